This design comes from an exercise in tuning for small area on the open sky130 flow, not from production work.
Where RTL was checked, it was by simulation tests only, not by an equivalence proof against the original.
Runs are listed by start time; runs that overlapped did not see each other's results, and the first one shown may already differ from the original design.
Some runs may be left out. An edit can pass the tests and still lose a function that they never use.
For run 2, only the layout was checked, not whether the RTL still works.
In runs 10 to 14 the design's own scripts or RTL, not TritonCTS, make the clock network.
No driver is modelled on the clock port, so clock power and skew are understated where the tree is cut down; a real chip needs a root buffer or a tree.
No activity file was given, so power comes from the tool's default toggle rates.

`flow/design.v`:
```
module flashmap (
    input  wire        clk,
    input  wire        rst,           
    input  wire        cpu_valid,
    input  wire        cpu_we,
    input  wire [15:0] cpu_addr,
    input  wire [7:0]  cpu_wdata,
    output wire        cpu_ready,
    output reg         cpu_rvalid,
    output wire [7:0]  cpu_rdata,
    output wire [18:0] mem_addr,
    output wire        mem_we,
    output wire [7:0]  mem_wdata,
    input  wire [7:0]  mem_rdata,
    output wire [12:0] ram_addr,
    output wire        ram_we,
    output wire [7:0]  ram_wdata,
    input  wire [7:0]  ram_rdata,
    output wire [1:0]  game_slot,
    output wire [2:0]  bank_slot2
);
    localparam [2:0] RESET_BANK2 = 3'd2;
    localparam [1:0] MODE_NONE = 2'd0;
    localparam [1:0] MODE_ID   = 2'd1;
    localparam [1:0] MODE_SE   = 2'd2;
    localparam [1:0] MODE_BP   = 2'd3;
    reg  [1:0]  game_slot_q;
    reg  [2:0]  bank_slot2_q;
    reg  [4:0]  msa0_q, msa1_q, msa2_q;    
    reg  [1:0]  mode_q;
    reg  [2:0]  cnt_bp_q;
    reg  [1:0]  cnt_se_q;
    reg  [1:0]  cnt_id_q;
    reg         erase_busy_q;
    reg  [4:0]  erase_bank_q;
    reg  [13:0] erase_cnt_q;
    reg  [1:0]  rsrc_q;                    
    reg  [7:0]  rconst_q;                  
    localparam [1:0] RSRC_MEM = 2'd0;
    localparam [1:0] RSRC_RAM = 2'd1;
    localparam [1:0] RSRC_CONST = 2'd2;
    wire        accept   = cpu_valid && cpu_ready;
    wire        do_read  = accept && !cpu_we;
    wire        do_write = accept && cpu_we;
    wire [1:0]  window   = cpu_addr[15:14];
    wire        in_rom   = (window != 2'd3);
    wire        addr_5555 = (cpu_addr == 16'h5555);
    wire        addr_2aaa = (cpu_addr == 16'h2AAA);
    wire        is_cmd    = addr_5555 || addr_2aaa;
    wire        wr_low    = do_write && in_rom;
    wire        wr_ram    = do_write && !in_rom;
    reg  [4:0]  win_bank;
    always @(*) begin
        case (window)
            2'd0:    win_bank = msa0_q;
            2'd1:    win_bank = msa1_q;
            default: win_bank = msa2_q;
        endcase
    end
    wire [18:0] xlat_addr = {win_bank, cpu_addr[13:0]};
    reg match_bp;
    always @(*) begin
        case (cnt_bp_q)
            3'd0:    match_bp = addr_5555 && cpu_wdata == 8'hAA;
            3'd1:    match_bp = addr_2aaa && cpu_wdata == 8'h55;
            3'd2:    match_bp = addr_5555 && cpu_wdata == 8'h80;
            3'd3:    match_bp = addr_5555 && cpu_wdata == 8'hAA;
            3'd4:    match_bp = addr_2aaa && cpu_wdata == 8'h55;
            default: match_bp = 1'b0;
        endcase
    end
    reg match_se;
    always @(*) begin
        case (cnt_se_q)
            2'd0:    match_se = addr_5555 && cpu_wdata == 8'hAA;
            2'd1:    match_se = addr_2aaa && cpu_wdata == 8'h55;
            2'd2:    match_se = addr_5555 && cpu_wdata == 8'hA0;
            default: match_se = 1'b0;
        endcase
    end
    reg match_id;
    always @(*) begin
        case (cnt_id_q)
            2'd0:    match_id = addr_5555 && cpu_wdata == 8'hAA;
            2'd1:    match_id = addr_2aaa && cpu_wdata == 8'h55;
            2'd2:    match_id = addr_5555 && cpu_wdata == 8'h90;
            default: match_id = 1'b0;
        endcase
    end
    wire seq_step  = wr_low && is_cmd;
    wire done_bp   = match_bp && cnt_bp_q == 3'd4;
    wire done_se   = match_se && cnt_se_q == 2'd2;
    wire done_id   = match_id && cnt_id_q == 2'd2;
    wire seq_done  = seq_step && (done_bp || done_se || done_id);
    wire consume    = wr_low && !seq_done;
    wire do_program = consume && mode_q == MODE_BP;
    wire [5:0]  erase_sect  = {1'b0, msa2_q} - {4'b0, 2'd2 - window};
    wire        erase_start = consume && mode_q == MODE_SE &&
                              cpu_wdata == 8'h30 && !erase_sect[5];
    always @(posedge clk) begin
        if (rst) begin
            game_slot_q  <= 2'd0;
            bank_slot2_q <= RESET_BANK2;
            msa0_q       <= 5'd0;
            msa1_q       <= 5'd1;
            msa2_q       <= {2'd0, RESET_BANK2};
            mode_q       <= MODE_NONE;
            cnt_bp_q     <= 3'd0;
            cnt_se_q     <= 2'd0;
            cnt_id_q     <= 2'd0;
            erase_busy_q <= 1'b0;
            erase_bank_q <= 5'd0;
            erase_cnt_q  <= 14'd0;
        end else begin
            if (do_write && cpu_addr == 16'hFFFE) begin
                game_slot_q <= cpu_wdata[1:0];
                msa0_q      <= {cpu_wdata[1:0], 3'd0};
                msa1_q      <= {cpu_wdata[1:0], 3'd1};
                msa2_q      <= {cpu_wdata[1:0], bank_slot2_q};
            end
            if (do_write && cpu_addr == 16'hFFFF) begin
                bank_slot2_q <= cpu_wdata[2:0];
                msa2_q       <= {game_slot_q, cpu_wdata[2:0]};
            end
            if (seq_step) begin
                cnt_bp_q <= (match_bp && !done_bp) ? cnt_bp_q + 3'd1 : 3'd0;
                cnt_se_q <= (match_se && !done_se) ? cnt_se_q + 2'd1 : 2'd0;
                cnt_id_q <= (match_id && !done_id) ? cnt_id_q + 2'd1 : 2'd0;
            end
            if (seq_done) begin
                if (done_bp)      mode_q <= MODE_BP;
                else if (done_se) mode_q <= MODE_SE;
                else              mode_q <= MODE_ID;
            end else if (consume) begin
                mode_q <= MODE_NONE;
            end
            if (erase_start) begin
                erase_busy_q <= 1'b1;
                erase_bank_q <= erase_sect[4:0];
                erase_cnt_q  <= 14'd0;
            end else if (erase_busy_q) begin
                erase_cnt_q <= erase_cnt_q + 14'd1;
                if (erase_cnt_q == 14'h3FFF)
                    erase_busy_q <= 1'b0;
            end
        end
    end
    always @(posedge clk) begin
        if (rst)
            cpu_rvalid <= 1'b0;
        else
            cpu_rvalid <= do_read;
    end
    always @(posedge clk) begin
        if (do_read) begin
            if (!in_rom) begin
                rsrc_q <= RSRC_RAM;
            end else if (window == 2'd0 && mode_q == MODE_ID) begin
                rsrc_q <= RSRC_CONST;
                if (cpu_addr == 16'h0000)      rconst_q <= 8'hBF;
                else if (cpu_addr == 16'h0001) rconst_q <= 8'hB7;
                else                           rconst_q <= 8'hFF;
            end else begin
                rsrc_q <= RSRC_MEM;
            end
        end
    end
    assign cpu_rdata = (rsrc_q == RSRC_RAM)   ? ram_rdata :
                       (rsrc_q == RSRC_CONST) ? rconst_q  :
                                                mem_rdata;
    assign cpu_ready  = !erase_busy_q;
    assign mem_addr   = erase_busy_q ? {erase_bank_q, erase_cnt_q} : xlat_addr;
    assign mem_we     = erase_busy_q || do_program;
    assign mem_wdata  = erase_busy_q ? 8'hFF : cpu_wdata;
    assign ram_addr   = cpu_addr[12:0];
    assign ram_we     = wr_ram;
    assign ram_wdata  = cpu_wdata;
    assign game_slot  = game_slot_q;
    assign bank_slot2 = bank_slot2_q;
endmodule
```
`flow/run.sh`:
```
#!/bin/bash
# synth_recipe.tcl (not shown) runs the flow's synth.tcl, then flattens the netlist and writes it again
# the make line also repeats each setting of config.mk as NAME=value (left out here)
make -C /OpenROAD-flow-scripts/flow DESIGN_CONFIG=/design/flow/config.mk WORK_HOME=/design/flow/orfs CLKGATE_MAP_FILE= SYNTH_SCRIPT=/design/flow/synth_recipe.tcl finish
```
`flow/config.mk`:
```
export PLATFORM = sky130hd
export DESIGN_NAME = flashmap
export DESIGN_NICKNAME = flashmap
export VERILOG_FILES = /design/flow/design.v
export SDC_FILE = /design/flow/constraint.sdc
export NUM_CORES = 4
export LEC_CHECK = 0
export CAP_MARGIN = 20
export CORE_MARGIN = 2
export CORE_UTILIZATION = 40
export SLEW_MARGIN = 20
```
`flow/constraint.sdc`:
```
create_clock -name core_clock -period 7.0 [get_ports {clk}]
set_input_delay 1.4000 -clock core_clock [delete_from_list [all_inputs] [get_ports {clk}]]
set_output_delay 1.4000 -clock core_clock [all_outputs]
set_load 0.01 [all_outputs]
```
==> results.toml, run 1 <==
[floorplan]
initial_core_util_pct = 41.2
core_area_um2 = 7690
fp.dieH_um = 93.0
dieArea_um2 = 8650
io_pins = 109
die_w_um = 93.0
rows = 32

[setup_path]
reg2reg_depth = 8
end_kind = "output pin"
worstSetupPathType = "in2out"
worstPathMaxFanout = 11
arrival_ps = 4790
critPathMaxStageDelay_ps = 510
crit_chain = "clkdlybuf4s50_1 -> inv_1 -> ha_1 -> or4b_4 -> nor4_2 -> o21ai_1 -> a211oi_1 -> a22oi_1 -> a41o_1 -> clkdlybuf4s50_1"
slowest_stage = "clkdlybuf4s50_1"
start_kind = "primary input"
critical_path_required_ps = 5600
r2r_setup_slack_ps = 4420
crit_top_cell = "clkdlybuf4s50_1"

[clock_network]
worst_skew_pair.late_latency_ps = 300
clockBufferDepth = 2
cts_resized = 0
clkSinkCount = 44
clockRootBuffer = "clkbuf_8"
cts_buffers = 5
cts_tree = "done"
htree_levels = 2
holdBufCountCts = 0
clk_transition_reported_paths_ps = 80
cts_setup_buffers = 0

[sta]
fin_setup_tns_ps = 0
setup_viol = 0
finalClockSkew_ps = 4.42
timing.slew.headroom_pct = 45.2
fin_crit_sh_pct = 88.4
tightest_slew_ps = 816
rsz0062_at_grt = "no"
fmax_mhz = 162
hold_viol = 0
slew_violations = 0
min_period_ps = 6190

[synth]
yosysWarnings = 1
synth_top_flop_cell = "dfxtp_1"
syn_avg_cell_area_um2 = 8.30
synth.area.top_cells = "dfxtp_1 (25%), ha_1 (7.5%), mux2i_1 (7.3%), nor2_1 (6.0%), buf_4 (5.0%)"
synth_common_cells = "nor2_1 (51), dfxtp_1 (40), nand2_1 (29), mux2i_1 (23)"
synth_xor_area_share_pct = 4.42
synth.distinct_cells = 51
synth_top_area_cell = "dfxtp_1"
synth-edff-count = 4
yosysSeqAreaShare_pct = 29.1
synth_compound_area_share_pct = 11.9
synth_top_area_share_pct = 25.3
synth_comb_area_leader = "simple AND/OR/NAND/NOR gates"
synth_seq_cells = 44
synth_cells = 382
syn_area_um2 = 3170
synthAdderAreaFrac_pct = 8.13
yosysMostFrequentCell = "nor2_1"
muxShareOfSynthArea_pct = 12.2
async_reset_ff_share_pct = 0
synth-simple-area-share_pct = 24.8
synth_nets = 446

[placed_design]
gp_congestion = 0.839
dpl.hpwl_mm = 6.61
portBuffers = 108

[route]
final_antenna_net_count = 0
dr.pass1.iters = 4
routed_wirelength_mm = 8.71
viasPerCell = 5.20
initialDrtViolationCount = 122
drc = 0
wl_per_cell_um = 15.4
vias = 2937

[pwr]
p_leak_uw = 0.00165
vdd_drop_max_mv = 0.0768
p_per_area_nw_per_um2 = 131
fin_total_pwr_uw = 561

[global_routing]
grt_pass1_vias = 2760
antenna_found_initial = 0
grt_pass1_wl_mm = 14.0
grt_usage_pct = 20.2
grt_overflow_total = 0
grt_max_degree = 41

[status]
status = "complete, no violations"

[worst_hold_path]
hold_depth = 2
hold_path.class = "reg2reg"

[finish]
fillers = 733
drive_above_1_share_pct = 8.64
nets = 527
final_core_util_pct = 55.7
antenna_cells = 0
area_delta_synth_final_pct = 35.1

[flow_run]
max_cap_violations = 0
## layer usage
layer	vias up	wire, µm	GRT usage [%]
li1	1487	-	-
met1	1348	4150	27.6
met2	93	3940	32.5
met3	9	537	4.19
met4	0	85	5.15
met5	-	0	0
## power breakdown
part / internal [µW] / total [µW] / switching [µW]
registers: 254 / 256 / 1.63
logic: 66.1 / 115 / 49.1
clock network: 105 / 190 / 85.5
## worst paths after layout
check / from / endpoint
setup / recovery: cpu_addr[14] / mem_we
hold / removal: bank_slot2_q[0] / bank_slot2_q[0]
setup reg to reg: cnt_se_q[0] / mode_q[0]
hold reg to reg: bank_slot2_q[0] / bank_slot2_q[0]
## cells by family after synthesis
group | after synthesis
adders and majority gates | 20
muxes | 37
buffers and inverters | 58
and+or+nand+nor | 151
AOI/OAI and AO/OA | 56
DFF | 44
xor gates and xnor gates | 16
## state kept, by name, indices dropped and copies added, names as in the netlist, 3 cells and up
register and flops:
cnt_bp_q 3, erase_bank_q 5, msa2_q 5, bank_slot2_q 3
erase_cnt_q 14
## layout make-up
cell class	count	area (µm²)	share of cell area (%)
multi-input cells	280	1950	45.5
repair buffers	111	1100	25.8
flip-flops and latches	44	921	21.5
well taps	102	128	2.98
inverters	21	78.8	1.84
clock buffers	6	72.6	1.69
clock inverters	1	30.0	0.701
## worst max-delay path, delay by kind of cell
kind / cells / cell delay, ps
compound gates: 4 / 1090
simple gates: 2 / 990
buf+inv: 3 / 1090
fa+ha+maj: 1 / 220
## placed cells by master, fill, tap and decap left out, drive strengths merged, types with 9 or more instances in the layout
cell | netlist | final
inv | 21 | 21
nand4 | 14 | 14
nand3 | 11 | 11
a211oi | 9 | 9
dfxtp | 40 | 40
nor2 | 51 | 51
o21ai | 12 | 12
ha | 19 | 19
nand2 | 29 | 29
mux2i | 23 | 23
xor2 | 9 | 9
clkdlybuf4s50 | 0 | 108
mux2 | 14 | 14
a21oi | 20 | 20
## through the flow
stage | hold slack, ps | instances | setup slack (ps) | area [µm²]
3_5_place_dp | 471 | 558 | 809 | 4180
3_3_place_gp | 465 | 558 | 984 | 4180
5_1_grt | 489 | 565 | 586 | 4280
2_1_floorplan | 464 | 382 | 2340 | 3170
4_1_cts | 481 | 565 | 809 | 4280
6_report | 483 | 565 | 810 | 4280
==> run 2, diff against run 1 <==
==> flow/design.v (replaced) <==
module flashmap (
    input  wire        clk,
    input  wire        rst,           
    input  wire        cpu_valid,
    input  wire        cpu_we,
    input  wire [15:0] cpu_addr,
    input  wire [7:0]  cpu_wdata,
    output wire        cpu_ready,
    output reg         cpu_rvalid,
    output wire [7:0]  cpu_rdata,
    output wire [18:0] mem_addr,
    output wire        mem_we,
    output wire [7:0]  mem_wdata,
    input  wire [7:0]  mem_rdata,
    output wire [12:0] ram_addr,
    output wire        ram_we,
    output wire [7:0]  ram_wdata,
    input  wire [7:0]  ram_rdata,
    output wire [1:0]  game_slot,
    output wire [2:0]  bank_slot2
);
    localparam [1:0] MODE_NONE = 2'd0;
    localparam [1:0] MODE_ID   = 2'd1;
    localparam [1:0] MODE_SE   = 2'd2;
    localparam [1:0] MODE_BP   = 2'd3;
    reg  [1:0]  game_slot_q;
    reg  [2:0]  bank_slot2_q;
    reg         busy_q;
    reg  [1:0]  mode_q;
    reg  [1:0]  sc_q;
    reg  [2:0]  bp_q;
    localparam [13:0] ERASE_POL = 14'b10101010101010;
    reg  [13:0] cnt_q;
    reg         p_q, u_q, v_q;
    wire        accept   = cpu_valid && !busy_q;
    wire        do_read  = accept && !cpu_we;
    wire        do_write = accept && cpu_we;
    wire [1:0]  window   = cpu_addr[15:14];
    wire        in_rom   = (window != 2'd3);
    wire        wr_low   = do_write && in_rom;
    wire        addr_5555 = (cpu_addr == 16'h5555);
    wire        addr_2aaa = (cpu_addr == 16'h2AAA);
    wire        p_aa = addr_5555 && cpu_wdata == 8'hAA;
    wire        p_55 = addr_2aaa && cpu_wdata == 8'h55;
    wire        p_80 = addr_5555 && cpu_wdata == 8'h80;
    wire        p_a0 = addr_5555 && cpu_wdata == 8'hA0;
    wire        p_90 = addr_5555 && cpu_wdata == 8'h90;
    wire seq_step = do_write && (addr_5555 || addr_2aaa);
    wire done_bp  = bp_q == 3'd4 && p_55;
    wire done_se  = sc_q[1] && p_a0;
    wire done_id  = sc_q[1] && p_90;
    wire seq_done = done_bp || done_se || done_id;
    reg [2:0] bp_nx;
    always @(*) begin
        case (bp_q)
            3'd0:    bp_nx = p_aa ? 3'd1 : 3'd0;
            3'd1:    bp_nx = p_55 ? 3'd2 : 3'd0;
            3'd2:    bp_nx = p_80 ? 3'd3 : 3'd0;
            3'd3:    bp_nx = p_aa ? 3'd4 : 3'd0;
            default: bp_nx = 3'd0;
        endcase
    end
    wire [1:0] sc_nx = {sc_q[0] && p_55, !sc_q[0] && !sc_q[1] && p_aa};
    wire consume    = wr_low && !(seq_step && seq_done);
    wire do_program = consume && mode_q == MODE_BP;
    wire [5:0] sect_w  = {1'b0, game_slot_q, bank_slot2_q} - {4'd0, 2'd2 - window};
    wire       erase_start = consume && mode_q == MODE_SE &&
                             cpu_wdata == 8'h30 && !sect_w[5];
    wire [13:0] es      = cnt_q ^ ERASE_POL;      
    wire        es_z    = es[12:0] == 13'd0;
    wire        es_fb   = es[13] ^ es[4] ^ es[2] ^ es[0] ^ es_z;
    wire        erase_end = busy_q && es_z && es[13];
    always @(posedge clk) begin
        if (rst) begin
            game_slot_q  <= 2'd0;
            bank_slot2_q <= 3'd2;
            busy_q       <= 1'b0;
            mode_q       <= MODE_NONE;
            sc_q         <= 2'd0;
            bp_q         <= 3'd0;
        end else begin
            if (do_write && cpu_addr == 16'hFFFE)
                game_slot_q <= cpu_wdata[1:0];
            if (do_write && cpu_addr == 16'hFFFF)
                bank_slot2_q <= cpu_wdata[2:0];
            if (seq_step) begin
                sc_q <= sc_nx;
                bp_q <= bp_nx;
            end
            if (busy_q) begin
                if (erase_end) begin
                    busy_q <= 1'b0;
                    mode_q <= MODE_NONE;
                end
            end else if (seq_step && seq_done) begin
                if (done_bp)      mode_q <= MODE_BP;
                else if (done_se) mode_q <= MODE_SE;
                else              mode_q <= MODE_ID;
            end else if (erase_start) begin
                busy_q <= 1'b1;
                mode_q <= window;
            end else if (consume) begin
                mode_q <= MODE_NONE;
            end
        end
    end
    always @(posedge clk) begin
        if (busy_q && !rst)
            cnt_q <= {es[12:0], es_fb} ^ ERASE_POL;
        else
            cnt_q <= ERASE_POL;
    end
    wire id_rd = window == 2'd0 && mode_q == MODE_ID;
    always @(posedge clk) begin
        cpu_rvalid <= do_read && !rst;
        p_q <= !in_rom;
        u_q <= id_rd && cpu_addr[13:0] != 14'd0;
        v_q <= id_rd && cpu_addr[13:0] != 14'd1;
    end
    wire       sel_mem = !p_q && !u_q && !v_q;
    wire [7:0] cval    = {u_q | v_q, u_q & v_q, u_q | v_q, u_q | v_q,
                          v_q, u_q | v_q, u_q | v_q, u_q | v_q};
    assign cpu_rdata = ({8{p_q}} & ram_rdata) | ({8{sel_mem}} & mem_rdata) | cval;
    wire [4:0] ebank = {game_slot_q, bank_slot2_q} - {3'd0, 2'd2 - mode_q};
    wire [4:0] wbank = {game_slot_q, window[1] ? bank_slot2_q : {2'd0, window[0]}};
    assign cpu_ready  = !busy_q;
    assign mem_addr   = {busy_q ? ebank : wbank,
                         (cnt_q & (cpu_addr[13:0] | {14{busy_q}}) & ERASE_POL) |
                         ((cnt_q | (cpu_addr[13:0] & {14{!busy_q}})) & ~ERASE_POL)};
    assign mem_we     = busy_q || do_program;
    assign mem_wdata  = cpu_wdata | {8{busy_q}};
    assign ram_addr   = cpu_addr[12:0];
    assign ram_we     = do_write && !in_rom;
    assign ram_wdata  = cpu_wdata;
    assign game_slot  = game_slot_q;
    assign bank_slot2 = bank_slot2_q;
endmodule
==> flow/flow/run.sh (new file) <==
#!/bin/bash
# Standard ORFS layout, with the smallest buffer on every port and small
# clock buffers; each tool's output goes to standard.log (ORFS logs are
# kept under orfs/logs).
set -e
bash standard.sh "BUFFER_PORTS_ARGS=-buffer_cell sky130_fd_sc_hd__buf_1" finish > standard.log 2>&1
==> flow/standard.sh (new file) <==
#!/bin/bash
# synth_recipe.tcl (not shown) runs the flow's synth.tcl, then flattens the netlist and writes it again
# the make line also repeats each setting of config.mk as NAME=value (left out here)
make -C /OpenROAD-flow-scripts/flow DESIGN_CONFIG=/design/flow/config.mk WORK_HOME=/design/flow/orfs CLKGATE_MAP_FILE= SYNTH_SCRIPT=/design/flow/synth_recipe.tcl "${@:-finish}"
--- a/flow/config.mk
+++ b/flow/config.mk
@@ -10,2 +10,3 @@
 export CORE_UTILIZATION = 40
+export CTS_BUF_LIST = sky130_fd_sc_hd__clkbuf_2 sky130_fd_sc_hd__clkbuf_4
 export SLEW_MARGIN = 20
removed: flow/run.sh
==> results.toml, run 2 <==
[finish]
largest_register_ffs = 14
fillers = 560
top_register = "cnt_q"
area_delta_synth_final_pct = 18.1
largest_registers = "cnt_q x14, bank_slot2_q x3, bp_q x3"
antenna_cells = 0
layout_commonest_cell = "buf_1"
drive_above_1_share_pct = 6.63
final_cell_area_um2 = 2500
nets = 400
final_cell_mix = "buf_1 (108), nand2_1 (31), dfxtp_1 (31)"

[global_routing]
grt_util_met2_pct = 30.7
grt_pass1_wl_mm = 9.07
grt_busiest_layer = "met2"
met3_usage_pct = 2.71
met1_usage_pct = 25.7
grt_usage_pct = 18.9
antenna_found_initial = 0
grt_max_degree = 28
grt_overflow_total = 0
grt_pass1_vias = 1899

[setup_path]
crit_buf_inv = 3
start_kind = "primary input"
slowest_stage = "or4b_1"
path_delay_family = "simple AND/OR/NAND/NOR gates"
critPathMaxStageDelay_ps = 490
end_kind = "output pin"
crit_chain = "buf_1 -> inv_1 -> ha_1 -> or4b_1 -> nor4_4 -> a22oi_2 -> a21o_1 -> a31o_2 -> buf_1"
worstPathMaxFanout = 9
arrival_ps = 3420
crit_top_cell = "buf_1"
critical_path_required_ps = 5600
worstSetupPathType = "in2out"

[floorplan]
initial_core_util_pct = 41.5
io_pins = 109
dieArea_um2 = 5890
die_w_um = 76.8
rows = 26
core_area_um2 = 5110
fp.dieH_um = 76.8

[synth]
yosysSeqAreaShare_pct = 29.3
yosysWarnings = 1
synth_common_cells = "dfxtp_1 (31), nand2_1 (31), buf_4 (21), nor2_1 (20), nand4_1 (12)"
synth_top_flop_cell = "dfxtp_1"
synth.distinct_cells = 45
synth_top_area_share_pct = 29.3
synth_cells = 257
synth.area.top_cells = "dfxtp_1 (29%), buf_4 (7.4%), nand2_1 (5.5%), ha_1 (5.3%), mux2i_1 (5.2%)"
synth_seq_cells = 31
syn_avg_cell_area_um2 = 8.24
synth_top_area_cell = "dfxtp_1"
syn_area_um2 = 2120
synth-edff-count = 0
synth_nets = 311
async_reset_ff_share_pct = 0

[route]
drc = 0
wl_per_cell_um = 13.7
viasPerCell = 5.09
initialDrtViolationCount = 109
vias = 2123
dr.pass1.iters = 4
final_antenna_net_count = 0
routed_wirelength_mm = 5.72

[sta]
fmax_mhz = 208
finalClockSkew_ps = 10.9
setup_viol = 0
fin_ws_ps = 2180
slew_violations = 0
hold_viol = 0
fin_crit_sh_pct = 68.8
whs_ps = 427
timing.slew.headroom_pct = 52.2
fin_setup_tns_ps = 0
min_period_ps = 4820
rsz0062_at_grt = "no"
tightest_slew_ps = 716

[clock_network]
cts_resized = 0
cts_tree = "done"
cts_setup_buffers = 0
htree_levels = 2
clk_transition_reported_paths_ps = 110
clockBufferDepth = 2
holdBufCountCts = 0
clockRootBuffer = "clkbuf_4"
clkSinkCount = 31
worst_skew_pair.late_latency_ps = 350
cts_buffers = 5

[pwr]
p_sw_share_pct = 31.6
p_per_area_nw_per_um2 = 141
intPower_uw = 241
seqPwrFrac_pct = 50.4
pwr-share-clk_pct = 32.0
p_sw_uw = 111
p_leak_uw = 0.000951
vdd_drop_max_mv = 0.112
power_frac_comb_pct = 17.6

[placed_design]
dp_slack_ps = 2190
dpl.hpwl_mm = 4.46
portBuffers = 108
gp_congestion = 0.878
post_dp_cell_area_um2 = 2440

[status]
status = "complete, no violations"

[flow_run]
max_cap_violations = 0

[worst_hold_path]
hold_path.class = "reg2reg"
-- run 2: changes by cell type in the layout (fill, tap and decap cells not counted), moves of 8 or more --
cell             before  now
nor2_1               51   20
a21oi_1              20    8
mux2i_1              23   11
clkdlybuf4s50_1     108    0
ha_1                 19    9
buf_1                 0  108
nand3_1              11    3
a21o_1                0    9
dfxtp_1              40   31
o21a_1                0    8
mux2_2               14    0
inv_1                21   10
a211oi_1              9    1
-- run 2: stage by stage --
stage	util [%]	total power, µW	std cells
after floorplan	-	222	257
after global placement	47.8	244	409
after detailed placement	47.8	244	409
after CTS	49.0	357	417
after global routing	49.0	371	417
final	49.0	353	417
-- run 2: logic make-up (layout without fill, tap and decap cells) --
family                   count (synthesis)  in the layout  synth area share, %
AND/OR/NAND/NOR                        120            120                 32.3
buffers and inverters                   38            128                 10.5
adder cells (fa/ha/maj)                 10             10                 6.26
AO/OA/AOI/OAI                           41             41                 13.9
multiplexers                            11             11                 5.20
flip-flops                              31             31                 29.3
XOR/XNOR                                 6              6                 2.48
-- run 2: path summary, 6_finish.rpt --
path / to / from / slack (ps) / depth (start not counted)
hold / removal: cnt_q[11] / cnt_q[10] / 430 / 1
setup / recovery: mem_we / cpu_addr[15] / 2180 / 9
setup reg to reg: busy_q / cnt_q[10] / 5090 / 4
hold reg to reg: cnt_q[11] / cnt_q[10] / 430 / 1
-- run 2: power groups by stage --
stage / registers (µW) / logic, µW / clock network, µW
floorplan: 181 / 40.8 / 0
global route: 178 / 68.5 / 124
finish: 178 / 62.0 / 113
CTS: 178 / 62.3 / 117
detailed placement: 182 / 62.2 / 0
global placement: 182 / 61.6 / 0
-- run 2: area by class of cell --
| cell class | count | area (µm²) | share of cell area (%) |
|---|---|---|---|
| timing repair buffer | 110 | 420 | 16.8 |
| inverter | 10 | 37.5 | 1.50 |
| tap | 70 | 87.6 | 3.50 |
| clock inverter | 3 | 23.8 | 0.950 |
| sequential | 31 | 621 | 24.8 |
| multi-input combinational | 188 | 1270 | 50.9 |
| clock buffer | 5 | 37.5 | 1.50 |
-- run 2: worst register-to-register path, stage by stage, from the launching register on --
cell     delay [ps]
dfxtp_1         350
or4_1           560
or4_1           590
o21ai_0         180
a21oi_1          80
-- run 2: per-layer routing --
layer | routed length, µm | part of all wire (%)
met1 | 2690 | 47
met2 | 2710 | 47
met3 | 267 | 4.7
met4 | 48 | 0.84
met5 | 0 | 0
==> run 3, diff against run 2 <==
--- a/flow/design.v
+++ b/flow/design.v
@@ -65,5 +65,8 @@
     wire do_program = consume && mode_q == MODE_BP;
-    wire [5:0] sect_w  = {1'b0, game_slot_q, bank_slot2_q} - {4'd0, 2'd2 - window};
+    wire       w0 = window == 2'd0;
+    wire       w1 = window == 2'd1;
+    wire       sect_neg = game_slot_q == 2'd0 && bank_slot2_q[2:1] == 2'd0 &&
+                          (w0 || (w1 && !bank_slot2_q[0]));
     wire       erase_start = consume && mode_q == MODE_SE &&
-                             cpu_wdata == 8'h30 && !sect_w[5];
+                             cpu_wdata == 8'h30 && !sect_neg;
     wire [13:0] es      = cnt_q ^ ERASE_POL;      
@@ -100,3 +103,3 @@
                 busy_q <= 1'b1;
-                mode_q <= window;
+                mode_q <= {w0, w1};
             end else if (consume) begin
@@ -123,6 +126,10 @@
     assign cpu_rdata = ({8{p_q}} & ram_rdata) | ({8{sel_mem}} & mem_rdata) | cval;
-    wire [4:0] ebank = {game_slot_q, bank_slot2_q} - {3'd0, 2'd2 - mode_q};
+    wire [4:0] gb  = {game_slot_q, bank_slot2_q};
+    wire       brw = busy_q && (mode_q[1] || (mode_q[0] && !gb[0]));
+    wire [4:0] bor = {brw && gb[3:1] == 3'd0, brw && gb[2:1] == 2'd0,
+                      brw && !gb[1], brw, busy_q && mode_q[0]};
     wire [4:0] wbank = {game_slot_q, window[1] ? bank_slot2_q : {2'd0, window[0]}};
     assign cpu_ready  = !busy_q;
-    assign mem_addr   = {busy_q ? ebank : wbank,
+    assign mem_addr   = {game_slot_q ^ bor[4:3],
+                         busy_q ? bank_slot2_q ^ bor[2:0] : wbank[2:0],
                          (cnt_q & (cpu_addr[13:0] | {14{busy_q}}) & ERASE_POL) |
==> results.toml, run 3 <==
[sta]
timing.slew.headroom_pct = 42.8
rsz0062_at_grt = "no"
fmax_mhz = 210
tightest_slew_ps = 856
setup_viol = 0
hold_viol = 0
fin_ws_ps = 2230
min_period_ps = 4770
fin_crit_sh_pct = 68.1
finalClockSkew_ps = 8.41
slew_violations = 0
fin_setup_tns_ps = 0

[finish]
multi_input_comb_area_um2 = 1130
largest_registers = "cnt_q x14, bank_slot2_q x3, bp_q x3"
regArea_um2 = 621
drive_above_1_share_pct = 5.69
area_delta_synth_final_pct = 19.4
antenna_cells = 0
final_cell_mix = "buf_1 (108), dfxtp_1 (31), nor2_1 (27)"
nets = 378
layout_commonest_cell = "buf_1"
top_register = "cnt_q"
fillers = 505
largest_register_ffs = 14

[synth]
synth_top_area_cell = "dfxtp_1"
synth-edff-count = 0
syn_avg_cell_area_um2 = 7.98
synth.distinct_cells = 47
syn_area_um2 = 1960
synth.area.top_cells = "dfxtp_1 (32%), buf_4 (8.0%), nor2_1 (5.2%), mux2i_1 (5.1%), nand2_1 (5.0%)"
async_reset_ff_share_pct = 0
synth_top_flop_cell = "dfxtp_1"
synth_cells = 246
synth_common_cells = "dfxtp_1 (31), nor2_1 (27), nand2_1 (26), buf_4 (21), mux2i_1 (10)"
yosysMostFrequentCell = "dfxtp_1"
synth_seq_cells = 31
yosysWarnings = 1
yosysSeqAreaShare_pct = 31.6
synth_top_area_share_pct = 31.6
synth_nets = 291

[floorplan]
core_area_um2 = 4720
dieArea_um2 = 5480
fp.dieH_um = 74.1
io_pins = 109
rows = 25
initial_core_util_pct = 41.6
die_w_um = 74.1

[clock_network]
cts_tree = "done"
worst_skew_pair.late_latency_ps = 330
cts_buffers = 5
clockRootBuffer = "clkbuf_4"
holdBufCountCts = 0
cts_setup_buffers = 0
htree_levels = 2
cts_resized = 0
clk_transition_reported_paths_ps = 100
clkSinkCount = 31
clockBufferDepth = 2

[placed_design]
portBuffers = 108
dpl.hpwl_mm = 4.13
dp_slack_ps = 2230
gp_congestion = 0.797

[global_routing]
grt_pass1_vias = 1679
grt_usage_pct = 18.8
grt_pass1_wl_mm = 7.94
grt_max_degree = 28
grt_overflow_total = 0
antenna_found_initial = 0

[pwr]
p_per_area_nw_per_um2 = 158
fin_total_pwr_uw = 370
vdd_drop_max_mv = 0.0787
p_leak_uw = 0.000925

[setup_path]
rr_startpoint = "busy_q"
end_kind = "output pin"
critical_path_required_ps = 5600
worstSetupPathType = "in2out"
reg2reg_depth = 5
endpoint = "mem_we"
start_kind = "primary input"
arrival_ps = 3370
worstPathMaxFanout = 7
r2r_setup_slack_ps = 4740
crit_start = "cpu_wdata[1]"
r2r-end = "bp_q[1]"

[worst_hold_path]
hold_path.class = "reg2reg"

[route]
vias = 2001
routed_wirelength_mm = 5.23
initialDrtViolationCount = 69
dr.pass1.iters = 4
viasPerCell = 4.99
wl_per_cell_um = 13.0
drc = 0
final_antenna_net_count = 0

[status]
status = "complete, no violations"

[flow_run]
max_cap_violations = 0
==> run 3: kinds of logic after synthesis <==
family	after synthesis	synth area share, %
xor gates and xnor gates	6	2.68
buffers and inverters	36	10.9
adders and majority gates	1	0.637
DFF	31	31.6
muxes	10	5.10
AOI/OAI and AO/OA	45	16.3
and+or+nand+nor	117	32.8
==> run 3: worst min path at each step <==
stage               from        end  slack, ps  depth (start not counted)
3_5_place_dp   cnt_q[12]  cnt_q[13]        390                          1
3_3_place_gp   cnt_q[12]  cnt_q[13]        390                          1
4_1_cts        cnt_q[12]  cnt_q[13]        420                          1
2_1_floorplan  cnt_q[12]  cnt_q[13]        370                          1
5_1_grt        cnt_q[12]  cnt_q[13]        440                          1
6_report       cnt_q[12]  cnt_q[13]        410                          1
==> run 3: layout make-up <==
class	count	area share [%]
Clock inverter	3	1.65
Multi-Input combinational cell	179	48.1
Sequential cell	31	26.5
Timing Repair Buffer	108	17.3
Inverter	8	1.28
Clock buffer	5	1.60
Tap cell	67	3.58
==> run 3: power breakdown <==
| group | switching, µW | total, µW | internal (µW) |
|---|---|---|---|
| clock network | 60.5 | 134 | 73.4 |
| logic | 35.3 | 58.3 | 23.1 |
| registers | 1.16 | 178 | 177 |
==> run 3: per-layer routing <==
metal	vias to the layer above	global-route usage, %	wire length, µm	part of all wire (%)
met4	0	4.85	47	0.90
met5	-	0	0	0
met1	901	26.0	2490	48
li1	1043	-	-	-
met2	53	28.7	2400	46
met3	4	5.56	297	5.7
==> run 3: stage by stage <==
| step | hold slack (ps) | util [%] | cells | instance area, µm² |
|---|---|---|---|---|
| final | 406 | 49.6 | 401 | 2340 |
| after global routing | 437 | 49.6 | 401 | 2340 |
| after CTS | 415 | 49.6 | 401 | 2340 |
| after detailed placement | 386 | 48.0 | 393 | 2270 |
| after global placement | 387 | 48.0 | 393 | 2270 |
| after floorplan | 366 | - | 246 | 1960 |
==> run 3: critical path, stage by stage <==
cell and delay, ps:
buf_1 150, or4b_4 560, or4_4 510, nor3_1 250
a31oi_1 90, a41o_1 280, buf_1 130
==> run 4, diff against run 3 <==
--- a/flow/design.v
+++ b/flow/design.v
@@ -30,3 +30,3 @@
     reg  [1:0]  sc_q;
-    reg  [2:0]  bp_q;
+    reg  [1:0]  y_q;
     localparam [13:0] ERASE_POL = 14'b10101010101010;
@@ -48,3 +48,3 @@
     wire seq_step = do_write && (addr_5555 || addr_2aaa);
-    wire done_bp  = bp_q == 3'd4 && p_55;
+    wire done_bp  = y_q == 2'd3 && sc_q[0] && p_55;
     wire done_se  = sc_q[1] && p_a0;
@@ -52,10 +52,9 @@
     wire seq_done = done_bp || done_se || done_id;
-    reg [2:0] bp_nx;
+    reg [1:0] y_nx;
     always @(*) begin
-        case (bp_q)
-            3'd0:    bp_nx = p_aa ? 3'd1 : 3'd0;
-            3'd1:    bp_nx = p_55 ? 3'd2 : 3'd0;
-            3'd2:    bp_nx = p_80 ? 3'd3 : 3'd0;
-            3'd3:    bp_nx = p_aa ? 3'd4 : 3'd0;
-            default: bp_nx = 3'd0;
+        case (y_q)
+            2'd0:    y_nx = p_aa ? 2'd1 : 2'd0;
+            2'd1:    y_nx = p_55 ? 2'd2 : 2'd0;
+            2'd2:    y_nx = p_80 ? 2'd3 : 2'd0;
+            default: y_nx = (p_aa && !sc_q[0]) ? 2'd3 : 2'd0;
         endcase
@@ -82,3 +81,3 @@
             sc_q         <= 2'd0;
-            bp_q         <= 3'd0;
+            y_q          <= 2'd0;
         end else begin
@@ -90,3 +89,3 @@
                 sc_q <= sc_nx;
-                bp_q <= bp_nx;
+                y_q  <= y_nx;
             end
==> flow/flow/run.sh (replaced) <==
#!/bin/bash
# Layout flow: the standard synthesis script with an area-oriented ABC
# mapping, then the standard ORFS layout with the smallest buffer
# (buf_1) on every port. Each step's output goes to its own log here.
set -e
F=$(cd "$(dirname "$0")" && pwd)
{ head -n 1 synth_recipe.tcl; cat "$F/abc_override.tcl"; tail -n +2 synth_recipe.tcl; } > area_synth.tcl
export AREA_ABC_SCRIPT="$F/area.abc"
bash standard.sh SYNTH_SCRIPT="$PWD/area_synth.tcl" synth > synth.log 2>&1
bash standard.sh "BUFFER_PORTS_ARGS=-buffer_cell sky130_fd_sc_hd__buf_1" finish > layout.log 2>&1
==> flow/flow/abc_override.tcl (new file) <==
# Map with an area-oriented ABC script (flow/area.abc) in place of the
# default speed script; every other argument is kept.
proc abc {args} {
  set i [lsearch -exact $args -script]
  if { $i >= 0 } { lset args [expr { $i + 1 }] $::env(AREA_ABC_SCRIPT) }
  yosys abc {*}$args
}
==> flow/flow/area.abc (new file) <==
strash
&get -n
&deepsyn -T 20
&put
dch
amap
==> results.toml, run 4 <==
[clock_network]
worst_skew_pair.late_latency_ps = 330
clockRootBuffer = "clkbuf_4"
clockBufferDepth = 2
cts_tree = "done"
clk_transition_reported_paths_ps = 100
cts_buffers = 5
cts_resized = 0
holdBufCountCts = 0
clkSinkCount = 30
htree_levels = 2
cts_setup_buffers = 0

[setup_path]
r2r-end = "bank_slot2_q[1]"
critPathMaxStageDelay_ps = 320
worstSetupPathType = "in2out"
crit_chain = "buf_1 -> nand4_1 -> nand4b_1 -> or2_0 -> nor3_1 -> nand4_1 -> or2_0 -> o32ai_1 -> a31oi_1 -> nand2b_1 -> o31ai_1 -> buf_1"
crit_buf_inv = 2
reg2reg_depth = 7
r2r_setup_slack_ps = 4140
arrival_ps = 3570
slowest_stage = "o32ai_1"
end_kind = "output pin"
rr_startpoint = "busy_q"
start_kind = "primary input"
path_delay_family = "simple AND/OR/NAND/NOR gates"
critical_path_required_ps = 5600
worstPathMaxFanout = 4

[synth]
synth_top_flop_cell = "dfxtp_1"
yosysWarnings = 1
synth_top_area_cell = "dfxtp_1"
yosysMostFrequentCell = "clkinv_1"
yosysSeqAreaShare_pct = 33.4
synth.area.top_cells = "dfxtp_1 (33%), buf_4 (8.8%), clkinv_1 (8.3%), nand2_1 (6.3%), nor2_1 (5.4%)"
synth_seq_cells = 30
async_reset_ff_share_pct = 0
syn_avg_cell_area_um2 = 7.11
synth_common_cells = "clkinv_1 (40), dfxtp_1 (30), nand2_1 (30), nor2_1 (26), buf_4 (21)"
synth_nets = 298
synth-edff-count = 0
synth.distinct_cells = 33
synth_top_area_share_pct = 33.4
syn_area_um2 = 1800
synth_cells = 253

[pwr]
vdd_drop_max_mv = 0.0702
p_per_area_nw_per_um2 = 182
p_leak_uw = 0.000734
power_frac_comb_pct = 14.4
pwr-share-clk_pct = 42.8
seqPwrFrac_pct = 42.8
fin_total_pwr_uw = 402
intPower_uw = 303
p_sw_uw = 99.7
p_sw_share_pct = 24.8

[sta]
setup_viol = 0
timing.slew.headroom_pct = 51.9
fin_setup_tns_ps = 0
slew_violations = 0
hold_viol = 0
rsz0062_at_grt = "no"
fmax_mhz = 201
fin_crit_sh_pct = 71.0
finalClockSkew_ps = 5.62
tightest_slew_ps = 720
min_period_ps = 4970

[global_routing]
antenna_found_initial = 0
grt_pass1_wl_mm = 7.80
grt_max_degree = 21
grt_overflow_total = 0
grt_usage_pct = 19.4
grt_pass1_vias = 1704

[floorplan]
initial_core_util_pct = 41.3
core_area_um2 = 4350
dieArea_um2 = 5050
fp.dieH_um = 71.1
die_w_um = 71.1
io_pins = 109
rows = 24

[finish]
largest_register_ffs = 14
fillers = 482
layout_commonest_cell = "buf_1"
multi_input_comb_area_um2 = 891
antenna_cells = 0
final_cell_mix = "buf_1 (108), clkinv_1 (41), nand2_1 (30), dfxtp_1 (30), nor2_1 (26)"
nets = 392
regArea_um2 = 601
area_delta_synth_final_pct = 23.0
top_register = "cnt_q"
drive_above_1_share_pct = 2.01
largest_registers = "cnt_q x14, bank_slot2_q x3"

[route]
vias = 2005
initialDrtViolationCount = 112
wl_per_cell_um = 12.3
viasPerCell = 5.01
drc = 0
routed_wirelength_mm = 4.91
dr.pass1.iters = 4
final_antenna_net_count = 0

[placed_design]
dpl.hpwl_mm = 4.03
portBuffers = 108
gp_congestion = 0.853

[flow_run]
max_cap_violations = 0

[worst_hold_path]
hold_depth = 1
min_to = "cnt_q[5]"
worst_hold_startpoint = "cnt_q[4]"
hold_path.class = "reg2reg"

[status]
status = "complete, no violations"
-- run 4: cell types whose count changed after synthesis, sizes merged, moves of 5 or more --
cell / change
o21ai: +12
mux2i: -10
o22ai: +5
or4: -5
o22a: +7
inv: -8
clkinv: +40
nor3: +10
a21o: -8
or3: -6
clkbuf: -7
-- run 4: cells by family (layout without fill, tap and decap cells) --
kind of cell	Yosys count	after routing	synth area share [%]
and+or+nand+nor	102	102	26.7
buffers and inverters	61	156	17.1
AOI/OAI and AO/OA	59	59	22.1
DFF	30	30	33.4
adders and majority gates	1	1	0.695
-- run 4: metal layers --
metal  GRT usage, %  up-vias  part of all wire, %
met5              0        -                    0
met4           6.29        0                  1.2
met2           29.5       76                   44
met3           3.99        6                  6.7
met1           27.5      876                   48
li1               -     1047                    -
-- run 4: worst max path at each step --
stage / startpoint / endpoint / slack (ps) / cells past startpoint
floorplan: cpu_addr[1] / mem_we / 2660 / 10
global placement: cpu_addr[3] / mem_we / 2130 / 12
detailed placement: cpu_addr[1] / mem_we / 2080 / 12
CTS: cpu_addr[1] / mem_we / 2050 / 12
global route: cpu_addr[3] / mem_we / 1810 / 12
finish: cpu_addr[1] / mem_we / 2030 / 12
-- run 4: stage by stage --
step	setup slack (ps)	instance area [µm²]	hold WS (ps)	std cells	util [%]
2_1_floorplan	2660	1800	362	253	-
3_3_place_gp	2130	2110	367	392	48.5
3_5_place_dp	2080	2110	374	392	48.5
4_1_cts	2050	2210	398	400	50.8
5_1_grt	1810	2210	408	400	50.8
6_report	2030	2210	395	400	50.8
-- run 4: area by class of cell --
type                    count  share of cell area [%]
multi-input cells         162                    40.2
flip-flops and latches     30                    27.1
repair buffers            108                    18.3
inverters                  40                    6.78
well taps                  52                    2.94
clock inverters             3                    2.88
clock buffers               5                    1.70
-- run 4: power by group through the flow --
stage / clock (µW) / sequential, µW / combinational, µW
floorplan: 0 / 176 / 37.6
global placement: 0 / 176 / 58.2
detailed placement: 0 / 176 / 58.2
CTS: 174 / 172 / 58.5
global route: 183 / 173 / 64.6
finish: 172 / 172 / 57.8
==> run 5, diff against run 4 <==
==> flow/flow/run.sh (replaced) <==
#!/bin/bash
# Layout flow: the standard synthesis script with an area-oriented ABC
# mapping (flow/area.abc), then the standard ORFS layout with the smallest
# buffer (buf_1) on every port and a clock tree of one cluster of clkbuf_8
# buffers without dummy loads. Each step's output goes to its own log here.
set -e
F=$(cd "$(dirname "$0")" && pwd)
{ head -n 1 synth_recipe.tcl; cat "$F/abc_override.tcl"; tail -n +2 synth_recipe.tcl; } > area_synth.tcl
export AREA_ABC_SCRIPT="$F/area.abc"
bash standard.sh SYNTH_SCRIPT="$PWD/area_synth.tcl" synth > synth.log 2>&1
bash standard.sh "BUFFER_PORTS_ARGS=-buffer_cell sky130_fd_sc_hd__buf_1" \
  "CTS_ARGS=-sink_clustering_enable -repair_clock_nets -buf_list sky130_fd_sc_hd__clkbuf_8 -sink_clustering_size 40 -sink_clustering_max_diameter 1000 -dont_use_dummy_load" \
  finish > layout.log 2>&1
==> flow/flow/area.abc (replaced) <==
strash
&get -n
&deepsyn -T 20
&put
&get -n
&nf -R 1000 -p -C 32 -F 20
&put
--- a/flow/config.mk
+++ b/flow/config.mk
@@ -10,3 +10,2 @@
 export CORE_UTILIZATION = 40
-export CTS_BUF_LIST = sky130_fd_sc_hd__clkbuf_2 sky130_fd_sc_hd__clkbuf_4
 export SLEW_MARGIN = 20
==> results.toml, run 5 <==
[status]
status = "complete, no violations"

[sta]
rsz0062_at_grt = "no"
hold_viol = 0
tightest_slew_ps = 787
setup_viol = 0
fin_crit_sh_pct = 69.4
timing.slew.headroom_pct = 47.1
fmax_mhz = 206
fin_setup_tns_ps = 0
min_period_ps = 4860
finalClockSkew_ps = 19.1
slew_violations = 0
fin_ws_ps = 2140

[global_routing]
grt_overflow_total = 0
grt_usage_pct = 19.3
grt_pass1_wl_mm = 7.69
grt_pass1_vias = 1698
antenna_found_initial = 0
grt_max_degree = 24

[synth]
synth_common_cells = "dfxtp_1 (30), nand2_1 (24), nor2_1 (23), buf_4 (21)"
yosysMostFrequentCell = "dfxtp_1"
yosysWarnings = 1
synth_top_area_cell = "dfxtp_1"
synth_cells = 227
async_reset_ff_share_pct = 0
syn_avg_cell_area_um2 = 7.83
synth.area.top_cells = "dfxtp_1 (34%), buf_4 (8.9%), nand2_1 (5.1%), nor2_1 (4.9%), a21o_1 (3.0%)"
yosysSeqAreaShare_pct = 33.8
synth_top_flop_cell = "dfxtp_1"
synth_nets = 272
synth_seq_cells = 30
synth-edff-count = 0
syn_area_um2 = 1780
synth_top_area_share_pct = 33.8
synth.distinct_cells = 41

[pwr]
seqPwrFrac_pct = 49.4
p_per_area_nw_per_um2 = 161
intPower_uw = 257
p_sw_share_pct = 26.1
vdd_drop_max_mv = 0.0972
pwr-share-clk_pct = 34.2
p_leak_uw = 0.000777
p_sw_uw = 90.6
power_frac_comb_pct = 16.4

[floorplan]
fp.dieH_um = 70.7
rows = 24
initial_core_util_pct = 41.1
dieArea_um2 = 4990
die_w_um = 70.7
core_area_um2 = 4320
io_pins = 109

[finish]
nets = 366
largest_registers = "cnt_q x14, bank_slot2_q x3"
final_cell_mix = "buf_1 (108), dfxtp_1 (30), nand2_1 (24)"
area_delta_synth_final_pct = 21.5
fin_cells = 371
antenna_cells = 0
final_core_util_pct = 49.9
layout_commonest_cell = "buf_1"
top_register = "cnt_q"
drive_above_1_share_pct = 1.57
largest_register_ffs = 14
final_cell_area_um2 = 2160

[clock_network]
worst_skew_pair.late_latency_ps = 280
cts_tree = "done"
cts_setup_buffers = 0
clkSinkCount = 30
clockBufferDepth = 2
cts_buffers = 5
htree_levels = 2
clk_transition_reported_paths_ps = 70
holdBufCountCts = 0
cts_resized = 0
clockRootBuffer = "clkbuf_8"

[placed_design]
portBuffers = 108
gp_congestion = 0.953
place_inst = 366
dp_slack_ps = 2170
post_dp_cell_area_um2 = 2090
dpl.hpwl_mm = 3.86

[route]
drc = 0
viasPerCell = 5.25
initialDrtViolationCount = 110
dr.pass1.iters = 4
routed_wirelength_mm = 4.89
wl_per_cell_um = 13.2
vias = 1948
final_antenna_net_count = 0

[worst_hold_path]
hold_path.class = "reg2reg"

[setup_path]
worstPathMaxFanout = 7
end_kind = "output pin"
worstSetupPathType = "in2out"
arrival_ps = 3460
start_kind = "primary input"
critical_path_required_ps = 5600

[flow_run]
max_cap_violations = 0
==> run 5: cell count changes in the layout (fill, tap and decap cells not counted), sizes merged, moves of 4 or more <==
cell	before	now
clkinv	41	10
a21o	0	7
o21ai	17	10
nand2	30	24
nor3	14	10
==> run 5: worst paths after layout <==
check                                  from  endpoint  slack (ps)  cells past startpoint
worst min register to register     cnt_q[6]  cnt_q[7]         380                      1
worst max-delay path            cpu_addr[0]    mem_we        2140                     10
worst min-delay path               cnt_q[6]  cnt_q[7]         380                      1
worst max register to register       busy_q   sc_q[1]        4410                      5
==> run 5: power groups by stage <==
stage | Sequential (µW) | Combinational (µW) | Clock [µW]
after CTS | 172 | 57.6 | 122
after floorplan | 175 | 36.0 | 0
after global routing | 172 | 63.0 | 130
after global placement | 175 | 57.0 | 0
after detailed placement | 175 | 57.3 | 0
final | 172 | 57.0 | 119
==> run 5: worst max-delay path, cell delays in order <==
cell and delay, ps:
buf_1 250, clkinv_1 130, or3_1 370, nor4_1 550, nand4_1 150, o21ai_0 140
a41oi_1 90, nand2_1 130, o21ai_0 90, buf_1 160
==> run 5: kinds of logic (layout without fill, tap and decap cells) <==
family / count (synthesis) / after routing / synth area share, %
and+or+nand+nor: 103 / 103 / 30.2
AOI/OAI and AO/OA: 59 / 59 / 22.9
buffers and inverters: 31 / 123 / 11.0
DFF: 30 / 30 / 33.8
xor gates and xnor gates: 3 / 3 / 1.48
adders and majority gates: 1 / 1 / 0.704
==> run 5: final cells by class <==
cell class | count | area, µm²
clock buffers | 5 | 68.8
multi-input cells | 166 | 982
inverters | 10 | 37.5
fillers | 460 | 2160
repair buffers | 108 | 405
flip-flops and latches | 30 | 601
well taps | 52 | 65.1
==> run 5: routing by layer <==
metal	wire (µm)	up-vias	global-route usage, %
met2	2280	75	31.1
li1	-	989	-
met1	2170	878	24.6
met4	65	0	8.18
met5	0	-	0
met3	363	6	4.70
==> run 5: through the flow <==
stage / hold WS [ps] / total power (µW)
global placement: 383 / 232
floorplan: 371 / 211
detailed placement: 387 / 233
CTS: 379 / 351
global route: 402 / 364
finish: 383 / 347
==> run 6, diff against run 5 <==
--- a/flow/flow/run.sh
+++ b/flow/flow/run.sh
@@ -3,3 +3,3 @@
 # mapping (flow/area.abc), then the standard ORFS layout with the smallest
-# buffer (buf_1) on every port and a clock tree of one cluster of clkbuf_8
+# buffer (buf_1) on every port and a clock tree of one cluster of clkbuf_4
 # buffers without dummy loads. Each step's output goes to its own log here.
@@ -11,3 +11,3 @@
 bash standard.sh "BUFFER_PORTS_ARGS=-buffer_cell sky130_fd_sc_hd__buf_1" \
-  "CTS_ARGS=-sink_clustering_enable -repair_clock_nets -buf_list sky130_fd_sc_hd__clkbuf_8 -sink_clustering_size 40 -sink_clustering_max_diameter 1000 -dont_use_dummy_load" \
+  "CTS_ARGS=-sink_clustering_enable -repair_clock_nets -buf_list sky130_fd_sc_hd__clkbuf_4 -sink_clustering_size 40 -sink_clustering_max_diameter 1000 -dont_use_dummy_load" \
   finish > layout.log 2>&1
==> results.toml, run 6 <==
[status]
status = "complete, no violations"

[clock_network]
cts_resized = 0
htree_levels = 2
cts_buffers = 5
clk_transition_reported_paths_ps = 100
clkSinkCount = 30
worst_skew_pair.late_latency_ps = 330
cts_setup_buffers = 0
holdBufCountCts = 0
clockBufferDepth = 2
cts_tree = "done"
clockRootBuffer = "clkbuf_4"

[synth]
yosysSeqAreaShare_pct = 33.8
async_reset_ff_share_pct = 0
synth_top_flop_cell = "dfxtp_1"
syn_avg_cell_area_um2 = 7.83
synth.distinct_cells = 41
synth_top_area_cell = "dfxtp_1"
synth_top_area_share_pct = 33.8
yosysMostFrequentCell = "dfxtp_1"
synth_seq_cells = 30
yosysWarnings = 1
syn_area_um2 = 1780
synth_common_cells = "dfxtp_1 (30), nand2_1 (24), nor2_1 (23), buf_4 (21)"
synth_nets = 272
synth_cells = 227
synth-edff-count = 0
synth.area.top_cells = "dfxtp_1 (34%), buf_4 (8.9%), nand2_1 (5.1%), nor2_1 (4.9%), a21o_1 (3.0%)"

[floorplan]
rows = 24
dieArea_um2 = 4990
fp.dieH_um = 70.7
io_pins = 109
core_area_um2 = 4320
initial_core_util_pct = 41.1
die_w_um = 70.7

[setup_path]
start_kind = "primary input"
worstPathMaxFanout = 7
worstSetupPathType = "in2out"
arrival_ps = 3460
critical_path_required_ps = 5600
end_kind = "output pin"

[flow_run]
max_cap_violations = 0

[pwr]
p_leak_uw = 0.000764
vdd_drop_max_mv = 0.0919
fin_total_pwr_uw = 314
p_per_area_nw_per_um2 = 148

[worst_hold_path]
hold_path.class = "reg2reg"

[sta]
min_period_ps = 4860
slew_violations = 0
hold_viol = 0
fin_crit_sh_pct = 69.4
finalClockSkew_ps = 30.4
fin_setup_tns_ps = 0
setup_viol = 0
rsz0062_at_grt = "no"
tightest_slew_ps = 781
fmax_mhz = 206
timing.slew.headroom_pct = 47.9
fin_ws_ps = 2140

[finish]
regArea_um2 = 601
top_register = "cnt_q"
area_delta_synth_final_pct = 19.7
largest_registers = "cnt_q x14, bank_slot2_q x3"
largest_register_ffs = 14
nets = 366
multi_input_comb_area_um2 = 982
fillers = 464
final_cell_mix = "buf_1 (108), dfxtp_1 (30), nand2_1 (24)"
drive_above_1_share_pct = 1.57
layout_commonest_cell = "buf_1"
antenna_cells = 0

[placed_design]
portBuffers = 108
dp_slack_ps = 2170
gp_congestion = 0.953
dpl.hpwl_mm = 3.86

[route]
drc = 0
dr.pass1.iters = 6
wl_per_cell_um = 13.3
viasPerCell = 5.22
vias = 1937
final_antenna_net_count = 0
routed_wirelength_mm = 4.92
initialDrtViolationCount = 100

[global_routing]
grt_pass1_vias = 1683
grt_usage_pct = 19.5
grt_overflow_total = 0
antenna_found_initial = 0
grt_pass1_wl_mm = 7.80
grt_max_degree = 24
[run 6: cell counts after synthesis]
No cell type changed its count.
[run 6: layer usage]
| metal | vias to the layer above | routed length (µm) | GRT usage, % | part of all wire, % |
|---|---|---|---|---|
| met1 | 866 | 2170 | 25.4 | 44 |
| li1 | 988 | - | - | - |
| met4 | 0 | 46 | 8.81 | 0.94 |
| met5 | - | 0 | 0 | 0 |
| met2 | 78 | 2270 | 30.8 | 46 |
| met3 | 5 | 433 | 4.70 | 8.8 |
[run 6: cells by family after synthesis]
kind of cell | share of synthesized area (%)
AO/OA/AOI/OAI | 22.9
buffers and inverters | 11.0
XOR/XNOR | 1.48
AND/OR/NAND/NOR | 30.2
adder cells (fa/ha/maj) | 0.704
flip-flops | 33.8
[run 6: area by class of cell]
type,count,share of cell area [%]
multi-input combinational,166,46.1
sequential,30,28.2
inverter,10,1.76
clock buffer,5,1.76
timing repair buffer,108,19.0
tap,52,3.06
[run 6: stage by stage]
step	hold slack [ps]	instance area, µm²	util (%)	instances
2_1_floorplan	371	1780	-	227
3_3_place_gp	383	2090	48.4	366
3_5_place_dp	387	2090	48.4	366
4_1_cts	369	2130	49.2	371
5_1_grt	389	2130	49.2	371
6_report	371	2130	49.2	371
[run 6: worst paths after layout]
check | slack, ps | depth (start not counted) | to | from
setup / recovery | 2140 | 10 | mem_we | cpu_addr[0]
hold / removal | 370 | 1 | cnt_q[7] | cnt_q[6]
setup reg to reg | 4390 | 5 | sc_q[1] | busy_q
hold reg to reg | 370 | 1 | cnt_q[7] | cnt_q[6]
[run 6: report_power, final]
part	internal, µW	total (µW)	switching [µW]	leakage, µW
registers	171	171	0.297	0.000242
logic	21.9	57.0	35.2	0.000498
clock network	33.5	85.8	52.4	0.0000230
[run 6: critical path, cell delays in order]
cell and delay, ps:
buf_1 250, clkinv_1 130, or3_1 370, nor4_1 550
nand4_1 150, o21ai_0 140, a41oi_1 90, nand2_1 130
o21ai_0 90, buf_1 160
==> run 7, diff against run 6 <==
==> flow/flow/run.sh (replaced) <==
#!/bin/bash
# Layout flow: the standard synthesis script, mapped with several
# area-oriented ABC scripts (deepsyn with different seeds, then &nf) of which
# the smallest result is kept; then the standard ORFS layout with the
# smallest buffer (buf_1) on every port and a clock tree of clkbuf_4
# without dummy loads. Each step's output goes to its own log here.
set -e
F=$(cd "$(dirname "$0")" && pwd)
mkdir -p abc
export AREA_ABC_DIR="$PWD/abc"
AREA_ABC_SCRIPTS=""
for seed in 0 3 7 11 19 23; do
  printf 'strash\n&get -n\n&deepsyn -T 15 -S %s\n&put\n&get -n\n&nf -R 1000 -p -C 32 -F 20\n&put\n' $seed > abc/deepsyn_$seed.abc
  AREA_ABC_SCRIPTS="$AREA_ABC_SCRIPTS $PWD/abc/deepsyn_$seed.abc"
done
export AREA_ABC_SCRIPTS
{ head -n 1 synth_recipe.tcl; cat "$F/abc_override.tcl"; tail -n +2 synth_recipe.tcl; } > area_synth.tcl
bash standard.sh SYNTH_SCRIPT="$PWD/area_synth.tcl" synth > synth.log 2>&1
bash standard.sh "BUFFER_PORTS_ARGS=-buffer_cell sky130_fd_sc_hd__buf_1" \
  "CTS_ARGS=-sink_clustering_enable -repair_clock_nets -buf_list sky130_fd_sc_hd__clkbuf_4 -dont_use_dummy_load" \
  finish > layout.log 2>&1
==> flow/flow/abc_override.tcl (replaced) <==
# Map with several area-oriented ABC scripts (the files listed in
# AREA_ABC_SCRIPTS) in place of the default speed script, keeping every
# other argument, and keep the mapping with the smallest cell area.
proc abc {args} {
  set i [lsearch -exact $args -script]
  set stat_args {}
  foreach {k v} $args { if { $k eq "-liberty" } { lappend stat_args -liberty $v } }
  yosys design -save area_abc_in
  set best_area -1
  foreach script $::env(AREA_ABC_SCRIPTS) {
    yosys design -load area_abc_in
    if { $i >= 0 } { lset args [expr { $i + 1 }] $script }
    yosys abc {*}$args
    set rpt $::env(AREA_ABC_DIR)/[file tail $script].stat
    yosys tee -q -o $rpt stat {*}$stat_args
    set fh [open $rpt r]; set txt [read $fh]; close $fh
    if { [regexp {Chip area for module[^:]*:\s*([0-9.]+)} $txt -> area] } {
      puts "area_abc: $script gives $area"
      if { $best_area < 0 || $area < $best_area } {
        set best_area $area
        yosys design -save area_abc_best
      }
    }
  }
  yosys design -load area_abc_best
  puts "area_abc: kept $best_area"
}
removed: flow/flow/area.abc
==> results.toml, run 7 <==
[status]
status = "complete, no violations"

[setup_path]
start_kind = "primary input"
reg2reg_depth = 5
end_kind = "output pin"
crit_chain = "buf_1 -> nand4_1 -> nor3_1 -> nand4_1 -> nor3_1 -> a41oi_1 -> nand2_1 -> o21ai_0 -> buf_1"
critPathMaxStageDelay_ps = 390
worstPathMaxFanout = 4
worstSetupPathType = "in2out"
r2r_setup_slack_ps = 4160
slowest_stage = "nor3_1"
r2r-end = "bank_slot2_q[0]"
rr_startpoint = "busy_q"
arrival_ps = 3170
critical_path_required_ps = 5600

[floorplan]
fp.dieH_um = 70.4
core_area_um2 = 4290
dieArea_um2 = 4950
io_pins = 109
die_w_um = 70.4
initial_core_util_pct = 41.0
rows = 24

[finish]
antenna_cells = 0
largest_registers = "cnt_q x14, bank_slot2_q x3"
area_delta_synth_final_pct = 19.9
final_cell_mix = "buf_1 (108), dfxtp_1 (30), nor2_1 (26)"
top_register = "cnt_q"
nets = 364
largest_register_ffs = 14
fin_cells = 369
layout_commonest_cell = "buf_1"
drive_above_1_share_pct = 1.58

[clock_network]
htree_levels = 2
cts_tree = "done"
cts_resized = 0
clkSinkCount = 30
worst_skew_pair.late_latency_ps = 320
cts_setup_buffers = 0
cts_buffers = 5
clockRootBuffer = "clkbuf_4"
holdBufCountCts = 0
clk_transition_reported_paths_ps = 90
clockBufferDepth = 2

[route]
routed_wirelength_mm = 5.17
drc = 0
dr.pass1.iters = 5
wl_per_cell_um = 14.0
initialDrtViolationCount = 86
vias = 1957
final_antenna_net_count = 0
viasPerCell = 5.30

[synth]
synth-edff-count = 0
yosysMostFrequentCell = "dfxtp_1"
syn_area_um2 = 1760
synth_cells = 225
synth_nets = 270
synth_top_flop_cell = "dfxtp_1"
yosysSeqAreaShare_pct = 34.1
syn_avg_cell_area_um2 = 7.83
synth_top_area_share_pct = 34.1
synth.distinct_cells = 36
synth_seq_cells = 30
synth_common_cells = "dfxtp_1 (30), nor2_1 (26), buf_4 (21), nand2_1 (21), o21ai_0 (14)"
yosysWarnings = 1
async_reset_ff_share_pct = 0
synth.area.top_cells = "dfxtp_1 (34%), buf_4 (8.9%), nor2_1 (5.5%), nand2_1 (4.5%), o21ai_0 (4.0%)"
synth_top_area_cell = "dfxtp_1"

[sta]
finalClockSkew_ps = 7.67
hold_viol = 0
whs_ps = 413
fin_ws_ps = 2430
fin_setup_tns_ps = 0
slew_violations = 0
tightest_slew_ps = 893
rsz0062_at_grt = "no"
setup_viol = 0
fmax_mhz = 219
fin_crit_sh_pct = 65.3
timing.slew.headroom_pct = 39.9
min_period_ps = 4570

[global_routing]
grt_max_degree = 22
grt_pass1_wl_mm = 8.20
met1_usage_pct = 26.7
grt_overflow_total = 0
grt_pass1_vias = 1763
antenna_found_initial = 0
grt_busiest_layer = "met2"
met3_usage_pct = 4.33
grt_util_met2_pct = 33.0
grt_usage_pct = 20.5

[placed_design]
portBuffers = 108
gp_congestion = 0.800
dp_slack_ps = 2430
dpl.hpwl_mm = 3.93
place_inst = 364

[worst_hold_path]
worst_hold_startpoint = "cnt_q[6]"
min_to = "cnt_q[7]"
hold_path.class = "reg2reg"
hold_depth = 1

[pwr]
vdd_drop_max_mv = 0.0939
p_leak_uw = 0.000707
p_per_area_nw_per_um2 = 150

[flow_run]
max_cap_violations = 0
==> run 7: worst max-delay path: cells and delay by family <==
family          cells  cell delay, ps
simple gates        5            1180
buf+inv             2             300
compound gates      2             290
==> run 7: cells by family after synthesis <==
kind of cell | count (synthesis) | synth area share, %
simple gates | 97 | 28.0
compound gates | 60 | 23.4
buf+inv | 32 | 11.3
flops | 30 | 34.1
xor+xnor | 5 | 2.49
fa+ha+maj | 1 | 0.710
==> run 7: how the worst max path moves through the flow <==
stage	from	end	slack (ps)	depth (start not counted)
2_1_floorplan	cpu_addr[13]	mem_we	2970	7
3_3_place_gp	cpu_addr[7]	mem_we	2470	9
3_5_place_dp	cpu_addr[7]	mem_we	2430	9
4_1_cts	cpu_addr[7]	mem_we	2420	9
5_1_grt	cpu_addr[7]	mem_we	2210	9
6_report	cpu_addr[3]	mem_we	2430	9
==> run 7: routing by layer <==
metal	wire length (µm)	part of all wire (%)	vias to the layer above
li1	-	-	986
met1	2420	47	881
met2	2310	45	82
met3	346	6.7	8
met4	91	1.8	0
met5	0	0	-
==> run 7: cell type report <==
| cell class | count | area, µm² |
|---|---|---|
| Multi-Input combinational cell | 163 | 962 |
| Timing Repair Buffer | 108 | 405 |
| Inverter | 11 | 41.3 |
| Sequential cell | 30 | 601 |
| Tap cell | 52 | 65.1 |
| Fill cell | 472 | 2180 |
| Clock buffer | 5 | 37.5 |
==> run 7: through the flow <==
step	util (%)	cell area, µm²	total power (µW)
floorplan	-	1760	211
global placement	48.3	2070	233
detailed placement	48.3	2070	233
CTS	49.2	2110	318
global route	49.2	2110	332
finish	49.2	2110	316
==> run 7: power by group <==
part	switching [µW]	total, µW	internal [µW]
clock network	53.7	87.3	33.5
logic	36.1	57.6	21.6
registers	0.354	171	171
==> run 8, diff against run 7 <==
--- a/flow/design.v
+++ b/flow/design.v
@@ -22,5 +22,5 @@
     localparam [1:0] MODE_NONE = 2'd0;
-    localparam [1:0] MODE_ID   = 2'd1;
+    localparam [1:0] MODE_ID   = 2'd3;
     localparam [1:0] MODE_SE   = 2'd2;
-    localparam [1:0] MODE_BP   = 2'd3;
+    localparam [1:0] MODE_BP   = 2'd1;
     reg  [1:0]  game_slot_q;
==> flow/flow/run.sh (replaced) <==
#!/bin/bash
set -e
F=$(cd "$(dirname "$0")" && pwd)
mkdir -p abc
export AREA_ABC_DIR="$PWD/abc"
AREA_ABC_SCRIPTS=""
for seed in 0 3 7 11 19 23 31 37 41 43 47 53; do
  printf 'strash\n&get -n\n&deepsyn -T 15 -S %s\n&put\n&get -n\n&nf -R 1000 -p -C 32 -F 20\n&put\n' $seed > abc/deepsyn_$seed.abc
  AREA_ABC_SCRIPTS="$AREA_ABC_SCRIPTS $PWD/abc/deepsyn_$seed.abc"
done
export AREA_ABC_SCRIPTS
{ head -n 1 synth_recipe.tcl; cat "$F/abc_override.tcl"; tail -n +2 synth_recipe.tcl; } > area_synth.tcl
bash standard.sh SYNTH_SCRIPT="$PWD/area_synth.tcl" synth > synth.log 2>&1
bash standard.sh "BUFFER_PORTS_ARGS=-buffer_cell sky130_fd_sc_hd__buf_1" \
  "CTS_ARGS=-sink_clustering_enable -repair_clock_nets -buf_list sky130_fd_sc_hd__clkbuf_4 -dont_use_dummy_load" \
  "POST_CTS_TCL=$F/noroot.tcl" \
  finish > layout.log 2>&1
==> flow/flow/noroot.tcl (new file) <==
set block [ord::get_db_block]
set clk_port_net [$block findNet clk]
set root ""
foreach it [$clk_port_net getITerms] {
  set m [[$it getInst] getMaster]
  if { [string match "sky130_fd_sc_hd__clkbuf_*" [$m getName]] } { lappend root [$it getInst] }
}
if { [llength $root] == 1 } {
  set root [lindex $root 0]
  set out [[$root findITerm X] getNet]
  set loads {}
  set ok 1
  foreach it [$out getITerms] {
    if { [$it getInst] eq $root } { continue }
    if { ![string match "sky130_fd_sc_hd__clkbuf_*" [[[$it getInst] getMaster] getName]] } { set ok 0 }
    lappend loads $it
  }
  if { $ok && [llength $loads] <= 4 } {
    foreach it $loads { $it disconnect; $it connect $clk_port_net }
    [$root findITerm A] disconnect
    odb::dbInst_destroy $root
    odb::dbNet_destroy $out
    puts "noroot: removed root clock buffer, clk now drives [llength $loads] leaf buffers"
  } else {
    puts "noroot: kept root clock buffer"
  }
}
==> results.toml, run 8 <==
[finish]
layout_commonest_cell = "buf_1"
drive_above_1_share_pct = 1.28
nets = 360
final_cell_area_um2 = 2080
top_register = "cnt_q"
largest_register_ffs = 14
largest_registers = "cnt_q x14, bank_slot2_q x3"
area_delta_synth_final_pct = 19.6
fillers = 448
final_cell_mix = "buf_1 (108), dfxtp_1 (30), nor2_1 (27)"
antenna_cells = 0

[sta]
fin_setup_tns_ps = 0
setup_viol = 0
finalClockSkew_ps = 10.3
fmax_mhz = 201
min_period_ps = 4980
fin_crit_sh_pct = 71.1
tightest_slew_ps = 730
timing.slew.headroom_pct = 51.3
slew_violations = 0
hold_viol = 0
rsz0062_at_grt = "no"

[route]
drc = 0
final_antenna_net_count = 0
viasPerCell = 5.14
dr.pass1.iters = 4
vias = 1865
routed_wirelength_mm = 4.78
wl_per_cell_um = 13.2
initialDrtViolationCount = 77

[worst_hold_path]
hold_path.class = "reg2reg"

[placed_design]
post_dp_cell_area_um2 = 2050
portBuffers = 108
gp_congestion = 0.752
dpl.hpwl_mm = 3.86

[setup_path]
critPathMaxStageDelay_ps = 540
arrival_ps = 3580
worstSetupPathType = "in2out"
crit_start = "cpu_addr[5]"
endpoint = "mem_we"
slowest_stage = "or4_1"
end_kind = "output pin"
critical_path_required_ps = 5600
crit_chain = "buf_1 -> nor4_1 -> nand2_1 -> or4_1 -> a21oi_1 -> nand4_1 -> o21ai_0 -> o21ai_0 -> buf_1"
reg2reg_depth = 8
r2r-end = "mode_q[0]"
worstPathMaxFanout = 6
r2r_setup_slack_ps = 4280
start_kind = "primary input"
rr_startpoint = "busy_q"

[synth]
async_reset_ff_share_pct = 0
synth_xor_area_share_pct = 3.02
yosysSeqAreaShare_pct = 34.6
synth_common_cells = "dfxtp_1 (30), nor2_1 (27), nand2_1 (22), buf_4 (21), nor3_1 (11)"
synth_seq_cells = 30
syn_avg_cell_area_um2 = 7.83
synthAdderAreaFrac_pct = 0.720
synth-edff-count = 0
syn_area_um2 = 1740
synth.area.top_cells = "dfxtp_1 (35%), buf_4 (9.1%), nor2_1 (5.8%), nand2_1 (4.8%), a21o_1 (3.9%)"
synth.distinct_cells = 33
muxShareOfSynthArea_pct = 0
yosysMostFrequentCell = "dfxtp_1"
synth_compound_area_share_pct = 21.5
yosysWarnings = 1
synth_top_area_cell = "dfxtp_1"
synth_comb_area_leader = "simple AND/OR/NAND/NOR gates"
synth_cells = 222
synth_nets = 267
synth_top_area_share_pct = 34.6
synth_top_flop_cell = "dfxtp_1"
synth-simple-area-share_pct = 29.4

[floorplan]
core_area_um2 = 4090
dieArea_um2 = 4890
fp.dieH_um = 69.9
io_pins = 109
rows = 23
die_w_um = 69.9
initial_core_util_pct = 42.5

[clock_network]
clkSinkCount = 30
worst_skew_pair.late_latency_ps = 150
clk_transition_reported_paths_ps = 80

[pwr]
vdd_drop_max_mv = 0.0974
p_leak_uw = 0.000723
power_frac_comb_pct = 19.0
p_sw_share_pct = 26.5
pwr-share-clk_pct = 23.8
intPower_uw = 220
p_sw_uw = 79.2
seqPwrFrac_pct = 57.3
fin_total_pwr_uw = 299
p_per_area_nw_per_um2 = 144

[global_routing]
grt_usage_pct = 19.5
grt_overflow_total = 0
grt_pass1_vias = 1662
antenna_found_initial = 0
grt_pass1_wl_mm = 7.83
grt_max_degree = 23

[flow_run]
max_cap_violations = 0

[status]
status = "complete, no violations"
-- run 8: changes by cell type after synthesis, sizes merged, moves of 2 or more --
cell,delta
o21ai,-4
clkinv,-3
nor4,-3
or4,+3
a32o,-2
or3,+2
-- run 8: layer usage --
metal  global-route usage, %  vias to the layer above  routed length (µm)
li1                        -                      965                   -
met2                    30.7                       72                2230
met5                       0                        -                   0
met1                    27.2                      828                2200
met4                    3.85                        0                   0
met3                    4.76                        0                 346
-- run 8: worst max-delay path, delay by kind of cell --
family                 cells  cell delay, ps
AND/OR/NAND/NOR            4            1200
AO/OA/AOI/OAI              3             700
buffers and inverters      2             270
-- run 8: kinds of logic (layout without fill, tap and decap cells) --
| kind of cell | count (synthesis) | count (layout) |
|---|---|---|
| AND/OR/NAND/NOR | 101 | 101 |
| AO/OA/AOI/OAI | 55 | 55 |
| flip-flops | 30 | 30 |
| buffers and inverters | 29 | 120 |
| XOR/XNOR | 6 | 6 |
| adder cells (fa/ha/maj) | 1 | 1 |
-- run 8: worst min path at each step --
| stage | start | endpoint | slack, ps | depth (start not counted) |
|---|---|---|---|---|
| final | cnt_q[6] | cnt_q[7] | 400 | 1 |
| after global routing | cnt_q[8] | cnt_q[9] | 420 | 1 |
| after detailed placement | cnt_q[6] | cnt_q[7] | 390 | 1 |
| after global placement | cnt_q[6] | cnt_q[7] | 390 | 1 |
| after floorplan | cnt_q[12] | cnt_q[13] | 370 | 1 |
-- run 8: stage by stage --
stage | std cells | setup WS [ps] | util [%] | hold WS [ps]
floorplan | 222 | 2600 | - | 371
global placement | 359 | 2100 | 50.1 | 386
detailed placement | 359 | 2050 | 50.1 | 386
global route | 363 | 1620 | 50.9 | 424
finish | 363 | 2020 | 50.9 | 401
-- run 8: cell type report --
cell class                 instances  area, µm²  area share, %
clock buffer                       4       30.0           1.44
timing repair buffer             108        405           19.5
multi-input combinational        163        950           45.7
tap                               50       62.6           3.01
sequential                        30        601           28.9
inverter                           8       30.0           1.44
-- run 8: power groups by stage --
| stage | sequential, µW | combinational, µW | clock, µW |
|---|---|---|---|
| global placement | 175 | 57.0 | 0 |
| finish | 171 | 56.7 | 71.1 |
| floorplan | 175 | 35.5 | 0 |
| global route | 171 | 63.1 | 78.3 |
| detailed placement | 175 | 57.3 | 0 |
==> run 9, diff against run 8 <==
--- a/flow/design.v
+++ b/flow/design.v
@@ -132,3 +132,3 @@
     assign mem_addr   = {game_slot_q ^ bor[4:3],
-                         busy_q ? bank_slot2_q ^ bor[2:0] : wbank[2:0],
+                         ((window[1] || busy_q) ? bank_slot2_q : {2'd0, window[0]}) ^ bor[2:0],
                          (cnt_q & (cpu_addr[13:0] | {14{busy_q}}) & ERASE_POL) |
==> results.toml, run 9 <==
[pwr]
vdd_drop_max_mv = 0.120
p_per_area_nw_per_um2 = 144
p_leak_uw = 0.000717

[finish]
multi_input_comb_area_um2 = 940
fillers = 440
final_cell_mix = "buf_1 (108), dfxtp_1 (30), nor2_1 (29)"
layout_commonest_cell = "buf_1"
drive_above_1_share_pct = 1.29
largest_registers = "cnt_q x14, bank_slot2_q x3"
final_core_util_pct = 50.8
top_register = "cnt_q"
area_delta_synth_final_pct = 19.8
antenna_cells = 0
nets = 356
regArea_um2 = 601
largest_register_ffs = 14

[sta]
setup_viol = 0
timing.slew.headroom_pct = 51.1
fin_setup_tns_ps = 0
tightest_slew_ps = 732
fmax_mhz = 227
rsz0062_at_grt = "no"
hold_viol = 0
fin_crit_sh_pct = 62.9
min_period_ps = 4400
slew_violations = 0
finalClockSkew_ps = 10.0

[floorplan]
initial_core_util_pct = 42.4
core_area_um2 = 4060
dieArea_um2 = 4840
die_w_um = 69.6
fp.dieH_um = 69.6
rows = 23
io_pins = 109

[flow_run]
max_cap_violations = 0

[synth]
yosysSeqAreaShare_pct = 34.9
synth_cells = 219
yosysMostFrequentCell = "dfxtp_1"
synth_top_area_share_pct = 34.9
synth_top_area_cell = "dfxtp_1"
synth.area.top_cells = "dfxtp_1 (35%), buf_4 (9.2%), nor2_1 (6.3%), nand2_1 (4.4%), o22a_1 (3.6%)"
syn_area_um2 = 1720
synth_nets = 263
synth-edff-count = 0
synth.distinct_cells = 34
async_reset_ff_share_pct = 0
synth_top_flop_cell = "dfxtp_1"
syn_avg_cell_area_um2 = 7.86
yosysWarnings = 1
synth_seq_cells = 30
synth_common_cells = "dfxtp_1 (30), nor2_1 (29), buf_4 (21), nand2_1 (20), nor3_1 (11)"

[global_routing]
antenna_found_initial = 0
grt_usage_pct = 19.1
grt_pass1_wl_mm = 7.58
grt_pass1_vias = 1585
grt_max_degree = 23
grt_overflow_total = 0

[setup_path]
end_kind = "output pin"
critical_path_required_ps = 5600
reg2reg_depth = 9
worstSetupPathType = "in2out"
start_kind = "primary input"
arrival_ps = 3000
worstPathMaxFanout = 4

[placed_design]
dpl.hpwl_mm = 3.74
portBuffers = 108
gp_congestion = 0.874

[route]
wl_per_cell_um = 13.0
routed_wirelength_mm = 4.67
final_antenna_net_count = 0
vias = 1860
drc = 0
initialDrtViolationCount = 63
dr.pass1.iters = 4
viasPerCell = 5.17

[status]
status = "complete, no violations"

[clock_network]
clkSinkCount = 30
clk_transition_reported_paths_ps = 80
worst_skew_pair.late_latency_ps = 150

[worst_hold_path]
hold_path.class = "reg2reg"
hold_depth = 1
==> run 9: cell count changes in the layout (fill, tap and decap cells not counted), sizes merged, moves of 3 or more <==
cell	before	now
nor4	5	8
or4	3	0
o21ai	10	7
a22oi	4	1
nand3	4	8
a21oi	10	7
nand4b	3	0
==> run 9: worst max-delay path: stages <==
cell and delay, ps:
buf_1 150, nand3_1 120, nor3_1 350, and4b_1 290
nand2_1 110, o22a_1 240, nand2_1 90, o21ai_0 110
buf_1 150
==> run 9: through the flow <==
stage	instance area, µm²	hold slack, ps	setup slack, ps	total power [µW]	instances
floorplan	1720	371	3030	210	219
global placement	2030	393	2680	232	356
detailed placement	2030	396	2610	232	356
global route	2060	441	2400	314	360
finish	2060	420	2600	297	360
==> run 9: cell type report <==
cell class                 count  share of cell area (%)
tap                           50                    3.04
clock buffer                   4                    1.46
sequential                    30                    29.1
inverter                       6                    1.09
timing repair buffer         108                    19.7
multi-input combinational    162                    45.6
==> run 9: power breakdown <==
part	internal, µW	switching, µW	total [µW]
sequential	171	0.376	171
clock	27.3	41.9	69.2
combinational	21.4	34.7	56.1
==> run 9: cell families (layout without fill, tap and decap cells) <==
group                  after synthesis  in the layout  synth area share [%]
buffers and inverters               27            118                  10.5
flip-flops                          30             30                  34.9
XOR/XNOR                             4              4                  2.04
AND/OR/NAND/NOR                    110            110                  32.4
AO/OA/AOI/OAI                       48             48                  20.1
==> run 9: final timing paths <==
check / from / end / slack (ps)
min: cnt_q[6] / cnt_q[7] / 420
max reg2reg: busy_q / mode_q[1] / 4020
min reg2reg: cnt_q[6] / cnt_q[7] / 420
max: cpu_addr[9] / mem_we / 2600
==> run 9: metal layers <==
layer  track usage (%)  vias up  part of all wire, %
met5                 0        -                    0
met4              3.92        0                 0.73
met3              4.80        4                  6.5
met2              31.3       57                   47
met1              25.4      845                   46
li1                  -      954                    -
==> run 10, diff against run 9 <==
--- a/flow/flow/run.sh
+++ b/flow/flow/run.sh
@@ -1,2 +1,9 @@
 #!/bin/bash
+# Layout flow: the standard synthesis script, mapped with several
+# area-oriented ABC scripts (deepsyn with different seeds, then &nf) of which
+# the smallest result is kept; then the standard ORFS layout with the
+# smallest buffer (buf_1) on every port; after clock tree synthesis the
+# clock network is rebuilt as three clkbuf_4 driven from the clock port,
+# each feeding one cluster of registers (flow/kbuf.tcl). Each step's
+# output goes to its own log here.
 set -e
@@ -15,3 +22,3 @@
   "CTS_ARGS=-sink_clustering_enable -repair_clock_nets -buf_list sky130_fd_sc_hd__clkbuf_4 -dont_use_dummy_load" \
-  "POST_CTS_TCL=$F/noroot.tcl" \
+  "POST_CTS_TCL=$F/kbuf.tcl" \
   finish > layout.log 2>&1
==> flow/flow/kbuf.tcl (new file) <==
# Rebuild the clock network as N buffers of one cell type driven straight
# from the clock port, each feeding one cluster of registers (k-means on
# register locations); used after clock tree synthesis.
proc kbuf_clock { port_net_name nbuf cell } {
  set block [ord::get_db_block]
  set db [ord::get_db]
  set clk [$block findNet $port_net_name]
  # collect register clock pins reachable through clock buffers
  set sinks {}
  set bufs {}
  set todo [list $clk]
  while { [llength $todo] } {
    set n [lindex $todo 0]; set todo [lrange $todo 1 end]
    foreach it [$n getITerms] {
      if { [$it isOutputSignal] } { continue }
      set inst [$it getInst]
      set m [[$inst getMaster] getName]
      if { [string match "sky130_fd_sc_hd__clkbuf_*" $m] || [string match "sky130_fd_sc_hd__clkinv*" $m] } {
        lappend bufs $inst
        lappend todo [[$inst findITerm X] getNet]
      } else {
        lappend sinks $it
      }
    }
  }
  # remove old clock buffers and their nets
  foreach b $bufs {
    set on [[$b findITerm X] getNet]
    foreach it [$on getITerms] { if { [$it getInst] ne $b } { $it disconnect; $it connect $clk } }
    [$b findITerm A] disconnect
    [$b findITerm X] disconnect
    odb::dbInst_destroy $b
    odb::dbNet_destroy $on
  }
  # k-means on sink locations
  set pts {}
  foreach it $sinks { set l [[$it getInst] getLocation]; lappend pts [list [lindex $l 0] [lindex $l 1]] }
  set n [llength $pts]
  set cent {}
  set sorted [lsort -integer -index 0 $pts]
  for { set k 0 } { $k < $nbuf } { incr k } { lappend cent [lindex $sorted [expr { int(($k + 0.5) * $n / $nbuf) }]] }
  for { set iter 0 } { $iter < 50 } { incr iter } {
    set asg {}
    foreach p $pts {
      set best 0; set bd -1
      for { set k 0 } { $k < $nbuf } { incr k } {
        set c [lindex $cent $k]
        set d [expr { abs([lindex $p 0] - [lindex $c 0]) + abs([lindex $p 1] - [lindex $c 1]) }]
        if { $bd < 0 || $d < $bd } { set bd $d; set best $k }
      }
      lappend asg $best
    }
    set nc {}
    for { set k 0 } { $k < $nbuf } { incr k } {
      set sx 0; set sy 0; set m 0
      foreach p $pts a $asg { if { $a == $k } { incr sx [lindex $p 0]; incr sy [lindex $p 1]; incr m } }
      if { $m } { lappend nc [list [expr { $sx / $m }] [expr { $sy / $m }]] } else { lappend nc [lindex $cent $k] }
    }
    set cent $nc
  }
  set master [$db findMaster $cell]
  for { set k 0 } { $k < $nbuf } { incr k } {
    set net [odb::dbNet_create $block "clknet_k${k}_${port_net_name}"]
    $net setSigType CLOCK
    set inst [odb::dbInst_create $block $master "clkbuf_k${k}_${port_net_name}"]
    [$inst findITerm A] connect $clk
    [$inst findITerm X] connect $net
    set c [lindex $cent $k]
    $inst setLocation [lindex $c 0] [lindex $c 1]
    $inst setPlacementStatus PLACED
    set cnt 0
    foreach it $sinks a $asg { if { $a == $k } { $it disconnect; $it connect $net; incr cnt } }
    puts "kbuf_clock: $cell $k drives $cnt registers"
  }
}

# three clkbuf_4, each driving about a third of the registers
kbuf_clock clk 3 sky130_fd_sc_hd__clkbuf_4
detailed_placement
check_placement -verbose
removed: flow/flow/noroot.tcl
==> results.toml, run 10 <==
[setup_path]
start_kind = "primary input"
worstSetupPathType = "in2out"
end_kind = "output pin"
worstPathMaxFanout = 4
arrival_ps = 3020
critical_path_required_ps = 5600

[sta]
min_period_ps = 4420
fin_setup_tns_ps = 0
tightest_slew_ps = 724
rsz0062_at_grt = "no"
whs_ps = 417
setup_viol = 0
slew_violations = 0
timing.slew.headroom_pct = 51.7
finalClockSkew_ps = 17.3
hold_viol = 0
fin_crit_sh_pct = 63.1
fmax_mhz = 226

[pwr]
p_per_area_nw_per_um2 = 141
power_frac_comb_pct = 19.4
p_sw_uw = 76.5
seqPwrFrac_pct = 59.2
pwr-share-clk_pct = 21.4
p_leak_uw = 0.000712
vdd_drop_max_mv = 0.129
intPower_uw = 213
p_sw_share_pct = 26.4

[finish]
largest_registers = "cnt_q x14, bank_slot2_q x3"
area_delta_synth_final_pct = 19.3
final_cell_mix = "buf_1 (108), dfxtp_1 (30), nor2_1 (29)"
top_register = "cnt_q"
nets = 355
antenna_cells = 0
fillers = 443
drive_above_1_share_pct = 0.971
layout_commonest_cell = "buf_1"
fin_cells = 359
largest_register_ffs = 14

[floorplan]
rows = 23
initial_core_util_pct = 42.4
io_pins = 109
core_area_um2 = 4060
dieArea_um2 = 4840
die_w_um = 69.6
fp.dieH_um = 69.6

[placed_design]
gp_congestion = 0.874
portBuffers = 108
place_inst = 356
dpl.hpwl_mm = 3.74

[synth]
synth_seq_cells = 30
synth_cells = 219
synth_top_flop_cell = "dfxtp_1"
async_reset_ff_share_pct = 0
synth.distinct_cells = 34
synth-edff-count = 0
synth.area.top_cells = "dfxtp_1 (35%), buf_4 (9.2%), nor2_1 (6.3%), nand2_1 (4.4%), o22a_1 (3.6%)"
yosysSeqAreaShare_pct = 34.9
synth_top_area_cell = "dfxtp_1"
yosysWarnings = 1
yosysMostFrequentCell = "dfxtp_1"
syn_area_um2 = 1720
syn_avg_cell_area_um2 = 7.86
synth_nets = 263
synth_top_area_share_pct = 34.9
synth_common_cells = "dfxtp_1 (30), nor2_1 (29), buf_4 (21), nand2_1 (20), nor3_1 (11)"

[route]
initialDrtViolationCount = 78
drc = 0
final_antenna_net_count = 0
viasPerCell = 5.14
routed_wirelength_mm = 4.62
vias = 1845
wl_per_cell_um = 12.9
dr.pass1.iters = 4

[global_routing]
antenna_found_initial = 0
grt_usage_pct = 18.7
grt_pass1_vias = 1568
grt_pass1_wl_mm = 7.51
grt_max_degree = 23
grt_overflow_total = 0

[status]
status = "complete, no violations"

[worst_hold_path]
hold_path.class = "reg2reg"

[flow_run]
max_cap_violations = 0

[clock_network]
worst_skew_pair.late_latency_ps = 170
clkSinkCount = 30
clk_transition_reported_paths_ps = 90
-- run 10: metal layers --
| metal | global-route usage (%) | vias up | share of wire, % |
|---|---|---|---|
| met5 | 0 | - | 0 |
| met2 | 30.9 | 55 | 47 |
| li1 | - | 951 | - |
| met3 | 3.49 | 4 | 6.5 |
| met1 | 25.3 | 835 | 45 |
| met4 | 3.92 | 0 | 0.84 |
-- run 10: final timing paths --
check,from,slack [ps],endpoint,cells past startpoint
hold / removal,cnt_q[6],420,cnt_q[7],1
hold reg to reg,cnt_q[6],420,cnt_q[7],1
setup / recovery,cpu_addr[9],2580,mem_we,9
setup reg to reg,busy_q,4040,mode_q[1],9
-- run 10: worst max-delay path, stage by stage --
cell and delay, ps:
buf_1 150, nand3_1 120, nor3_1 350, and4b_1 290
nand2_1 110, o22a_1 240, nand2_1 90, o21ai_0 110
buf_1 160
-- run 10: cells by family after synthesis --
family                    synth area share [%]
buffers and inverters                     10.5
and+or+nand+nor                           32.4
DFF                                       34.9
AOI/OAI and AO/OA                         20.1
xor gates and xnor gates                  2.04
-- run 10: power by group through the flow --
stage               combinational [µW]  sequential [µW]  clock (µW)
floorplan                         34.7              175           0
global placement                  56.4              175           0
detailed placement                56.6              175           0
global route                      62.3              172        71.7
finish                            56.0              171        62.1
-- run 10: per-stage QoR --
step	area, µm²	total power [µW]	util, %	worst slack [ps]
6_report	2050	290	50.6	2580
5_1_grt	2050	306	50.6	2400
3_5_place_dp	2030	232	50.0	2610
3_3_place_gp	2030	232	50.0	2680
2_1_floorplan	1720	210	-	3030
-- run 10: final cells by class --
cell class	instances	area (µm²)	area share, %
plain buffers	3	22.5	1.10
inverters	6	22.5	1.10
multi-input cells	162	940	45.8
flip-flops and latches	30	601	29.3
well taps	50	62.6	3.05
repair buffers	108	405	19.7
==> run 11, diff against run 10 <==
--- a/flow/flow/run.sh
+++ b/flow/flow/run.sh
@@ -2,4 +2,4 @@
 # Layout flow: the standard synthesis script, mapped with several
-# area-oriented ABC scripts (deepsyn with different seeds, then &nf) of which
-# the smallest result is kept; then the standard ORFS layout with the
+# area-oriented ABC scripts (deepsyn with different seeds and options,
+# then &nf) of which the smallest result is kept; then the standard ORFS layout with the
 # smallest buffer (buf_1) on every port; after clock tree synthesis the
@@ -14,4 +14,7 @@
 for seed in 0 3 7 11 19 23 31 37 41 43 47 53; do
-  printf 'strash\n&get -n\n&deepsyn -T 15 -S %s\n&put\n&get -n\n&nf -R 1000 -p -C 32 -F 20\n&put\n' $seed > abc/deepsyn_$seed.abc
-  AREA_ABC_SCRIPTS="$AREA_ABC_SCRIPTS $PWD/abc/deepsyn_$seed.abc"
+  for opt in "" "-t" "-o"; do
+    name=deepsyn_${seed}${opt}
+    printf 'strash\n&get -n\n&deepsyn -T 15 -S %s %s\n&put\n&get -n\n&nf -R 1000 -p -C 32 -F 20\n&put\n' $seed "$opt" > abc/$name.abc
+    AREA_ABC_SCRIPTS="$AREA_ABC_SCRIPTS $PWD/abc/$name.abc"
+  done
 done
--- a/flow/flow/abc_override.tcl
+++ b/flow/flow/abc_override.tcl
@@ -12,3 +12,6 @@
     if { $i >= 0 } { lset args [expr { $i + 1 }] $script }
-    yosys abc {*}$args
+    if { [catch { yosys abc {*}$args } err] } {
+      puts "area_abc: $script failed: $err"
+      continue
+    }
     set rpt $::env(AREA_ABC_DIR)/[file tail $script].stat
==> results.toml, run 11 <==
[status]
status = "complete, no violations"

[finish]
top_register = "cnt_q"
drive_above_1_share_pct = 0.974
largest_register_ffs = 14
final_cell_mix = "buf_1 (108), dfxtp_1 (30), nor2_1 (29)"
fillers = 443
layout_commonest_cell = "buf_1"
multi_input_comb_area_um2 = 911
nets = 354
antenna_cells = 0
fin_cells = 358
regArea_um2 = 601
largest_registers = "cnt_q x14, bank_slot2_q x3"
final_core_util_pct = 50.3
area_delta_synth_final_pct = 19.5

[route]
routed_wirelength_mm = 4.73
viasPerCell = 5.17
wl_per_cell_um = 13.2
final_antenna_net_count = 0
vias = 1852
dr.pass1.iters = 4
drc = 0
initialDrtViolationCount = 67

[placed_design]
portBuffers = 108
dp_slack_ps = 2250
place_inst = 355
dpl.hpwl_mm = 3.75
gp_congestion = 0.801

[synth]
synth_top_flop_cell = "dfxtp_1"
syn_avg_cell_area_um2 = 7.83
async_reset_ff_share_pct = 0
yosysWarnings = 1
synth_common_cells = "dfxtp_1 (30), nor2_1 (29), buf_4 (21), nand2_1 (20), nor3_1 (13)"
synth_top_area_cell = "dfxtp_1"
syn_area_um2 = 1710
yosysSeqAreaShare_pct = 35.2
synth_nets = 262
synth_top_area_share_pct = 35.2
synth-edff-count = 0
synth_cells = 218
synth_seq_cells = 30
yosysMostFrequentCell = "dfxtp_1"
synth.distinct_cells = 37
synth.area.top_cells = "dfxtp_1 (35%), buf_4 (9.2%), nor2_1 (6.4%), nand2_1 (4.4%), nor3_1 (3.8%)"

[setup_path]
r2r_setup_slack_ps = 3890
rr_startpoint = "busy_q"
arrival_ps = 3290
worstSetupPathType = "in2out"
endpoint = "mem_we"
reg2reg_depth = 10
start_kind = "primary input"
crit_start = "cpu_addr[1]"
end_kind = "output pin"
critical_path_required_ps = 5600
r2r-end = "mode_q[0]"
worstPathMaxFanout = 4

[sta]
tightest_slew_ps = 872
hold_viol = 0
fin_crit_sh_pct = 67.1
finalClockSkew_ps = 18.3
rsz0062_at_grt = "no"
setup_viol = 0
min_period_ps = 4690
timing.slew.headroom_pct = 40.4
fin_setup_tns_ps = 0
fin_ws_ps = 2310
slew_violations = 0
fmax_mhz = 213

[floorplan]
core_area_um2 = 4060
fp.dieH_um = 69.3
die_w_um = 69.3
dieArea_um2 = 4810
io_pins = 109
rows = 23
initial_core_util_pct = 42.1

[flow_run]
max_cap_violations = 0

[global_routing]
grt_max_degree = 27
grt_pass1_wl_mm = 7.61
grt_usage_pct = 19.1
grt_pass1_vias = 1627
antenna_found_initial = 0
grt_overflow_total = 0

[clock_network]
clk_transition_reported_paths_ps = 100
clkSinkCount = 30
worst_skew_pair.late_latency_ps = 170

[worst_hold_path]
worst_hold_startpoint = "cnt_q[8]"
hold_path.class = "reg2reg"

[pwr]
fin_total_pwr_uw = 291
p_leak_uw = 0.000697
vdd_drop_max_mv = 0.112
p_per_area_nw_per_um2 = 143
-- run 11: cell count changes after synthesis, moves of 3 or more --
cell      change
nor3b_1       -3
nor4_1        -4
nand2b_1      -3
a21oi_1       +4
clkinv_1      +4
nor2b_1       -3
nand3_1       -3
-- run 11: final cells by class --
class / instances / share of cell area (%)
Multi-Input combinational cell: 157 / 44.7
Tap cell: 50 / 3.07
Sequential cell: 30 / 29.4
Timing Repair Buffer: 108 / 19.9
Buffer: 3 / 1.10
Inverter: 10 / 1.84
-- run 11: power breakdown --
group	internal (µW)	total, µW	switching [µW]
clock network	20.6	62.5	41.9
registers	171	171	0.336
logic	21.5	56.9	35.4
-- run 11: worst min path at each step --
stage,endpoint,depth (start not counted)
after floorplan,cnt_q[13],1
after global placement,cnt_q[13],1
after detailed placement,cnt_q[9],1
after global routing,cnt_q[9],1
final,cnt_q[9],1
-- run 11: metal layers --
metal	vias to the layer above	share of wire (%)	wire length (µm)	track usage [%]
li1	957	-	-	-
met1	827	46	2200	25.3
met2	64	46	2170	31.4
met3	4	6.6	313	4.94
met4	0	0.85	40	3.92
met5	-	0	0	0
-- run 11: per-stage QoR --
stage / instance area, µm² / hold WS [ps]
floorplan: 1710 / 371
global placement: 2020 / 387
detailed placement: 2020 / 398
global route: 2040 / 431
finish: 2040 / 419
-- run 11: logic make-up after synthesis --
family                 count (synthesis)  share of synthesized area (%)
buffers and inverters                 31                           11.4
flip-flops                            30                           35.2
AO/OA/AOI/OAI                         58                           23.8
AND/OR/NAND/NOR                       94                           27.0
XOR/XNOR                               5                           2.57
-- run 11: critical path, cell delays in order --
cell and delay, ps:
buf_1 110, nor4_1 290, nand2_1 120, nor4_1 370
nand3_1 150, nor3_1 220, a41oi_1 220, a41o_1 280
buf_1 130
==> run 12, diff against run 11 <==
==> flow/flow/run.sh (replaced) <==
#!/bin/bash
# Layout flow: the standard synthesis script, mapped with many
# area-oriented ABC scripts (deepsyn with different seeds and options, then
# &nf), run as 4 parallel syntheses of which the smallest netlist is kept;
# then the standard ORFS layout with the smallest buffer (buf_1) on every
# port; after clock tree synthesis the clock network is rebuilt as three
# clkbuf_4 driven from the clock port, each feeding one cluster of
# registers (flow/kbuf.tcl). Each step's output goes to its own log here.
set -e
F=$(cd "$(dirname "$0")" && pwd)
{ head -n 1 synth_recipe.tcl; cat "$F/abc_override.tcl"; tail -n +2 synth_recipe.tcl; } > area_synth.tcl
pids=""
for k in 0 1 2 3; do
  mkdir -p abc_$k
  scripts=""
  for seed in $(seq $((k * 6)) $((k * 6 + 5))); do
    for opt in "" "-t" "-o" "-S $((seed + 50))"; do
      name=deepsyn_${seed}$(echo "$opt" | tr -d ' -')
      if [[ "$opt" == -S* ]]; then
        printf 'strash\n&get -n\n&deepsyn -T 8 -S %s\n&deepsyn -T 8 %s\n&put\n&get -n\n&nf -R 1000 -p -C 32 -F 20\n&put\n' $seed "$opt" > abc_$k/$name.abc
      else
        printf 'strash\n&get -n\n&deepsyn -T 15 -S %s %s\n&put\n&get -n\n&nf -R 1000 -p -C 32 -F 20\n&put\n' $seed "$opt" > abc_$k/$name.abc
      fi
      scripts="$scripts $PWD/abc_$k/$name.abc"
    done
  done
  AREA_ABC_DIR="$PWD/abc_$k" AREA_ABC_SCRIPTS="$scripts" \
    bash standard.sh WORK_HOME="$PWD/orfs_$k" SYNTH_SCRIPT="$PWD/area_synth.tcl" synth > synth_$k.log 2>&1 &
  pids="$pids $!"
done
for p in $pids; do wait $p || true; done
best=""; best_area=""
for k in 0 1 2 3; do
  stat=orfs_$k/reports/sky130hd/flashmap/base/synth_stat.txt
  [[ -f orfs_$k/results/sky130hd/flashmap/base/1_synth.odb && -f $stat ]] || continue
  area=$(grep -m1 'Chip area' $stat | awk '{print $NF}')
  echo "synthesis $k: $area" >> synth_pick.log
  if [[ -z "$best" ]] || awk -v a="$area" -v b="$best_area" 'BEGIN { exit !(a < b) }'; then
    best=$k; best_area=$area
  fi
done
echo "kept synthesis $best ($best_area)" >> synth_pick.log
mv orfs_$best orfs
bash standard.sh "BUFFER_PORTS_ARGS=-buffer_cell sky130_fd_sc_hd__buf_1" \
  "CTS_ARGS=-sink_clustering_enable -repair_clock_nets -buf_list sky130_fd_sc_hd__clkbuf_4 -dont_use_dummy_load" \
  "POST_CTS_TCL=$F/kbuf.tcl" \
  finish > layout.log 2>&1
==> results.toml, run 12 <==
[placed_design]
place_inst = 355
dp_slack_ps = 1550
dpl.hpwl_mm = 3.62
portBuffers = 108
gp_congestion = 0.906

[sta]
setup_viol = 0
hold_viol = 0
fin_ws_ps = 1530
tightest_slew_ps = 853
rsz0062_at_grt = "no"
timing.slew.headroom_pct = 41.7
fmax_mhz = 183
fin_crit_sh_pct = 78.1
min_period_ps = 5470
slew_violations = 0
finalClockSkew_ps = 34.8
whs_ps = 419
fin_setup_tns_ps = 0

[global_routing]
antenna_found_initial = 0
grt_max_degree = 26
grt_overflow_total = 0
grt_usage_pct = 18.8
grt_pass1_wl_mm = 7.56
grt_pass1_vias = 1659

[setup_path]
worstSetupPathType = "in2out"
critPathMaxStageDelay_ps = 520
arrival_ps = 4070
crit_chain = "buf_1 -> or4_1 -> nor4_1 -> nand2_1 -> nor3_1 -> nand3_1 -> or3_1 -> nor4_1 -> nor2_1 -> a41o_1 -> buf_1"
critical_path_required_ps = 5600
end_kind = "output pin"
worstPathMaxFanout = 4
slowest_stage = "or4_1"
crit_buf_inv = 2
start_kind = "primary input"
path_delay_family = "simple AND/OR/NAND/NOR gates"

[floorplan]
fp.dieH_um = 69.3
io_pins = 109
die_w_um = 69.3
rows = 23
initial_core_util_pct = 42.0
core_area_um2 = 4060
dieArea_um2 = 4800

[synth]
synth.distinct_cells = 35
synth_top_flop_cell = "dfxtp_1"
synth-edff-count = 0
yosysSeqAreaShare_pct = 35.2
synth_nets = 262
synth_top_area_share_pct = 35.2
synth_cells = 218
synth.area.top_cells = "dfxtp_1 (35%), buf_4 (9.3%), nor2_1 (7.9%), nand2_1 (3.7%), or2_0 (3.3%)"
async_reset_ff_share_pct = 0
synth_common_cells = "nor2_1 (36), dfxtp_1 (30), buf_4 (21), nand2_1 (17)"
syn_avg_cell_area_um2 = 7.82
synth_top_area_cell = "dfxtp_1"
synth_seq_cells = 30
yosysMostFrequentCell = "nor2_1"
syn_area_um2 = 1700
yosysWarnings = 1

[finish]
area_delta_synth_final_pct = 19.5
drive_above_1_share_pct = 0.974
fillers = 430
fin_cells = 358
final_cell_mix = "buf_1 (108), nor2_1 (36), dfxtp_1 (30)"
largest_registers = "cnt_q x14, bank_slot2_q x3"
nets = 354
top_register = "cnt_q"
final_core_util_pct = 50.2
layout_commonest_cell = "buf_1"
antenna_cells = 0
largest_register_ffs = 14

[pwr]
p_sw_uw = 76.6
seqPwrFrac_pct = 59.2
p_per_area_nw_per_um2 = 142
vdd_drop_max_mv = 0.115
pwr-share-clk_pct = 21.9
intPower_uw = 213
power_frac_comb_pct = 18.9
p_leak_uw = 0.000681
p_sw_share_pct = 26.5

[clock_network]
worst_skew_pair.late_latency_ps = 180
clkSinkCount = 30
clk_transition_reported_paths_ps = 120

[flow_run]
max_cap_violations = 0

[route]
viasPerCell = 5.15
vias = 1842
drt-met1-wl_mm = 2.04
routed.top_layer = "met4"
drc = 0
routed_wirelength_mm = 4.48
wl_met2_mm = 2.01
wl_per_cell_um = 12.5
initialDrtViolationCount = 71
final_antenna_net_count = 0
wl_met3_um = 360
dr.pass1.iters = 4

[status]
status = "complete, no violations"

[worst_hold_path]
hold_path.class = "reg2reg"
[run 12: cell count changes after synthesis, moves of 2 or more]
cell,previous run,this run
a41oi_1,2,0
nand3b_1,0,2
nor2_1,29,36
nand4_1,5,7
nand2_1,20,17
nor3_1,13,9
a21oi_1,11,8
clkinv_1,10,7
nand2b_1,1,4
or2_0,7,9
nor2b_1,0,3
[run 12: layout make-up]
type                    instances  area, µm²  share of cell area (%)
inverters                       7       26.3                    1.29
repair buffers                108        405                    19.9
plain buffers                   3       22.5                    1.11
multi-input cells             160        920                    45.1
flip-flops and latches         30        601                    29.5
well taps                      50       62.6                    3.07
[run 12: stage by stage]
step / area (µm²) / total power (µW)
finish: 2040 / 289
floorplan: 1700 / 209
global placement: 2010 / 230
global route: 2040 / 304
detailed placement: 2010 / 230
[run 12: cell families after synthesis]
| group | after synthesis | share of synthesized area, % |
|---|---|---|
| flip-flops | 30 | 35.2 |
| AO/OA/AOI/OAI | 49 | 20.2 |
| buffers and inverters | 28 | 10.8 |
| AND/OR/NAND/NOR | 106 | 31.2 |
| XOR/XNOR | 5 | 2.57 |
[run 12: per-layer routing]
metal,global-route usage [%],vias up
met5,0,-
met4,5.01,0
met3,4.22,7
met2,30.8,80
met1,25.0,811
li1,-,944
[run 12: power groups by stage]
| stage | clock network (µW) | registers, µW | logic, µW |
|---|---|---|---|
| 2_1_floorplan | 0 | 175 | 33.5 |
| 3_3_place_gp | 0 | 175 | 54.7 |
| 3_5_place_dp | 0 | 175 | 54.9 |
| 5_1_grt | 71.8 | 172 | 60.7 |
| 6_report | 63.3 | 171 | 54.6 |
[run 12: path summary, 6_finish.rpt]
check	depth (start not counted)	start	slack (ps)	end
worst max-delay path	11	cpu_addr[1]	1530	mem_we
worst min-delay path	1	cnt_q[6]	420	cnt_q[7]
worst max register to register	9	busy_q	4380	mode_q[0]
worst min register to register	1	cnt_q[6]	420	cnt_q[7]
[run 12: worst reg2reg max path: cells and delay by family (launching register included)]
family	cells	cell delay, ps
flip-flops	1	850
AND/OR/NAND/NOR	7	900
AO/OA/AOI/OAI	1	210
buffers and inverters	1	510
==> run 13, diff against run 12 <==
--- a/flow/flow/run.sh
+++ b/flow/flow/run.sh
@@ -6,4 +6,5 @@
 # port; after clock tree synthesis the clock network is rebuilt as three
-# clkbuf_4 driven from the clock port, each feeding one cluster of
-# registers (flow/kbuf.tcl). Each step's output goes to its own log here.
+# (or, if their estimated slew is too high, four) clkbuf_4 driven from the
+# clock port, each feeding one balanced cluster of registers
+# (flow/kbuf.tcl). Each step's output goes to its own log here.
 set -e
--- a/flow/flow/kbuf.tcl
+++ b/flow/flow/kbuf.tcl
@@ -41,12 +41,23 @@
   for { set k 0 } { $k < $nbuf } { incr k } { lappend cent [lindex $sorted [expr { int(($k + 0.5) * $n / $nbuf) }]] }
+  # balanced k-means: each cluster takes at most ceil(n / nbuf) registers,
+  # filled in order of increasing distance to the cluster centres
+  set cap [expr { ($n + $nbuf - 1) / $nbuf }]
   for { set iter 0 } { $iter < 50 } { incr iter } {
-    set asg {}
+    set pairs {}
+    set pi 0
     foreach p $pts {
-      set best 0; set bd -1
       for { set k 0 } { $k < $nbuf } { incr k } {
         set c [lindex $cent $k]
-        set d [expr { abs([lindex $p 0] - [lindex $c 0]) + abs([lindex $p 1] - [lindex $c 1]) }]
-        if { $bd < 0 || $d < $bd } { set bd $d; set best $k }
+        lappend pairs [list [expr { abs([lindex $p 0] - [lindex $c 0]) + abs([lindex $p 1] - [lindex $c 1]) }] $pi $k]
       }
-      lappend asg $best
+      incr pi
+    }
+    set pairs [lsort -integer -index 0 $pairs]
+    set asg [lrepeat $n -1]
+    set fill [lrepeat $nbuf 0]
+    foreach pr $pairs {
+      lassign $pr d pi k
+      if { [lindex $asg $pi] >= 0 || [lindex $fill $k] >= $cap } { continue }
+      lset asg $pi $k
+      lset fill $k [expr { [lindex $fill $k] + 1 }]
     }
@@ -76,5 +87,27 @@
 
-# three clkbuf_4, each driving about a third of the registers
+# Largest estimated slew at a register clock pin, in ns.
+proc kbuf_max_clk_slew { } {
+  set_propagated_clock [all_clocks]
+  estimate_parasitics -placement
+  set worst 0.0
+  foreach p [get_pins -hierarchical */CLK] {
+    foreach prop { slew_max_rise slew_max_fall } {
+      set v [get_property $p $prop]
+      if { $v > $worst } { set worst $v }
+    }
+  }
+  return $worst
+}
+
+# Three clkbuf_4, each driving a third of the registers; four when the
+# estimated clock-pin slew of three would exceed 122 ps.
 kbuf_clock clk 3 sky130_fd_sc_hd__clkbuf_4
 detailed_placement
+set kbuf_slew [kbuf_max_clk_slew]
+puts "kbuf_clock: estimated worst clock-pin slew with 3 buffers: $kbuf_slew ns"
+if { $kbuf_slew > 0.122 } {
+  kbuf_clock clk 4 sky130_fd_sc_hd__clkbuf_4
+  detailed_placement
+  puts "kbuf_clock: estimated worst clock-pin slew with 4 buffers: [kbuf_max_clk_slew] ns"
+}
 check_placement -verbose
==> results.toml, run 13 <==
[synth]
synth.area.top_cells = "dfxtp_1 (35%), buf_4 (9.3%), nor2_1 (7.9%), nand2_1 (3.7%), or2_0 (3.3%)"
synth_top_area_cell = "dfxtp_1"
synth-edff-count = 0
synth.distinct_cells = 35
syn_avg_cell_area_um2 = 7.82
synth_nets = 262
synth_seq_cells = 30
yosysSeqAreaShare_pct = 35.2
synth_top_flop_cell = "dfxtp_1"
yosysWarnings = 1
synth_cells = 218
syn_area_um2 = 1700
async_reset_ff_share_pct = 0
yosysMostFrequentCell = "nor2_1"
synth_common_cells = "nor2_1 (36), dfxtp_1 (30), buf_4 (21), nand2_1 (17)"
synth_top_area_share_pct = 35.2

[pwr]
p_leak_uw = 0.000681
fin_total_pwr_uw = 289
p_per_area_nw_per_um2 = 142
vdd_drop_max_mv = 0.0937

[finish]
drive_above_1_share_pct = 0.974
final_core_util_pct = 50.2
largest_registers = "cnt_q x14, bank_slot2_q x3"
layout_commonest_cell = "buf_1"
largest_register_ffs = 14
area_delta_synth_final_pct = 19.5
final_cell_mix = "buf_1 (108), nor2_1 (36), dfxtp_1 (30)"
antenna_cells = 0
nets = 354
top_register = "cnt_q"

[setup_path]
critPathMaxStageDelay_ps = 520
worstSetupPathType = "in2out"
start_kind = "primary input"
arrival_ps = 4070
crit_chain = "buf_1 -> or4_1 -> nor4_1 -> nand2_1 -> nor3_1 -> nand3_1 -> or3_1 -> nor4_1 -> nor2_1 -> a41o_1 -> buf_1"
worstPathMaxFanout = 4
end_kind = "output pin"
critical_path_required_ps = 5600
slowest_stage = "or4_1"

[placed_design]
gp_congestion = 0.906
dpl.hpwl_mm = 3.62
dp_slack_ps = 1550
portBuffers = 108

[route]
final_antenna_net_count = 0
wl_per_cell_um = 12.3
viasPerCell = 5.11
routed_wirelength_mm = 4.41
initialDrtViolationCount = 67
dr.pass1.iters = 4
drc = 0
vias = 1831

[flow_run]
max_cap_violations = 0

[floorplan]
rows = 23
core_area_um2 = 4060
dieArea_um2 = 4800
die_w_um = 69.3
initial_core_util_pct = 42.0
io_pins = 109
fp.dieH_um = 69.3

[global_routing]
antenna_found_initial = 0
grt_pass1_wl_mm = 7.47
grt_pass1_vias = 1640
grt_usage_pct = 18.5
grt_overflow_total = 0
grt_max_degree = 26

[sta]
setup_viol = 0
tightest_slew_ps = 843
slew_violations = 0
min_period_ps = 5470
fin_setup_tns_ps = 0
fin_crit_sh_pct = 78.1
timing.slew.headroom_pct = 42.4
finalClockSkew_ps = 20.0
hold_viol = 0
whs_ps = 408
rsz0062_at_grt = "no"
fmax_mhz = 183
fin_ws_ps = 1530

[clock_network]
clkSinkCount = 30
worst_skew_pair.late_latency_ps = 170
clk_transition_reported_paths_ps = 100

[status]
status = "complete, no violations"

[worst_hold_path]
hold_path.class = "reg2reg"
-- run 13: cell counts in the layout (fill, tap and decap cells not counted) --
No cell type changed its count.
-- run 13: where the power goes --
group          internal [µW]  switching, µW  total (µW)
registers                171          0.320         171
logic                   21.0           33.5        54.5
clock network           20.6           42.7        63.3
-- run 13: cells by family (layout without fill, tap and decap cells) --
group	after synthesis	count (layout)	share of synthesized area (%)
compound gates	49	49	20.2
flops	30	30	35.2
buf+inv	28	118	10.8
xor+xnor	5	5	2.57
simple gates	106	106	31.2
-- run 13: layout make-up --
type,instances,area [µm²]
fillers,431,2020
inverters,7,26.3
well taps,50,62.6
multi-input cells,160,920
repair buffers,108,405
plain buffers,3,22.5
flip-flops and latches,30,601
-- run 13: worst paths after layout --
kind,slack [ps],to,from,cells past startpoint
max,1530,mem_we,cpu_addr[1],11
min,410,cnt_q[13],cnt_q[12],1
max reg2reg,4430,mode_q[0],busy_q,9
min reg2reg,410,cnt_q[13],cnt_q[12],1
-- run 13: metrics by stage --
stage          instance area [µm²]  instances
2_1_floorplan                 1700        218
3_3_place_gp                  2010        355
3_5_place_dp                  2010        355
5_1_grt                       2040        358
6_report                      2040        358
-- run 13: metal layers --
layer | wire length [µm] | share of wire [%] | global-route usage (%)
met1 | 2060 | 47 | 25.4
met2 | 1970 | 45 | 29.8
met3 | 336 | 7.6 | 3.34
met4 | 43 | 0.97 | 4.58
met5 | 0 | 0 | 0
-- run 13: worst max-delay path: cells and delay by family --
family	cells	cell delay, ps
simple gates	8	2180
compound gates	1	250
buf+inv	2	230
==> run 14, diff against run 13 <==
--- a/flow/flow/run.sh
+++ b/flow/flow/run.sh
@@ -2,4 +2,4 @@
 # Layout flow: the standard synthesis script, mapped with many
-# area-oriented ABC scripts (deepsyn with different seeds and options, then
-# &nf), run as 4 parallel syntheses of which the smallest netlist is kept;
+# area-oriented ABC scripts (deepsyn on two-input nodes with 96 different
+# seeds, then &nf), run as 4 parallel syntheses of which the smallest netlist is kept;
 # then the standard ORFS layout with the smallest buffer (buf_1) on every
@@ -16,12 +16,6 @@
   scripts=""
-  for seed in $(seq $((k * 6)) $((k * 6 + 5))); do
-    for opt in "" "-t" "-o" "-S $((seed + 50))"; do
-      name=deepsyn_${seed}$(echo "$opt" | tr -d ' -')
-      if [[ "$opt" == -S* ]]; then
-        printf 'strash\n&get -n\n&deepsyn -T 8 -S %s\n&deepsyn -T 8 %s\n&put\n&get -n\n&nf -R 1000 -p -C 32 -F 20\n&put\n' $seed "$opt" > abc_$k/$name.abc
-      else
-        printf 'strash\n&get -n\n&deepsyn -T 15 -S %s %s\n&put\n&get -n\n&nf -R 1000 -p -C 32 -F 20\n&put\n' $seed "$opt" > abc_$k/$name.abc
-      fi
-      scripts="$scripts $PWD/abc_$k/$name.abc"
-    done
+  for seed in $(seq $((k * 24)) $((k * 24 + 23))); do
+    name=deepsyn_${seed}t
+    printf 'strash\n&get -n\n&deepsyn -T 15 -S %s -t\n&put\n&get -n\n&nf -R 1000 -p -C 32 -F 20\n&put\n' $((seed % 101)) > abc_$k/$name.abc
+    scripts="$scripts $PWD/abc_$k/$name.abc"
   done
==> results.toml, run 14 <==
[floorplan]
io_pins = 109
dieArea_um2 = 4810
rows = 23
core_area_um2 = 4060
fp.dieH_um = 69.3
die_w_um = 69.3
initial_core_util_pct = 42.1

[sta]
timing.slew.headroom_pct = 40.4
min_period_ps = 4690
setup_viol = 0
fin_crit_sh_pct = 67.1
fin_setup_tns_ps = 0
slew_violations = 0
fmax_mhz = 213
hold_viol = 0
rsz0062_at_grt = "no"
tightest_slew_ps = 872
finalClockSkew_ps = 10.5

[setup_path]
worstSetupPathType = "in2out"
rr_startpoint = "busy_q"
critical_path_required_ps = 5600
crit_chain = "buf_1 -> nor4_1 -> nand2_1 -> nor4_1 -> nand3_1 -> nor3_1 -> a41oi_1 -> a41o_1 -> buf_1"
slowest_stage = "nor4_1"
end_kind = "output pin"
arrival_ps = 3290
reg2reg_depth = 10
r2r_setup_slack_ps = 3920
worstPathMaxFanout = 4
critPathMaxStageDelay_ps = 370
start_kind = "primary input"
r2r-end = "mode_q[0]"

[finish]
largest_register_ffs = 14
antenna_cells = 0
fillers = 448
regArea_um2 = 601
drive_above_1_share_pct = 1.29
largest_registers = "cnt_q x14, bank_slot2_q x3"
multi_input_comb_area_um2 = 911
nets = 355
final_cell_mix = "buf_1 (108), dfxtp_1 (30), nor2_1 (29)"
fin_cells = 359
layout_commonest_cell = "buf_1"
top_register = "cnt_q"
area_delta_synth_final_pct = 19.9

[synth]
syn_area_um2 = 1710
synth_common_cells = "dfxtp_1 (30), nor2_1 (29), buf_4 (21), nand2_1 (20), nor3_1 (13)"
async_reset_ff_share_pct = 0
synth-edff-count = 0
synth_xor_area_share_pct = 2.57
synth_cells = 218
synth-simple-area-share_pct = 27.0
synth_compound_area_share_pct = 23.8
synth_top_area_cell = "dfxtp_1"
muxShareOfSynthArea_pct = 0
synth.distinct_cells = 37
synth_top_flop_cell = "dfxtp_1"
synth_comb_area_leader = "simple AND/OR/NAND/NOR gates"
yosysSeqAreaShare_pct = 35.2
syn_avg_cell_area_um2 = 7.83
synthAdderAreaFrac_pct = 0
yosysMostFrequentCell = "dfxtp_1"
synth.area.top_cells = "dfxtp_1 (35%), buf_4 (9.2%), nor2_1 (6.4%), nand2_1 (4.4%), nor3_1 (3.8%)"
synth_seq_cells = 30
yosysWarnings = 1
synth_top_area_share_pct = 35.2
synth_nets = 262

[worst_hold_path]
worst_hold_startpoint = "cnt_q[8]"
hold_path.class = "reg2reg"
min_to = "cnt_q[9]"
hold_depth = 1

[route]
final_antenna_net_count = 0
viasPerCell = 5.17
wl_per_cell_um = 13.0
initialDrtViolationCount = 47
routed_wirelength_mm = 4.68
vias = 1856
drc = 0
dr.pass1.iters = 4

[global_routing]
grt_usage_pct = 19.1
grt_overflow_total = 0
antenna_found_initial = 0
grt_pass1_wl_mm = 7.58
grt_pass1_vias = 1640
grt_max_degree = 27

[clock_network]
clk_transition_reported_paths_ps = 80
worst_skew_pair.late_latency_ps = 150
clkSinkCount = 30

[pwr]
vdd_drop_max_mv = 0.108
p_per_area_nw_per_um2 = 145
p_leak_uw = 0.000702

[placed_design]
gp_congestion = 0.801
portBuffers = 108
place_inst = 355
dpl.hpwl_mm = 3.75

[status]
status = "complete, no violations"

[flow_run]
max_cap_violations = 0
## run 14: layout make-up
class / instances / area share (%)
plain buffers: 4 / 1.47
repair buffers: 108 / 19.8
inverters: 10 / 1.83
flip-flops and latches: 30 / 29.3
well taps: 50 / 3.06
multi-input cells: 157 / 44.5
## run 14: cell families (layout without fill, tap and decap cells)
kind of cell	Yosys count	count (layout)
buf+inv	31	122
xor+xnor	5	5
flops	30	30
compound gates	58	58
simple gates	94	94
## run 14: how the worst max path moves through the flow
stage	from	endpoint	slack (ps)	cells past startpoint
final	cpu_addr[1]	mem_we	2310	9
after global placement	cpu_addr[1]	mem_we	2300	9
after detailed placement	cpu_addr[1]	mem_we	2250	9
after floorplan	cpu_addr[1]	mem_we	2800	7
after global routing	cpu_addr[1]	mem_we	2010	9
## run 14: where the power goes
group / switching (µW) / internal, µW
clock network: 41.4 / 27.3
registers: 0.341 / 171
logic: 35.3 / 21.5
## run 14: per-stage QoR
step	power, µW	cell area (µm²)	worst slack, ps	util, %	hold WS (ps)
2_1_floorplan	210	1710	2800	-	371
6_report	297	2050	2310	50.4	414
5_1_grt	310	2050	2010	50.4	426
3_3_place_gp	232	2020	2300	49.7	387
3_5_place_dp	233	2020	2250	49.7	398
## run 14: critical path: cells and delay by family
family | cells | cell delay (ps)
AND/OR/NAND/NOR | 5 | 1160
buffers and inverters | 2 | 240
AO/OA/AOI/OAI | 2 | 490
## run 14: layer usage
| metal | share of wire [%] | vias to the layer above | track usage, % |
|---|---|---|---|
| li1 | - | 957 | - |
| met1 | 46 | 825 | 25.2 |
| met2 | 46 | 68 | 31.1 |
| met3 | 6.4 | 6 | 4.07 |
| met4 | 1.2 | 0 | 5.88 |
| met5 | 0 | - | 0 |

re-timing with driven ports:
No port has a modelled driver above. Below, the same layouts with a new extraction and two added sets of constraints.
Step 1: set_driving_cell puts a clkbuf_16 on clk and a buf_2 on each other input, an assumption about the parent block.
Step 2 adds t to the input delays and takes it off the output delays; t is the mean of the earliest and latest rising clock arrival at the registers after step 1. Input paths then give back, and output paths get back, about the clock's delay inside the block.
Slacks: no drivers / after step 1 / after step 2; pairs: no drivers / after step 1.
run	t (ns)	slack for setup (ns)	hold slack, ns	worst setup path after step 2	latest minus earliest clock arrival (ns)
run 1	0.328	0.810 / 0.781 / 0.781	0.483 / 0.483 / 0.483	input to output	0.004 / 0.004
run 2	0.366	2.185 / 2.162 / 2.162	0.427 / 0.427 / 0.427	input to output	0.011 / 0.011
run 3	0.350	2.230 / 2.210 / 2.210	0.406 / 0.406 / 0.406	input to output	0.008 / 0.009
run 4	0.356	2.032 / 2.010 / 2.010	0.395 / 0.395 / 0.395	input to output	0.006 / 0.006
run 5	0.295	2.140 / 2.111 / 2.111	0.383 / 0.383 / 0.383	input to output	0.020 / 0.019
run 6	0.341	2.145 / 2.116 / 2.116	0.371 / 0.371 / 0.371	input to output	0.031 / 0.030
run 7	0.337	2.428 / 2.406 / 2.406	0.413 / 0.413 / 0.413	input to output	0.008 / 0.008
run 8	0.193	2.024 / 2.002 / 2.002	0.401 / 0.401 / 0.401	input to output	0.010 / 0.010
run 9	0.187	2.598 / 2.574 / 2.574	0.420 / 0.420 / 0.420	input to output	0.010 / 0.010
run 10	0.198	2.582 / 2.561 / 2.561	0.417 / 0.417 / 0.417	input to output	0.018 / 0.017
run 11	0.203	2.306 / 2.285 / 2.285	0.419 / 0.419 / 0.419	input to output	0.019 / 0.018
run 12	0.205	1.531 / 1.509 / 1.509	0.419 / 0.419 / 0.419	input to output	0.035 / 0.035
run 13	0.201	1.535 / 1.513 / 1.513	0.408 / 0.408 / 0.408	input to output	0.020 / 0.020
run 14	0.190	2.306 / 2.285 / 2.285	0.414 / 0.414 / 0.414	input to output	0.011 / 0.011
After both steps setup and hold are still met in every run listed.
